What follows belongs to an exercise in optimizing a design on an open flow for small area, a short achievable clock period and few clock cycles; a production flow would make more cautious choices.
Only simulation tests tie the RTL to the original design; equivalence was not proved.
The runs stand in the order in which they began. Some may have run side by side, so a run need not build on the results above it, and the first need not be the original design.
Not every run is shown, and edits may drop behaviour that the tests do not exercise.

<file path="design/flow/run.sh">
#!/bin/bash
# synth_recipe.tcl (not shown) runs the flow's synth.tcl, then flattens the netlist and writes it again
# the make line also repeats each setting of config.mk as NAME=value (left out here)
make -C /OpenROAD-flow-scripts/flow DESIGN_CONFIG=/design/flow/config.mk WORK_HOME=/design/flow/orfs CLKGATE_MAP_FILE= SYNTH_SCRIPT=/design/flow/synth_recipe.tcl finish
</file>
<file path="design/flow/config.mk">
export PLATFORM = sky130hd
export DESIGN_NAME = mee_arith
export DESIGN_NICKNAME = mee_arith
export VERILOG_FILES = /design/flow/design.v
export SDC_FILE = /design/flow/constraint.sdc
export NUM_CORES = 4
export LEC_CHECK = 0
export CAP_MARGIN = 20
export CORE_MARGIN = 2
export CORE_UTILIZATION = 40
export SLEW_MARGIN = 20
</file>
<file path="design/flow/constraint.sdc">
create_clock -name core_clock -period 13.0 [get_ports {clk}]
set_input_delay 2.6000 -clock core_clock [delete_from_list [all_inputs] [get_ports {clk}]]
set_output_delay 2.6000 -clock core_clock [all_outputs]
set_load 0.01 [all_outputs]
</file>
<file path="design/flow/design.v">
module mee_arith (
    input  wire        clk,
    input  wire        rst,         
    input  wire        cmd_valid,   
    input  wire [31:0] cmd_word,
    input  wire [31:0] op_a,        
    input  wire [31:0] op_b,        
    input  wire [31:0] op_n,        
    input  wire        ovr_clr,     
    output reg         busy,
    output reg         done,
    output reg         ok,
    output reg  [3:0]  err,
    output reg         cmdovr,
    output reg  [31:0] res,
    output reg  [63:0] s,
    output reg  [63:0] t
);
    localparam OP_GCD    = 8'h01;
    localparam OP_XGCD   = 8'h02;
    localparam OP_MODINV = 8'h03;
    localparam OP_MODPOW = 8'h04;
    localparam ERR_ILLEGAL  = 4'd1;
    localparam ERR_RESERVED = 4'd2;
    localparam ST_IDLE    = 4'd0;
    localparam ST_DECODE  = 4'd1;
    localparam ST_EU_TEST = 4'd2;    
    localparam ST_EU_DIV  = 4'd3;    
    localparam ST_EU_MULS = 4'd4;    
    localparam ST_EU_MULT = 4'd5;    
    localparam ST_EU_UPD  = 4'd6;    
    localparam ST_EU_END  = 4'd7;
    localparam ST_MP_BASE = 4'd8;    
    localparam ST_MP_TEST = 4'd9;    
    localparam ST_MP_MULR = 4'd10;   
    localparam ST_MP_RDIV = 4'd11;
    localparam ST_MP_MULB = 4'd12;   
    localparam ST_MP_BDIV = 4'd13;
    localparam ST_FINISH  = 4'd14;
    reg [3:0]  state;
    reg [31:0] lcmd, la, lb, ln;
    wire [7:0] opc = lcmd[7:0];
    reg        swapped;
    reg [31:0] r0, r1, q;
    reg [63:0] s0, s1, t0, t1;
    reg [63:0] s_new;
    reg [31:0] acc, base, k;
    reg [31:0] res_n;
    reg [63:0] s_n, t_n;
    reg        wr_res, wr_st, ok_n;
    reg [3:0]  err_n;
    reg  [31:0] mul_x, mul_y;
    wire [63:0] mul_p = mul_x * mul_y;
    reg  [63:0] div_num;
    reg  [31:0] div_rem;
    reg  [31:0] div_d;
    reg  [6:0]  div_cnt;
    wire [32:0] div_try = {div_rem, div_num[63]};
    wire        div_ge  = div_try >= {1'b0, div_d};
    wire [32:0] div_sub = div_try - {1'b0, div_d};
    wire [31:0] div_rem_nx = div_ge ? div_sub[31:0] : div_try[31:0];
    wire        div_last = (div_cnt == 7'd1);
    wire [63:0] s1_mag = s1[63] ? (~s1 + 64'd1) : s1;
    wire [63:0] t1_mag = t1[63] ? (~t1 + 64'd1) : t1;
    wire [63:0] sa = swapped ? t0 : s0;
    always @(posedge clk) begin
        if (rst) begin
            state   <= ST_IDLE;
            busy    <= 1'b0;
            done    <= 1'b0;
            ok      <= 1'b0;
            err     <= 4'd0;
            cmdovr  <= 1'b0;
            res     <= 32'd0;
            s       <= 64'd0;
            t       <= 64'd0;
            lcmd    <= 32'd0;
            la      <= 32'd0;
            lb      <= 32'd0;
            ln      <= 32'd0;
            swapped <= 1'b0;
            r0      <= 32'd0;
            r1      <= 32'd0;
            q       <= 32'd0;
            s0      <= 64'd0;
            s1      <= 64'd0;
            t0      <= 64'd0;
            t1      <= 64'd0;
            s_new   <= 64'd0;
            acc     <= 32'd0;
            base    <= 32'd0;
            k       <= 32'd0;
            res_n   <= 32'd0;
            s_n     <= 64'd0;
            t_n     <= 64'd0;
            wr_res  <= 1'b0;
            wr_st   <= 1'b0;
            ok_n    <= 1'b0;
            err_n   <= 4'd0;
            mul_x   <= 32'd0;
            mul_y   <= 32'd0;
            div_num <= 64'd0;
            div_rem <= 32'd0;
            div_d   <= 32'd0;
            div_cnt <= 7'd0;
        end else begin
            if (ovr_clr)
                cmdovr <= 1'b0;
            if (cmd_valid && busy)
                cmdovr <= 1'b1;
            case (state)
            ST_IDLE: begin
                if (cmd_valid) begin
                    lcmd  <= cmd_word;
                    la    <= op_a;
                    lb    <= op_b;
                    ln    <= op_n;
                    done  <= 1'b0;
                    ok    <= 1'b0;
                    err   <= 4'd0;
                    busy  <= 1'b1;
                    state <= ST_DECODE;
                end
            end
            ST_DECODE: begin
                wr_res <= 1'b0;
                wr_st  <= 1'b0;
                ok_n   <= 1'b0;
                err_n  <= 4'd0;
                if (opc != OP_GCD && opc != OP_XGCD &&
                    opc != OP_MODINV && opc != OP_MODPOW) begin
                    err_n <= ERR_ILLEGAL;
                    state <= ST_FINISH;
                end else if (lcmd[31:8] != 24'd0) begin
                    err_n <= ERR_RESERVED;
                    state <= ST_FINISH;
                end else if (opc == OP_MODPOW) begin
                    wr_res <= 1'b1;
                    if (ln == 32'd0) begin
                        res_n <= 32'd0;
                        state <= ST_FINISH;
                    end else if (la < 32'd2) begin
                        res_n <= la;
                        ok_n  <= 1'b1;
                        state <= ST_FINISH;
                    end else begin
                        acc     <= (ln == 32'd1) ? 32'd0 : 32'd1;
                        k       <= lb;
                        div_num <= {la, 32'd0};
                        div_rem <= 32'd0;
                        div_d   <= ln;
                        div_cnt <= 7'd32;
                        state   <= ST_MP_BASE;
                    end
                end else begin
                    wr_res <= 1'b1;
                    wr_st  <= (opc == OP_XGCD);
                    res_n  <= 32'd0;
                    s_n    <= 64'd0;
                    t_n    <= 64'd0;
                    if (opc == OP_MODINV) begin
                        if (ln <= 32'd1 || la == 32'd0) begin
                            state <= ST_FINISH;
                        end else begin
                            swapped <= (la < ln);
                            r0      <= (la < ln) ? ln : la;
                            r1      <= (la < ln) ? la : ln;
                            state   <= ST_EU_TEST;
                        end
                    end else begin
                        if (la == 32'd0 || lb == 32'd0) begin
                            state <= ST_FINISH;
                        end else begin
                            swapped <= (la < lb);
                            r0      <= (la < lb) ? lb : la;
                            r1      <= (la < lb) ? la : lb;
                            state   <= ST_EU_TEST;
                        end
                    end
                    s0 <= 64'd1;
                    s1 <= 64'd0;
                    t0 <= 64'd0;
                    t1 <= 64'd1;
                end
            end
            ST_EU_TEST: begin
                if (r1 == 32'd0) begin
                    state <= ST_EU_END;
                end else begin
                    div_num <= {r0, 32'd0};
                    div_rem <= 32'd0;
                    div_d   <= r1;
                    div_cnt <= 7'd32;
                    state   <= ST_EU_DIV;
                end
            end
            ST_EU_DIV: begin
                div_rem <= div_rem_nx;
                div_num <= {div_num[62:0], div_ge};
                div_cnt <= div_cnt - 7'd1;
                if (div_last) begin
                    q <= {div_num[30:0], div_ge};
                    if (opc == OP_GCD) begin
                        state <= ST_EU_UPD;
                    end else begin
                        mul_x <= {div_num[30:0], div_ge};
                        mul_y <= s1_mag[31:0];
                        state <= ST_EU_MULS;
                    end
                end
            end
            ST_EU_MULS: begin
                s_new <= s1[63] ? (s0 + mul_p) : (s0 - mul_p);
                mul_y <= t1_mag[31:0];
                state <= ST_EU_MULT;
            end
            ST_EU_MULT: begin
                t0    <= t1;
                t1    <= t1[63] ? (t0 + mul_p) : (t0 - mul_p);
                s0    <= s1;
                s1    <= s_new;
                state <= ST_EU_UPD;
            end
            ST_EU_UPD: begin
                r0    <= r1;
                r1    <= div_rem;
                state <= ST_EU_TEST;
            end
            ST_EU_END: begin
                state <= ST_FINISH;
                case (opc)
                OP_GCD: begin
                    res_n <= r0;
                    ok_n  <= 1'b1;
                end
                OP_XGCD: begin
                    res_n <= r0;
                    s_n   <= swapped ? t0 : s0;
                    t_n   <= swapped ? s0 : t0;
                    ok_n  <= 1'b1;
                end
                default: begin  
                    if (r0 == 32'd1) begin
                        res_n <= sa[63] ? (ln + sa[31:0]) : sa[31:0];
                        ok_n  <= 1'b1;
                    end else begin
                        res_n <= 32'd0;
                    end
                end
                endcase
            end
            ST_MP_BASE: begin
                div_rem <= div_rem_nx;
                div_num <= {div_num[62:0], div_ge};
                div_cnt <= div_cnt - 7'd1;
                if (div_last) begin
                    base  <= div_rem_nx;
                    state <= ST_MP_TEST;
                end
            end
            ST_MP_TEST: begin
                if (k == 32'd0) begin
                    res_n <= acc;
                    ok_n  <= 1'b1;
                    state <= ST_FINISH;
                end else if (k[0]) begin
                    mul_x <= acc;
                    mul_y <= base;
                    state <= ST_MP_MULR;
                end else begin
                    mul_x <= base;
                    mul_y <= base;
                    state <= ST_MP_MULB;
                end
            end
            ST_MP_MULR: begin
                div_num <= mul_p;
                div_rem <= 32'd0;
                div_d   <= ln;
                div_cnt <= 7'd64;
                state   <= ST_MP_RDIV;
            end
            ST_MP_RDIV: begin
                div_rem <= div_rem_nx;
                div_num <= {div_num[62:0], div_ge};
                div_cnt <= div_cnt - 7'd1;
                if (div_last) begin
                    acc   <= div_rem_nx;
                    mul_x <= base;
                    mul_y <= base;
                    state <= ST_MP_MULB;
                end
            end
            ST_MP_MULB: begin
                div_num <= mul_p;
                div_rem <= 32'd0;
                div_d   <= ln;
                div_cnt <= 7'd64;
                state   <= ST_MP_BDIV;
            end
            ST_MP_BDIV: begin
                div_rem <= div_rem_nx;
                div_num <= {div_num[62:0], div_ge};
                div_cnt <= div_cnt - 7'd1;
                if (div_last) begin
                    base  <= div_rem_nx;
                    k     <= {1'b0, k[31:1]};
                    state <= ST_MP_TEST;
                end
            end
            ST_FINISH: begin
                err <= err_n;
                if (err_n == 4'd0) begin
                    if (wr_res) res <= res_n;
                    if (wr_st) begin
                        s <= s_n;
                        t <= t_n;
                    end
                    ok <= ok_n;
                end
                busy  <= 1'b0;
                done  <= 1'b1;
                state <= ST_IDLE;
            end
            default: state <= ST_IDLE;
            endcase
        end
    end
endmodule
</file>
==> results by group, run 1 <==
Yosys
  – Most area-hungry cell type in the Yosys netlist: dfxtp_1
  – Mean Syn Cell Area: 8.240 um^2
  – Post-synth top flop: dfxtp_1
  – Netlist cell types: 94
  – Gate Count Post-Synth: 11377
  – Register bit total from synthesis: 1143
  – Seq/Total Area, Yosys: 24.41%
  – Post-Syn Area: 93750 um^2
  – Synth Warn #: 1
  – Synth top area cells: dfxtp_1 24%, fa_1 19%, ha_1 7.0%
  – Post-synth top area share: 24.41%
  – Post-synth EDFFs: 0
  – Asr flop ratio synth: 0%

Timing
  – Pins over their slew limit: 0
  – Clock Skews: 0.05357 ns
  – Max Freq: 0.07947 GHz
  – Setup TNS: 0 ns
  – Slew HR: 18.24%
  – Setup violators final: 0
  – Fin crit period: 12.58 ns
  – Period utilization: 96.80%
  – Worst-Margin Slew: 1.222 ns
  – Unrepaired setup endpoints after global routing: no
  – Final Hold Viols: 0

Critical path
  – Setup CP Type: reg2reg
  – Slowest-stage cell, CP: dfxtp_1
  – Crit path launch: mul_x[10]
  – Critical Path End: s_new[63]
  – CP Launch Type: flip-flop
  – Crit. End Element: flip-flop
  – Crit path required time: 13.66 ns
  – Most used cell, CP: fa_1
  – Slowest stage delay, CP: 0.73 ns
  – Worst r2r src: mul_x[10]
  – Worst EP arrival: 13.24 ns
  – Stages on worst setup path: 41
  – Crit path buf inv count: 4
  – Worst r2r path cells: 41
  – CP Max Fanout: 23
  – R2r endpoint: s_new[63]
  – Delay-heaviest family, CP: adder cells
  – Register-to-register setup slack: 0.42 ns

Route
  – DRC: 0
  – Routed wl met3: 30.31 mm
  – Uppermost layer routed: met5
  – Via Count: 83552
  – Antenna viol nets, final: 0
  – Metal2 WL: 148.7 mm
  – 1st-iter DRT viols: 8540
  – Via-per-instance ratio: 5.715
  – WL/cell: 23.97 um
  – Pre-antenna DRT Iters: 12
  – Routed wire length: 350.4 mm
  – WL met1: 158.8 mm

Clock network
  – H-tree depth: 4
  – Reg clk slew, reported paths: 0.06 ns
  – CTS sink cnt: 1143
  – Hold buffer count at cts: 0
  – CTS tree: done
  – CTS Root Cell: clkbuf_16
  – Clock tree buffer depth: 3
  – Num CTS Buffers: 132
  – Worst-skew pair later-pin latency: 0.82 ns

Finish
  – Commonest non-fill, non-tap cell in the layout: nand2_1
  – Share of cells above drive strength 1: 5.949%
  – Reg area: 22900 um^2
  – Number of fill cells in the layout: 23035
  – Area of the multi-input gates: 64310 um^2
  – Fin nets: 12933
  – Commonest non-fill, non-tap cells in the layout: 1555 x nand2_1, 1127 x dfxtp_1, 1052 x inv_1
  – Area Growth Syn to Fin: 12.18%

Global route
  – Initial antenna violation count: 9
  – Vias in the first global route: 82229
  – Largest net degree at the start of global routing: 147
  – First-pass GRT wire length: 528.9 mm
  – Tot GR Track Use: 29.08%
  – Remaining global-route overflow: 0

Hold path
  – Worst Hold Class: reg2reg

Floorplanning
  – Top Ports: 300
  – Core region area: 232800 um^2
  – Starting density of the core: 40.28%
  – Die height: 488.1 um
  – Horiz. Die Dim: 488.1 um
  – FP Rows: 177
  – Area of the die: 238300 um^2

Place
  – RD Place Congestion: 0.9799
  – HPWL after DPL: 270.3 mm
  – IO Port Bufs: 297

Outcome
  – Status: no timing/DRC/antenna violations

Job
  – Maxcap violations: 0
## how the worst min path moves through the flow
| stage | from | to | slack [ns] | cells after the start |
|---|---|---|---|---|
| after floorplan | t1[54] | t1[54] | 0.43 | 2 |
| after global placement | div_num[48] | div_num[48] | 0.44 | 2 |
| after detailed placement | lcmd[7] | lcmd[7] | 0.44 | 2 |
| after CTS | res_n[3] | res[3] | 0.45 | 2 |
| after global routing | s_new[29] | s_new[29] | 0.47 | 2 |
| final | lcmd[7] | lcmd[7] | 0.45 | 2 |
## cells in the mapped netlist, types with 35 or more instances
cell type  number
a21o_1        161
nand3_1        99
a31oi_1        83
buf_1          39
a222oi_1       61
a22oi_1       255
xnor2_1       224
nor4_1         73
nand4_1        65
nor2b_1        41
and2_1        581
nand2_1      1560
ha_1          526
a21oi_1       915
mux2i_1       205
a221oi_1       55
o21ai_0       323
nand2b_1       48
a211oi_1      210
o211ai_1       35
o221ai_1       55
fa_1          900
xor2_1        170
o21a_1         38
o21bai_1       35
o31ai_1        36
clkbuf_1      718
or3_1          41
and3_1         35
nor2_1       1017
dfxtp_1      1143
nor3_1        226
inv_1        1052
## kinds of logic (layout without fill, tap and decap cells)
logic type                 count (synthesis)  count (layout)  synth area share, %
and+or+nand+nor                         3911            3911                19.08
other                                      1               9             0.004000
DFF                                     1143            1143                24.41
xor gates and xnor gates                 397             397                3.740
AOI/OAI and AO/OA                       2462            2462                16.91
adders and majority gates               1426            1426                26.24
buffers and inverters                   1824            1927                7.338
muxes                                    213             213                2.285
## registers in the layout, indices dropped and copies added, names as in the netlist, 64 cells and up
name and cells:
div_num 64, s0 64, s1 64, s 64
s_n 64, s_new 64, t0 64, t1 64
t 64, t_n 64
## area by class of cell
type / instances / area share (%)
clock buffer: 183 / 3.573
tap: 3132 / 3.726
antenna: 7 / 0.01666
multi-input combinational: 8411 / 61.15
sequential: 1143 / 21.78
inverter: 1052 / 3.755
timing repair buffer: 635 / 5.319
clock inverter: 57 / 0.6817
## per-stage QoR
step           instance area (um^2)  hold WS [ns]  util [%]  setup WS (ns)  cells
6_report                     105200        0.4492     45.18         0.4164  14620
5_1_grt                      105200        0.4682     45.18        0.01489  14614
4_1_cts                      105100        0.4502     45.16         0.1439  14613
3_5_place_dp                 100600        0.4441     43.24         0.2424  14373
3_3_place_gp                 100600        0.4379     43.23         0.3957  14373
2_1_floorplan                 93750        0.4255         -          1.893  11378
## repair_timing
| item | CTS | global route |
|---|---|---|
| gates resized for setup | 0 | 17 |
| endpoints found under the setup margin | 0 | 18 |
| setup buffers | 0 | 0 |
## tightest hold or removal path, stage by stage (launching register included)
cell	delay (ns)
dfxtp_1	0.30
nand2_1	0.05
a21oi_1	0.05
## metal layers
layer | up-vias | GRT usage [%]
met5 | - | 0
met4 | 4 | 9.609
met3 | 500 | 5.828
met2 | 3374 | 43.31
met1 | 41614 | 41.85
li1 | 38060 | -
Testbench counts, summed over its fixed seeds: cycles 1,434,598.
Power of run 1 is not shown: the default activity estimate is doubtful for this run.
==> inputs of run 2 (changes only) <==
==> design/flow/design.v (replaced) <==
module mee_arith (
    input  wire        clk,
    input  wire        rst,         
    input  wire        cmd_valid,   
    input  wire [31:0] cmd_word,
    input  wire [31:0] op_a,        
    input  wire [31:0] op_b,        
    input  wire [31:0] op_n,        
    input  wire        ovr_clr,     
    output reg         busy,
    output reg         done,
    output reg         ok,
    output wire [3:0]  err,
    output reg         cmdovr,
    output reg  [31:0] res,
    output wire [63:0] s,
    output wire [63:0] t
);
    reg  [31:0] s_lo, t_lo;
    reg  [1:0]  err_r;
    assign s   = {{32{s_lo[31]}}, s_lo};
    assign t   = {{32{t_lo[31]}}, t_lo};
    assign err = {2'b00, err_r};
    localparam ST_DEC  = 3'd0;
    localparam ST_SWAP = 3'd1;
    localparam ST_EU   = 3'd2;
    localparam ST_MM   = 3'd3;
    reg [2:0]  state;
    reg        c_ill, c_rsv;
    reg [1:0]  c_op;        
    reg [31:0] ra, rb, rn;
    reg [32:0] u0, u1, v0, v1;
    reg [4:0]  cnt;
    reg        phase;       
    reg        swp;         
    reg [1:0]  mm_kind;     
    reg [5:0]  ebits;       
    wire [32:0] dr    = {1'b0, ra} - {1'b0, rb};           
    wire        r_ge  = ~dr[32];
    wire [33:0] d2    = {2'b0, ra} - {1'b0, rb, 1'b0};     
    wire        sh_ok = ~d2[33];
    wire [32:0] du    = u0 - u1;
    wire [32:0] dv    = v0 - v1;
    wire [31:0] inv_fix = u0[31:0] + rn;
    wire [31:0] mx  = (mm_kind == 2'd1) ? ra : u0[31:0];
    wire [31:0] yx  = v0[31] ? mx : 32'd0;
    wire [33:0] m0  = {1'b0, u1[31:0], 1'b0} + {2'b0, yx};
    wire [34:0] m1  = {2'b0, u1[31:0], 1'b0} + {3'b0, yx} - {3'b0, rn};
    wire [34:0] m2  = {2'b0, u1[31:0], 1'b0} + {3'b0, yx} - {2'b0, rn, 1'b0};
    wire [31:0] pn  = ~m2[34] ? m2[31:0] : (~m1[34] ? m1[31:0] : m0[31:0]);
    wire        mm_last = (cnt == 5'd0);
    always @(posedge clk) begin
        if (rst) begin
            busy   <= 1'b0;
            done   <= 1'b0;
            ok     <= 1'b0;
            err_r  <= 2'd0;
            cmdovr <= 1'b0;
            res    <= 32'd0;
            s_lo   <= 32'd0;
            t_lo   <= 32'd0;
            state  <= ST_DEC;
        end else begin
            if (ovr_clr)
                cmdovr <= 1'b0;
            if (cmd_valid && busy)
                cmdovr <= 1'b1;
            if (!busy) begin
                ra    <= op_a;
                rb    <= op_b;
                rn    <= op_n;
                c_ill <= !(cmd_word[7:3] == 5'd0 && cmd_word[2:0] != 3'd0 &&
                           cmd_word[2:0] <= 3'd4);
                c_rsv <= |cmd_word[31:8];
                c_op  <= cmd_word[1:0] - 2'd1;
                state <= ST_DEC;
                if (cmd_valid) begin
                    busy  <= 1'b1;
                    done  <= 1'b0;
                    ok    <= 1'b0;
                    err_r <= 2'd0;
                end
            end else begin
                case (state)
                ST_DEC: begin
                    if (c_ill) begin
                        err_r <= 2'd1;
                        busy  <= 1'b0;
                        done  <= 1'b1;
                    end else if (c_rsv) begin
                        err_r <= 2'd2;
                        busy  <= 1'b0;
                        done  <= 1'b1;
                    end else if (c_op == 2'd3) begin
                        if (rn == 32'd0 || ra < 32'd2 || rn == 32'd1) begin
                            res  <= (rn == 32'd0) ? 32'd0 : (ra < 32'd2) ? ra : 32'd0;
                            ok   <= (rn != 32'd0);
                            busy <= 1'b0;
                            done <= 1'b1;
                        end else begin
                            u0      <= 33'd1;
                            u1      <= 33'd0;
                            v0      <= {1'b0, ra};
                            mm_kind <= 2'd0;
                            cnt     <= 5'd31;
                            ebits   <= 6'd32;
                            state   <= ST_MM;
                        end
                    end else if (c_op == 2'd2) begin
                        if (rn[31:1] == 31'd0 || ra == 32'd0) begin
                            res  <= 32'd0;
                            busy <= 1'b0;
                            done <= 1'b1;
                        end else begin
                            rb    <= rn;
                            state <= ST_SWAP;
                        end
                    end else begin
                        if (ra == 32'd0 || rb == 32'd0) begin
                            res <= 32'd0;
                            if (c_op == 2'd1) begin
                                s_lo <= 32'd0;
                                t_lo <= 32'd0;
                            end
                            busy <= 1'b0;
                            done <= 1'b1;
                        end else begin
                            state <= ST_SWAP;
                        end
                    end
                end
                ST_SWAP: begin
                    swp   <= !r_ge;
                    phase <= 1'b0;
                    cnt   <= 5'd0;
                    if (r_ge) begin
                        u0 <= 33'd1; u1 <= 33'd0;
                        v0 <= 33'd0; v1 <= 33'd1;
                    end else begin
                        ra <= rb;
                        rb <= ra;
                        u0 <= 33'd0; u1 <= 33'd1;
                        v0 <= 33'd1; v1 <= 33'd0;
                    end
                    state <= ST_EU;
                end
                ST_EU: begin
                    if (!phase) begin
                        if (rb == 32'd0) begin
                            busy <= 1'b0;
                            done <= 1'b1;
                            if (c_op == 2'd2) begin
                                if (ra == 32'd1) begin
                                    res <= u0[32] ? inv_fix : u0[31:0];
                                    ok  <= 1'b1;
                                end else begin
                                    res <= 32'd0;
                                end
                            end else begin
                                res <= ra;
                                ok  <= 1'b1;
                                if (c_op == 2'd1) begin
                                    s_lo <= u0[31:0];
                                    t_lo <= v0[31:0];
                                end
                            end
                        end else if (sh_ok) begin
                            rb  <= {rb[30:0], 1'b0};
                            u1  <= {u1[31:0], 1'b0};
                            v1  <= {v1[31:0], 1'b0};
                            cnt <= cnt + 5'd1;
                        end else if (cnt == 5'd0) begin
                            ra <= rb;  rb <= dr[31:0];
                            u0 <= u1;  u1 <= du;
                            v0 <= v1;  v1 <= dv;
                        end else begin
                            ra    <= dr[31:0];
                            u0    <= du;
                            v0    <= dv;
                            rb    <= {1'b0, rb[31:1]};
                            u1    <= {u1[32], u1[32:1]};
                            v1    <= {v1[32], v1[32:1]};
                            cnt   <= cnt - 5'd1;
                            phase <= 1'b1;
                        end
                    end else begin
                        if (cnt == 5'd0) begin
                            ra    <= rb;
                            rb    <= r_ge ? dr[31:0] : ra;
                            u0    <= u1;
                            u1    <= r_ge ? du : u0;
                            v0    <= v1;
                            v1    <= r_ge ? dv : v0;
                            phase <= 1'b0;
                        end else begin
                            if (r_ge) begin
                                ra <= dr[31:0];
                                u0 <= du;
                                v0 <= dv;
                            end
                            rb  <= {1'b0, rb[31:1]};
                            u1  <= {u1[32], u1[32:1]};
                            v1  <= {v1[32], v1[32:1]};
                            cnt <= cnt - 5'd1;
                        end
                    end
                end
                ST_MM: begin
                    u1  <= {1'b0, pn};
                    v0  <= {v0[31:0], 1'b0};
                    cnt <= cnt - 5'd1;
                    if (mm_kind == 2'd0 && !rb[31] && ebits != 6'd0) begin
                        rb    <= {rb[30:0], 1'b0};
                        ebits <= ebits - 6'd1;
                    end
                    if (mm_last) begin
                        u1 <= 33'd0;
                        v0 <= {1'b0, pn};
                        ra <= pn;
                        case (mm_kind)
                        2'd0: begin
                            u0 <= {1'b0, pn};
                            if (!rb[31]) begin
                                res  <= 32'd1;
                                ok   <= 1'b1;
                                busy <= 1'b0;
                                done <= 1'b1;
                            end else begin
                                rb    <= {rb[30:0], 1'b0};
                                ebits <= ebits - 6'd1;
                                if (ebits == 6'd1) begin
                                    res  <= pn;
                                    ok   <= 1'b1;
                                    busy <= 1'b0;
                                    done <= 1'b1;
                                end
                                mm_kind <= 2'd1;
                            end
                        end
                        2'd1: begin
                            if (rb[31]) begin
                                mm_kind <= 2'd2;
                            end else begin
                                rb    <= {rb[30:0], 1'b0};
                                ebits <= ebits - 6'd1;
                                if (ebits == 6'd1) begin
                                    res  <= pn;
                                    ok   <= 1'b1;
                                    busy <= 1'b0;
                                    done <= 1'b1;
                                end
                            end
                        end
                        default: begin
                            rb      <= {rb[30:0], 1'b0};
                            ebits   <= ebits - 6'd1;
                            mm_kind <= 2'd1;
                            if (ebits == 6'd1) begin
                                res  <= pn;
                                ok   <= 1'b1;
                                busy <= 1'b0;
                                done <= 1'b1;
                            end
                        end
                        endcase
                    end
                end
                default: state <= ST_DEC;
                endcase
            end
        end
    end
endmodule
==> run 2 against run 1 <==
Still clean on timing, DRC and antenna. Count of clock-buffer cells in the layout fell by 118. Global-route usage is 8.2 points higher. Critical path depth fell by 17. Register-to-register slack better by 4.5 ns. Sequential share of layout area grew 1.2 points. Cell count down 59%. Critical path type unchanged. Critical endpoint is now ra[11].
==> results by group, run 2 <==
Timing
  – Pins over their slew limit: 0
  – Unrepaired setup endpoints after global routing: no
  – Final Hold Viols: 0
  – Worst-Margin Slew: 1.350 ns
  – Slew HR: 9.996%
  – Period utilization: 62.22%
  – Fin crit period: 8.089 ns
  – Clock Skews: 0.03006 ns
  – Setup TNS: 0 ns
  – Setup violators final: 0
  – Max Freq: 0.1236 GHz

Floorplanning
  – Die height: 303.5 um
  – Area of the die: 92130 um^2
  – FP Rows: 109
  – Core region area: 88650 um^2
  – Horiz. Die Dim: 303.5 um
  – Top Ports: 300
  – Starting density of the core: 40.48%

Hold path
  – Hold EP: t_lo[30]
  – HP Start: t_lo[30]
  – Hold Crit Depth: 2
  – Worst Hold Class: reg2reg

Yosys
  – Synth top area cells: edfxtp_1 21%, ha_1 9.1%, a21oi_1 7.1%
  – Gate Count Post-Synth: 4647
  – Mean Syn Cell Area: 7.723 um^2
  – Post-synth EDFFs: 246
  – Post-synth top flop: edfxtp_1
  – Post-Syn Area: 35890 um^2
  – Register bit total from synthesis: 350
  – Netlist cell types: 115
  – Seq/Total Area, Yosys: 26.39%
  – Most common cell in the netlist: nand2_1
  – Asr flop ratio synth: 0%
  – Most area-hungry cell type in the Yosys netlist: edfxtp_1
  – Synth Warn #: 1
  – Top post-synthesis cells by count: 599 x nand2_1, 510 x a21oi_1, 361 x nor2_1, 278 x o21ai_0, 262 x ha_1
  – Post-synth top area share: 20.58%

Route
  – 1st-iter DRT viols: 5607
  – DRC: 0
  – Via-per-instance ratio: 6.647
  – WL/cell: 29.80 um
  – Via Count: 39657
  – Antenna viol nets, final: 0
  – Routed wire length: 177.8 mm
  – Pre-antenna DRT Iters: 7

Place
  – RD Place Congestion: 1.035
  – HPWL after DPL: 130.7 mm
  – IO Port Bufs: 297

Critical path
  – Setup CP Type: reg2reg
  – Slowest-stage cell, CP: a21oi_1
  – Crit path launch: mm_kind[1]
  – Register-to-register setup slack: 4.91 ns
  – Slowest stage delay, CP: 1.01 ns
  – R2r endpoint: ra[11]
  – Worst r2r path cells: 24
  – Crit. End Element: flip-flop
  – CP Launch Type: flip-flop
  – CP Max Fanout: 32
  – Ordered list of cells on the worst path: nand2b_1, buf_4, nand2_1, a21boi_0, ha_1, fa_1, a211oi_1, o211ai_1, a211oi_1, o21ai_0, a31oi_1, xnor2_1, ha_1, and3_1, a221o_1, nor3_1, and3b_1, or3_4, o21ai_4, nand2_2, nand2_4, mux2_2, a21oi_1, o21ai_0
  – Crit path required time: 13.33 ns
  – Worst r2r src: mm_kind[1]
  – Worst EP arrival: 8.42 ns

Global route
  – Met1 GRT Util: 48.35%
  – Vias in the first global route: 35987
  – Initial antenna violation count: 17
  – Remaining global-route overflow: 0
  – Top Usage Layer GRT: met2
  – First-pass GRT wire length: 252.4 mm
  – Largest net degree at the start of global routing: 83
  – Tot GR Track Use: 37.23%
  – M3 GR Usage: 11.69%
  – M2 GR Usage: 53.72%

Clock network
  – Postcts setup bufs: 0
  – Num CTS Buffers: 47
  – CTS tree: done
  – Clock tree buffer depth: 3
  – Hold buffer count at cts: 0
  – CTS Root Cell: clkbuf_16
  – Reg clk slew, reported paths: 0.07 ns
  – H-tree depth: 2
  – Post_cts resized: 0
  – CTS sink cnt: 350
  – Worst-skew pair later-pin latency: 0.65 ns

Finish
  – Commonest non-fill, non-tap cells in the layout: 597 x nand2_1, 506 x a21oi_1, 356 x nor2_1
  – Commonest non-fill, non-tap cell in the layout: nand2_1
  – Fin nets: 5153
  – Area Growth Syn to Fin: 15.04%
  – Share of cells above drive strength 1: 6.324%

Job
  – Maxcap violations: 0

Outcome
  – Status: no timing/DRC/antenna violations
==> run 2: cell type report <==
cell class              instances  area (um^2)
flip-flops and latches        350         9473
well taps                    1165         1458
diodes                         10        25.02
multi-input cells            3734        24110
fillers                      8956        47360
inverters                     213        799.5
clock buffers                  65         1411
clock inverters                23        206.4
repair buffers                406         3801
==> run 2: critical path: cells and delay by family, from the launching register on <==
family,cells,cell delay [ns]
AO/OA/AOI/OAI,10,3.54
AND/OR/NAND/NOR,8,1.77
adder cells (fa/ha/maj),3,1.09
flip-flops,1,0.54
multiplexers,1,0.37
buffers and inverters,1,0.24
XOR/XNOR,1,0.21
==> run 2: worst max-delay path by stage <==
stage	end	slack, ns	depth (start not counted)
detailed placement	ra[11]	5.37	24
finish	ra[11]	4.91	24
floorplan	u0[0]	6.82	5
global placement	ra[11]	5.47	24
global route	ra[11]	4.67	25
CTS	ra[11]	5.27	24
==> run 2: through the flow <==
step | cell area, um^2 | hold slack, ns | instances | util [%] | setup WS, ns
after floorplan | 35890 | 0.4738 | 4648 | - | 6.817
after global placement | 39620 | 0.4381 | 5867 | 44.70 | 5.469
after detailed placement | 39620 | 0.4434 | 5867 | 44.70 | 5.373
after CTS | 41240 | 0.4516 | 5955 | 46.52 | 5.265
after global routing | 41260 | 0.4657 | 5956 | 46.54 | 4.672
final | 41290 | 0.4474 | 5966 | 46.57 | 4.911
==> run 2: routing by layer <==
layer | share of wire [%] | wire length, um
met3 | 13 | 22740
met4 | 7.1 | 12550
met1 | 39 | 69310
met5 | 0.046 | 82
met2 | 41 | 73130
==> run 2: cell families after synthesis <==
family                     synth area share (%)
DFF                                       26.39
muxes                                     1.925
xor gates and xnor gates                  4.735
and+or+nand+nor                           18.46
AOI/OAI and AO/OA                         32.04
buffers and inverters                     6.921
adders and majority gates                 9.525
other                                   0.01045
Testbench counts for the RTL of run 2, summed over its fixed seeds: cycles 526,418.
Power of run 2 is not shown: the default activity estimate is doubtful for this run.
==> inputs of run 3 (changes only) <==
==> design/flow/design.v (replaced) <==
module mee_arith (
    input  wire        clk,
    input  wire        rst,         
    input  wire        cmd_valid,   
    input  wire [31:0] cmd_word,
    input  wire [31:0] op_a,        
    input  wire [31:0] op_b,        
    input  wire [31:0] op_n,        
    input  wire        ovr_clr,     
    output reg         busy,
    output reg         done,
    output reg         ok,
    output wire [3:0]  err,
    output reg         cmdovr,
    output reg  [31:0] res,
    output wire [63:0] s,
    output wire [63:0] t
);
    reg  [31:0] s_lo, t_lo;
    reg  [1:0]  err_r;
    assign s   = {{32{s_lo[31]}}, s_lo};
    assign t   = {{32{t_lo[31]}}, t_lo};
    assign err = {2'b00, err_r};
    localparam ST_DEC  = 3'd0;
    localparam ST_SWAP = 3'd1;
    localparam ST_EU   = 3'd2;
    localparam ST_NORM = 3'd3;    
    localparam ST_MM   = 3'd4;    
    localparam ST_CONV = 3'd5;    
    localparam ST_UNSC = 3'd6;    
    localparam ST_FIX  = 3'd7;    
    localparam K_RED = 2'd0;      
    localparam K_SQ  = 2'd1;      
    localparam K_MUL = 2'd2;      
    reg [2:0]  state;
    reg        c_ill, c_rsv;
    reg [1:0]  c_op;        
    reg [31:0] ra, rb, rn;
    reg [32:0] u0, v0;
    reg [34:0] u1, v1;
    reg [4:0]  cnt;
    reg        phase;       
    reg [1:0]  kind;
    reg [5:0]  ebits;       
    reg [4:0]  zc;          
    reg [3:0]  steps;       
    reg        th0m1;       
    reg        th2ge4;      
    reg        th2ge5;      
    wire [32:0] dr    = {1'b0, ra} - {1'b0, rb};           
    wire        r_ge  = ~dr[32];
    wire [33:0] d2    = {2'b0, ra} - {1'b0, rb, 1'b0};     
    wire        sh_ok = ~d2[33];
    wire [32:0] du    = u0 - u1[32:0];
    wire [32:0] dv    = v0 - v1[32:0];
    wire [34:0] ps1, pc1, ps2, pc2;
    mee_mmstep st1 (.ps(u1),  .pc(v1),  .y(v0[31]), .x(ra), .n(rn),
                    .th0m1(th0m1), .th2ge4(th2ge4), .th2ge5(th2ge5), .ps_o(ps1), .pc_o(pc1));
    mee_mmstep st2 (.ps(ps1), .pc(pc1), .y(v0[30]), .x(ra), .n(rn),
                    .th0m1(th0m1), .th2ge4(th2ge4), .th2ge5(th2ge5), .ps_o(ps2), .pc_o(pc2));
    wire [34:0] psum  = u1 + v1;
    wire [34:0] psumn = u1 + v1 + {3'b0, rn};
    wire [31:0] pres  = psum[34] ? psumn[31:0] : psum[31:0];
    wire [31:0] ynext_r = zc[0] ? {1'b0, pres[31:1]} : pres;
    wire [31:0] ynext_b = zc[0] ? {1'b0, u0[31:1]} : u0[31:0];
    always @(posedge clk) begin
        if (rst) begin
            busy   <= 1'b0;
            done   <= 1'b0;
            ok     <= 1'b0;
            err_r  <= 2'd0;
            cmdovr <= 1'b0;
            res    <= 32'd0;
            s_lo   <= 32'd0;
            t_lo   <= 32'd0;
            state  <= ST_DEC;
        end else begin
            if (ovr_clr)
                cmdovr <= 1'b0;
            if (cmd_valid && busy)
                cmdovr <= 1'b1;
            if (!busy) begin
                state <= ST_DEC;
                if (cmd_valid) begin
                    busy  <= 1'b1;
                    done  <= 1'b0;
                    ok    <= 1'b0;
                    err_r <= 2'd0;
                end
            end else begin
                case (state)
                ST_DEC: begin
                    if (c_ill) begin
                        err_r <= 2'd1;
                        busy  <= 1'b0;
                        done  <= 1'b1;
                    end else if (c_rsv) begin
                        err_r <= 2'd2;
                        busy  <= 1'b0;
                        done  <= 1'b1;
                    end else if (c_op == 2'd3) begin
                        if (rn == 32'd0 || ra < 32'd2 || rn == 32'd1) begin
                            res  <= (rn == 32'd0) ? 32'd0 : (ra < 32'd2) ? ra : 32'd0;
                            ok   <= (rn != 32'd0);
                            busy <= 1'b0;
                            done <= 1'b1;
                        end else begin
                            state <= ST_NORM;
                        end
                    end else if (c_op == 2'd2) begin
                        if (rn[31:1] == 31'd0 || ra == 32'd0) begin
                            res  <= 32'd0;
                            busy <= 1'b0;
                            done <= 1'b1;
                        end else begin
                            state <= ST_SWAP;
                        end
                    end else begin
                        if (ra == 32'd0 || rb == 32'd0) begin
                            res <= 32'd0;
                            if (c_op == 2'd1) begin
                                s_lo <= 32'd0;
                                t_lo <= 32'd0;
                            end
                            busy <= 1'b0;
                            done <= 1'b1;
                        end else begin
                            state <= ST_SWAP;
                        end
                    end
                end
                ST_SWAP: state <= ST_EU;
                ST_EU: begin
                    if (!phase && rb == 32'd0) begin
                        busy <= 1'b0;
                        done <= 1'b1;
                        if (c_op == 2'd2) begin
                            if (ra == 32'd1 && u0[32]) begin
                                busy  <= 1'b1;
                                done  <= 1'b0;
                                state <= ST_FIX;
                            end else if (ra == 32'd1) begin
                                res <= u0[31:0];
                                ok  <= 1'b1;
                            end else begin
                                res <= 32'd0;
                            end
                        end else begin
                            res <= ra;
                            ok  <= 1'b1;
                            if (c_op == 2'd1) begin
                                s_lo <= u0[31:0];
                                t_lo <= v0[31:0];
                            end
                        end
                    end
                end
                ST_NORM: begin
                    if (rn[31])
                        state <= ST_MM;
                end
                ST_MM: begin
                    if (cnt == 5'd0)
                        state <= ST_CONV;
                end
                ST_CONV: begin
                    if (kind == K_RED && ebits == 6'd0) begin
                        res  <= 32'd1;
                        ok   <= 1'b1;
                        busy <= 1'b0;
                        done <= 1'b1;
                    end else if (ebits == 6'd1 && !(kind == K_SQ && rb[31])) begin
                        if (zc == 5'd0) begin
                            res  <= pres;
                            ok   <= 1'b1;
                            busy <= 1'b0;
                            done <= 1'b1;
                        end else begin
                            state <= ST_UNSC;
                        end
                    end else begin
                        state <= ST_MM;
                    end
                end
                ST_FIX: begin
                    res  <= psum[31:0];
                    ok   <= 1'b1;
                    busy <= 1'b0;
                    done <= 1'b1;
                end
                ST_UNSC: begin
                    if (zc == 5'd1) begin
                        res  <= {1'b0, ra[31:1]};
                        ok   <= 1'b1;
                        busy <= 1'b0;
                        done <= 1'b1;
                    end
                end
                default: state <= ST_DEC;
                endcase
            end
        end
    end
    always @(posedge clk) begin
        th0m1  <= (rn == 32'h80000000);
        th2ge4 <= (rn >= 32'd2863311531);    
        th2ge5 <= (rn >= 32'd3579139414);    
        if (!busy) begin
            ra    <= op_a;
            rb    <= op_b;
            rn    <= op_n;
            c_ill <= !(cmd_word[7:3] == 5'd0 && cmd_word[2:0] != 3'd0 &&
                       cmd_word[2:0] <= 3'd4);
            c_rsv <= |cmd_word[31:8];
            c_op  <= cmd_word[1:0] - 2'd1;
        end else begin
            case (state)
            ST_DEC: begin
                v0    <= {1'b0, ra};
                ebits <= 6'd32;
                zc    <= 5'd0;
                kind  <= K_RED;
                if (c_op == 2'd3)
                    ra <= 32'd1;
                if (c_op == 2'd2)
                    rb <= rn;
            end
            ST_SWAP: begin
                phase <= 1'b0;
                cnt   <= 5'd0;
                if (r_ge) begin
                    u0 <= 33'd1; u1 <= 35'd0;
                    v0 <= 33'd0; v1 <= 35'd1;
                end else begin
                    ra <= rb;
                    rb <= ra;
                    u0 <= 33'd0; u1 <= 35'd1;
                    v0 <= 33'd1; v1 <= 35'd0;
                end
            end
            ST_EU: begin
                if (!phase) begin
                    if (rb == 32'd0) begin
                        u1 <= {2'b0, u0};
                        v1 <= {3'b0, rn};
                    end else if (sh_ok) begin
                        rb  <= {rb[30:0], 1'b0};
                        u1  <= {2'b0, u1[31:0], 1'b0};
                        v1  <= {2'b0, v1[31:0], 1'b0};
                        cnt <= cnt + 5'd1;
                    end else if (cnt == 5'd0) begin
                        ra <= rb;  rb <= dr[31:0];
                        u0 <= u1[32:0];  u1 <= {2'b0, du};
                        v0 <= v1[32:0];  v1 <= {2'b0, dv};
                    end else begin
                        ra    <= dr[31:0];
                        u0    <= du;
                        v0    <= dv;
                        rb    <= {1'b0, rb[31:1]};
                        u1    <= {2'b0, u1[32], u1[32:1]};
                        v1    <= {2'b0, v1[32], v1[32:1]};
                        cnt   <= cnt - 5'd1;
                        phase <= 1'b1;
                    end
                end else begin
                    if (cnt == 5'd0) begin
                        ra    <= rb;
                        rb    <= r_ge ? dr[31:0] : ra;
                        u0    <= u1[32:0];
                        u1    <= {2'b0, r_ge ? du : u0};
                        v0    <= v1[32:0];
                        v1    <= {2'b0, r_ge ? dv : v0};
                        phase <= 1'b0;
                    end else begin
                        if (r_ge) begin
                            ra <= dr[31:0];
                            u0 <= du;
                            v0 <= dv;
                        end
                        rb  <= {1'b0, rb[31:1]};
                        u1  <= {2'b0, u1[32], u1[32:1]};
                        v1  <= {2'b0, v1[32], v1[32:1]};
                        cnt <= cnt - 5'd1;
                    end
                end
            end
            ST_NORM: begin
                if (!rn[31]) begin
                    rn <= {rn[30:0], 1'b0};
                    ra <= {ra[30:0], 1'b0};
                    zc <= zc + 5'd1;
                end else begin
                    u1    <= 35'd0;
                    v1    <= 35'd0;
                    cnt   <= 5'd15;
                    steps <= 4'd15 - zc[4:1];
                end
            end
            ST_MM: begin
                u1  <= ps2;
                v1  <= pc2;
                v0  <= {1'b0, v0[29:0], 2'b00};
                cnt <= cnt - 5'd1;
            end
            ST_CONV: begin
                u1  <= 35'd0;
                v1  <= 35'd0;
                cnt <= {1'b0, steps};
                ra  <= pres;
                v0  <= {1'b0, ynext_r};
                case (kind)
                K_RED: begin
                    u0    <= {1'b0, pres};
                    rb    <= {rb[30:0], 1'b0};
                    ebits <= ebits - 6'd1;
                    kind  <= K_SQ;
                end
                K_SQ: begin
                    if (rb[31]) begin
                        v0   <= {1'b0, ynext_b};
                        kind <= K_MUL;
                    end else begin
                        rb    <= {rb[30:0], 1'b0};
                        ebits <= ebits - 6'd1;
                    end
                end
                default: begin
                    rb    <= {rb[30:0], 1'b0};
                    ebits <= ebits - 6'd1;
                    kind  <= K_SQ;
                end
                endcase
            end
            ST_UNSC: begin
                ra <= {1'b0, ra[31:1]};
                zc <= zc - 5'd1;
            end
            default: ;
            endcase
            if ((state == ST_NORM || state == ST_MM) && kind == K_RED) begin
                if (rb[31:30] == 2'b00 && ebits[5:1] != 5'd0) begin
                    rb    <= {rb[29:0], 2'b00};
                    ebits <= ebits - 6'd2;
                end else if (!rb[31] && ebits != 6'd0) begin
                    rb    <= {rb[30:0], 1'b0};
                    ebits <= ebits - 6'd1;
                end
            end
        end
    end
endmodule
module mee_mmstep (
    input  wire [34:0] ps,
    input  wire [34:0] pc,
    input  wire        y,
    input  wire [31:0] x,
    input  wire [31:0] n,
    input  wire        th0m1,
    input  wire        th2ge4,
    input  wire        th2ge5,
    output wire [34:0] ps_o,
    output wire [34:0] pc_o
);
    wire [34:0] a  = {ps[33:0], 1'b0};
    wire [34:0] b  = {pc[33:0], 1'b0};
    wire [34:0] c  = y ? {3'b0, x} : 35'd0;
    wire [34:0] s1 = a ^ b ^ c;
    wire [34:0] k1 = {((a[33:0] & b[33:0]) | (a[33:0] & c[33:0]) | (b[33:0] & c[33:0])), 1'b0};
    wire [4:0] est = (s1[34:30] + k1[34:30]) ^ 5'b10000;
    wire ge0 = th0m1 ? (est >= 5'd15) : (est >= 5'd14);           
    wire ge1 = est >= 5'd17;                                       
    wire ge2 = th2ge5 ? (est >= 5'd21) :
               th2ge4 ? (est >= 5'd20) : (est >= 5'd19);           
    wire [34:0] d  = !ge0 ? {3'b0, n} :
                     !ge1 ? 35'd0 :
                     !ge2 ? ~{3'b0, n} : ~{2'b0, n, 1'b0};
    assign ps_o = s1 ^ k1 ^ d;
    assign pc_o = {((s1[33:0] & k1[33:0]) | (s1[33:0] & d[33:0]) | (k1[33:0] & d[33:0])), ge1};
endmodule
--- a/design/flow/config.mk
+++ b/design/flow/config.mk
@@ -8,4 +8,5 @@
 export CAP_MARGIN = 20
 export CORE_MARGIN = 2
 export CORE_UTILIZATION = 40
+export SETUP_SLACK_MARGIN = 5
 export SLEW_MARGIN = 20
==> run 3 against run 2 <==
Non-clock buffer count increased by 71. Flip-flop and latch count increased by 17. Area after synthesis is 14% higher. Utilization decreased by 0.35 points. Sequential share of layout area decreased by 2.5 points. First-iteration DRC count is 42% higher. Via count increased by 20%. Global-route usage up 5.7 points. Cell area rose by 14%. Critical endpoint is now u1[18].
==> results by group, run 3 <==
Outcome
  – Status: no timing/DRC/antenna violations

Finish
  – Number of fill cells in the layout: 10268
  – Fin nets: 5836
  – Area of the multi-input gates: 28320 um^2
  – Commonest non-fill, non-tap cells in the layout: 704 x nand2_1, 439 x a21oi_1, 395 x nor2_1
  – Commonest non-fill, non-tap cell in the layout: nand2_1
  – Area Growth Syn to Fin: 14.62%
  – Final Instance Count excl. Fillers: 6784
  – Reg area: 9624 um^2
  – Share of cells above drive strength 1: 7.372%
  – Top flop regs: u1 x35, v1 x35

Hold path
  – Worst Hold Class: reg2reg
  – HP Start: s_lo[30]

Critical path
  – Register-to-register setup slack: 5.32 ns
  – Worst EP arrival: 8.09 ns
  – Crit path launch: ra[29]
  – Slowest-stage cell, CP: fa_1
  – Most used cell, CP: fa_1
  – Worst r2r src: ra[29]
  – CP Launch Type: flip-flop
  – Slowest stage delay, CP: 0.61 ns
  – Delay-heaviest family, CP: adder cells
  – Crit. End Element: flip-flop
  – Crit path required time: 13.41 ns
  – Critical Path End: u1[18]
  – CP Max Fanout: 35
  – Stages on worst setup path: 29
  – Crit path buf inv count: 6
  – R2r endpoint: u1[18]
  – Setup CP Type: reg2reg
  – Worst r2r path cells: 29

Global route
  – First-pass GRT wire length: 328.3 mm
  – Initial antenna violation count: 31
  – Tot GR Track Use: 42.88%
  – Largest net degree at the start of global routing: 113
  – Remaining global-route overflow: 0
  – Vias in the first global route: 42364

Clock network
  – Clock tree buffer depth: 3
  – Num CTS Buffers: 50
  – CTS sink cnt: 367
  – H-tree depth: 2
  – CTS tree: done
  – Hold buffer count at cts: 0
  – CTS Root Cell: clkbuf_16
  – Reg clk slew, reported paths: 0.06 ns
  – Worst-skew pair later-pin latency: 0.70 ns

Yosys
  – Most area-hungry cell type in the Yosys netlist: edfxtp_1
  – Netlist cell types: 97
  – Post-synth EDFFs: 227
  – Post-synth top area share: 16.59%
  – Register bit total from synthesis: 367
  – Top post-synthesis cells by count: 711 x nand2_1, 443 x a21oi_1, 413 x clkbuf_1, 413 x nor2_1, 369 x o21ai_0
  – Synth Warn #: 1
  – Post-Syn Area: 41090 um^2
  – Mean Syn Cell Area: 7.679 um^2
  – Post-synth top flop: edfxtp_1
  – Most common cell in the netlist: nand2_1
  – Synth top area cells: edfxtp_1 17%, dfxtp_1 6.8%, ha_1 6.6%
  – Asr flop ratio synth: 0%
  – Gate Count Post-Synth: 5351
  – Seq/Total Area, Yosys: 23.41%

Timing
  – Slew HR: 7.760%
  – Max Freq: 0.1302 GHz
  – Setup violators final: 0
  – Worst-Margin Slew: 1.379 ns
  – Clock Skews: 0.04784 ns
  – Fin crit period: 7.680 ns
  – Setup TNS: 0 ns
  – Pins over their slew limit: 0
  – Final Hold Viols: 0
  – Unrepaired setup endpoints after global routing: no
  – Period utilization: 59.07%

Route
  – Antenna viol nets, final: 0
  – Via Count: 47474
  – Via-per-instance ratio: 6.998
  – Routed wire length: 237.1 mm
  – DRC: 0
  – 1st-iter DRT viols: 7956
  – Pre-antenna DRT Iters: 12
  – WL/cell: 34.95 um

Floorplanning
  – Horiz. Die Dim: 324.5 um
  – Core region area: 101900 um^2
  – Top Ports: 300
  – Area of the die: 105300 um^2
  – Starting density of the core: 40.33%
  – Die height: 324.5 um
  – FP Rows: 117

Place
  – Placed Cells: 6659
  – IO Port Bufs: 297
  – RD Place Congestion: 1.103
  – HPWL after DPL: 169.2 mm

Job
  – Maxcap violations: 0
-- run 3: changes by cell type after synthesis, moves of 51 or more --
| cell | before | now |
|---|---|---|
| inv_1 | 210 | 328 |
| a32oi_1 | 13 | 64 |
| nand2_1 | 599 | 711 |
| nor2_1 | 361 | 413 |
| a21oi_1 | 510 | 443 |
| clkbuf_1 | 224 | 413 |
| o21ai_0 | 278 | 369 |
| fa_1 | 7 | 131 |
| mux2i_1 | 56 | 110 |
-- run 3: area by class of cell --
cell class                 count  share of cell area [%]
clock inverter                23                  0.4729
antenna                       17                 0.09032
inverter                     329                   2.622
clock buffer                  71                   3.199
sequential                   367                   20.43
timing repair buffer         477                   9.426
multi-input combinational   4132                   60.12
tap                         1368                   3.634
-- run 3: tightest hold or removal path, cell delays in order, from the launching register on --
cell,delay [ns]
dfxtp_1,0.31
nand2_1,0.05
a21oi_1,0.05
-- run 3: how the worst min path moves through the flow --
stage	to	slack, ns	depth (start not counted)
final	s_lo[30]	0.45	2
after detailed placement	s_lo[27]	0.44	2
after global placement	s_lo[24]	0.44	2
after global routing	t_lo[4]	0.47	2
after CTS	s_lo[30]	0.45	2
after floorplan	s_lo[0]	0.48	2
-- run 3: per-stage QoR --
step	setup slack [ns]	hold WS, ns	util [%]	area [um^2]
global route	4.972	0.4704	46.19	47060
global placement	4.590	0.4423	44.19	45020
detailed placement	4.617	0.4434	44.21	45040
CTS	5.038	0.4513	45.94	46800
floorplan	5.254	0.4762	-	41090
finish	5.320	0.4513	46.23	47100
-- run 3: cell families (layout without fill, tap and decap cells) --
kind of cell / after synthesis / after routing / share of synthesized area (%)
adders and majority gates: 347 / 347 / 12.96
muxes: 130 / 130 / 3.337
xor gates and xnor gates: 164 / 164 / 3.496
buffers and inverters: 853 / 900 / 8.493
other: 1 / 19 / 0.009126
and+or+nand+nor: 1640 / 1640 / 17.74
DFF: 367 / 367 / 23.41
AOI/OAI and AO/OA: 1849 / 1849 / 30.55
-- run 3: repair_timing --
action	CTS	global route
cloned	0	1
resized for setup	6	24
setup buffers	1	6
endpoints found under the setup margin	3	43
pin swaps	0	3
-- run 3: routing by layer --
metal | GRT usage (%) | part of all wire, %
met1 | 51.90 | 36
met2 | 60.33 | 40
met4 | 34.86 | 10
met3 | 16.18 | 14
met5 | 0.2264 | 0.076
Testbench counts for the RTL of run 3, summed over its fixed seeds: cycles 296,685.
Power of run 3 is not shown: the default activity estimate is doubtful for this run.
==> inputs of run 4 (changes only) <==
--- a/design/flow/design.v
+++ b/design/flow/design.v
@@ -47,22 +47,31 @@
     reg        th0m1;       
     reg        th2ge4;      
     reg        th2ge5;      
-    wire [32:0] dr    = {1'b0, ra} - {1'b0, rb};           
+    reg  [2:0] qr;          
+    wire [32:0] dr, du, dv;
+    wire [33:0] d2;
+    mee_add #(33) add_dr (.a({1'b0, ra}), .b(~{1'b0, rb}), .ci(1'b1), .s(dr));      
+    mee_add #(34) add_d2 (.a({2'b0, ra}), .b(~{1'b0, rb, 1'b0}), .ci(1'b1), .s(d2));  
+    mee_add #(33) add_du (.a(u0), .b(~u1[32:0]), .ci(1'b1), .s(du));
+    mee_add #(33) add_dv (.a(v0), .b(~v1[32:0]), .ci(1'b1), .s(dv));
     wire        r_ge  = ~dr[32];
-    wire [33:0] d2    = {2'b0, ra} - {1'b0, rb, 1'b0};     
     wire        sh_ok = ~d2[33];
-    wire [32:0] du    = u0 - u1[32:0];
-    wire [32:0] dv    = v0 - v1[32:0];
-    wire [34:0] ps1, pc1, ps2, pc2;
-    mee_mmstep st1 (.ps(u1),  .pc(v1),  .y(v0[31]), .x(ra), .n(rn),
-                    .th0m1(th0m1), .th2ge4(th2ge4), .th2ge5(th2ge5), .ps_o(ps1), .pc_o(pc1));
-    mee_mmstep st2 (.ps(ps1), .pc(pc1), .y(v0[30]), .x(ra), .n(rn),
-                    .th0m1(th0m1), .th2ge4(th2ge4), .th2ge5(th2ge5), .ps_o(ps2), .pc_o(pc2));
-    wire [34:0] psum  = u1 + v1;
-    wire [34:0] psumn = u1 + v1 + {3'b0, rn};
+    wire [34:0] ps2, pc2;
+    wire [2:0]  qn;
+    mee_mm2 mm (.ps(u1), .pc(v1), .q(qr), .y(v0[31:29]), .x(ra), .n(rn),
+                .th0m1(th0m1), .th2ge4(th2ge4), .th2ge5(th2ge5),
+                .ps_o(ps2), .pc_o(pc2), .q_o(qn));
+    wire [34:0] psum, psumn;
+    wire [34:0] cs_s = u1 ^ v1 ^ {3'b0, rn};
+    wire [34:0] cs_c = {((u1[33:0] & v1[33:0]) | (u1[33:0] & {2'b0, rn}) | (v1[33:0] & {2'b0, rn})), 1'b0};
+    mee_add #(35) add_ps  (.a(u1), .b(v1), .ci(1'b0), .s(psum));
+    mee_add #(35) add_psn (.a(cs_s), .b(cs_c), .ci(1'b0), .s(psumn));
     wire [31:0] pres  = psum[34] ? psumn[31:0] : psum[31:0];
     wire [31:0] ynext_r = zc[0] ? {1'b0, pres[31:1]} : pres;
     wire [31:0] ynext_b = zc[0] ? {1'b0, u0[31:1]} : u0[31:0];
+    wire        y1st    = (kind == K_SQ && rb[31]) ? ynext_b[31] : ynext_r[31];
+    wire [2:0]  q1st    = !y1st ? 3'b001 :
+                          {pres[31:30] == 2'b11 && !th2ge4, pres[31:30] != 2'b00, 1'b1};
     always @(posedge clk) begin
         if (rst) begin
             busy   <= 1'b0;
@@ -290,6 +299,7 @@
                     ra <= {ra[30:0], 1'b0};
                     zc <= zc + 5'd1;
                 end else begin
+                    qr    <= {1'b0, v0[31] && ra[31:30] != 2'b00, 1'b1};
                     u1    <= 35'd0;
                     v1    <= 35'd0;
                     cnt   <= 5'd15;
@@ -299,6 +309,7 @@
             ST_MM: begin
                 u1  <= ps2;
                 v1  <= pc2;
+                qr  <= qn;
                 v0  <= {1'b0, v0[29:0], 2'b00};
                 cnt <= cnt - 5'd1;
             end
@@ -307,6 +318,7 @@
                 v1  <= 35'd0;
                 cnt <= {1'b0, steps};
                 ra  <= pres;
+                qr  <= q1st;
                 v0  <= {1'b0, ynext_r};
                 case (kind)
                 K_RED: begin
@@ -349,31 +361,144 @@
         end
     end
 endmodule
-module mee_mmstep (
+module mee_mm2 (
     input  wire [34:0] ps,
     input  wire [34:0] pc,
-    input  wire        y,
+    input  wire [2:0]  q,       
+    input  wire [2:0]  y,       
     input  wire [31:0] x,
     input  wire [31:0] n,
     input  wire        th0m1,
     input  wire        th2ge4,
     input  wire        th2ge5,
     output wire [34:0] ps_o,
-    output wire [34:0] pc_o
+    output wire [34:0] pc_o,
+    output wire [2:0]  q_o      
 );
-    wire [34:0] a  = {ps[33:0], 1'b0};
-    wire [34:0] b  = {pc[33:0], 1'b0};
-    wire [34:0] c  = y ? {3'b0, x} : 35'd0;
-    wire [34:0] s1 = a ^ b ^ c;
-    wire [34:0] k1 = {((a[33:0] & b[33:0]) | (a[33:0] & c[33:0]) | (b[33:0] & c[33:0])), 1'b0};
-    wire [4:0] est = (s1[34:30] + k1[34:30]) ^ 5'b10000;
+    wire [34:0] dm1 = {3'b0, n};
+    wire [34:0] dp1 = ~{3'b0, n};
+    wire [34:0] dp2 = ~{2'b0, n, 1'b0};
+    wire [34:0] a1  = {ps[33:0], 1'b0};
+    wire [34:0] b1  = {pc[33:0], 1'b0};
+    wire [34:0] c1  = y[2] ? {3'b0, x} : 35'd0;
+    wire [34:0] s1  = a1 ^ b1 ^ c1;
+    wire [34:0] k1  = {((a1[33:0] & b1[33:0]) | (a1[33:0] & c1[33:0]) | (b1[33:0] & c1[33:0])), 1'b0};
+    wire [2:0]  q2m1, q20, q2p1, q2p2;
+    mee_est e1m1 (.s(s1[33:27]), .k(k1[33:27]), .d(dm1[33:27]), .y(y[1]), .x(x[31:29]),
+                  .th0m1(th0m1), .th2ge4(th2ge4), .th2ge5(th2ge5), .q(q2m1));
+    mee_est e10  (.s(s1[33:27]), .k(k1[33:27]), .d(7'd0),       .y(y[1]), .x(x[31:29]),
+                  .th0m1(th0m1), .th2ge4(th2ge4), .th2ge5(th2ge5), .q(q20));
+    mee_est e1p1 (.s(s1[33:27]), .k(k1[33:27]), .d(dp1[33:27]), .y(y[1]), .x(x[31:29]),
+                  .th0m1(th0m1), .th2ge4(th2ge4), .th2ge5(th2ge5), .q(q2p1));
+    mee_est e1p2 (.s(s1[33:27]), .k(k1[33:27]), .d(dp2[33:27]), .y(y[1]), .x(x[31:29]),
+                  .th0m1(th0m1), .th2ge4(th2ge4), .th2ge5(th2ge5), .q(q2p2));
+    wire [34:0] d1  = !q[0] ? dm1 : !q[1] ? 35'd0 : !q[2] ? dp1 : dp2;
+    wire [2:0]  q2  = !q[0] ? q2m1 : !q[1] ? q20 : !q[2] ? q2p1 : q2p2;
+    wire [34:0] p1s = s1 ^ k1 ^ d1;
+    wire [34:0] p1c = {((s1[33:0] & k1[33:0]) | (s1[33:0] & d1[33:0]) | (k1[33:0] & d1[33:0])), q[1]};
+    wire [34:0] a2  = {p1s[33:0], 1'b0};
+    wire [34:0] b2  = {p1c[33:0], 1'b0};
+    wire [34:0] c2  = y[1] ? {3'b0, x} : 35'd0;
+    wire [34:0] s2  = a2 ^ b2 ^ c2;
+    wire [34:0] k2  = {((a2[33:0] & b2[33:0]) | (a2[33:0] & c2[33:0]) | (b2[33:0] & c2[33:0])), 1'b0};
+    wire [2:0]  q3m1, q30, q3p1, q3p2;
+    mee_est e2m1 (.s(s2[33:27]), .k(k2[33:27]), .d(dm1[33:27]), .y(y[0]), .x(x[31:29]),
+                  .th0m1(th0m1), .th2ge4(th2ge4), .th2ge5(th2ge5), .q(q3m1));
+    mee_est e20  (.s(s2[33:27]), .k(k2[33:27]), .d(7'd0),       .y(y[0]), .x(x[31:29]),
+                  .th0m1(th0m1), .th2ge4(th2ge4), .th2ge5(th2ge5), .q(q30));
+    mee_est e2p1 (.s(s2[33:27]), .k(k2[33:27]), .d(dp1[33:27]), .y(y[0]), .x(x[31:29]),
+                  .th0m1(th0m1), .th2ge4(th2ge4), .th2ge5(th2ge5), .q(q3p1));
+    mee_est e2p2 (.s(s2[33:27]), .k(k2[33:27]), .d(dp2[33:27]), .y(y[0]), .x(x[31:29]),
+                  .th0m1(th0m1), .th2ge4(th2ge4), .th2ge5(th2ge5), .q(q3p2));
+    wire [34:0] d2  = !q2[0] ? dm1 : !q2[1] ? 35'd0 : !q2[2] ? dp1 : dp2;
+    assign q_o  = !q2[0] ? q3m1 : !q2[1] ? q30 : !q2[2] ? q3p1 : q3p2;
+    assign ps_o = s2 ^ k2 ^ d2;
+    assign pc_o = {((s2[33:0] & k2[33:0]) | (s2[33:0] & d2[33:0]) | (k2[33:0] & d2[33:0])), q2[1]};
+endmodule
+module mee_est (
+    input  wire [6:0] s,
+    input  wire [6:0] k,
+    input  wire [6:0] d,
+    input  wire       y,
+    input  wire [2:0] x,        
+    input  wire       th0m1,
+    input  wire       th2ge4,
+    input  wire       th2ge5,
+    output wire [2:0] q
+);
+    wire [5:0] ps = s[6:1] ^ k[6:1] ^ d[6:1];
+    wire [5:0] pc = (s[5:0] & k[5:0]) | (s[5:0] & d[5:0]) | (k[5:0] & d[5:0]);
+    wire [5:0] a  = ps;
+    wire [5:0] b  = pc;
+    wire [5:0] c  = y ? {3'b0, x} : 6'd0;
+    wire [4:0] sn = a[5:1] ^ b[5:1] ^ c[5:1];
+    wire [4:0] kn = (a[4:0] & b[4:0]) | (a[4:0] & c[4:0]) | (b[4:0] & c[4:0]);
+    wire [4:0] est = (sn + kn) ^ 5'b10000;
     wire ge0 = th0m1 ? (est >= 5'd15) : (est >= 5'd14);           
     wire ge1 = est >= 5'd17;                                       
     wire ge2 = th2ge5 ? (est >= 5'd21) :
                th2ge4 ? (est >= 5'd20) : (est >= 5'd19);           
-    wire [34:0] d  = !ge0 ? {3'b0, n} :
-                     !ge1 ? 35'd0 :
-                     !ge2 ? ~{3'b0, n} : ~{2'b0, n, 1'b0};
-    assign ps_o = s1 ^ k1 ^ d;
-    assign pc_o = {((s1[33:0] & k1[33:0]) | (s1[33:0] & d[33:0]) | (k1[33:0] & d[33:0])), ge1};
+    assign q = {ge2, ge1, ge0};
+endmodule
+module mee_add #(parameter W = 33) (
+    input  wire [W-1:0] a,
+    input  wire [W-1:0] b,
+    input  wire         ci,
+    output wire [W-1:0] s
+);
+    function [W-1:0] mask_up;
+        input integer k;
+        integer i;
+        begin
+            mask_up = 0;
+            for (i = 0; i < W; i = i + 1)
+                if (((i + 1) % (2 << k)) == 0)
+                    mask_up[i] = 1'b1;
+        end
+    endfunction
+    function [W-1:0] mask_dn;
+        input integer k;
+        integer i;
+        begin
+            mask_dn = 0;
+            for (i = 0; i < W; i = i + 1)
+                if (((i + 1) % (2 << k)) == (1 << k) && i >= (2 << k))
+                    mask_dn[i] = 1'b1;
+        end
+    endfunction
+    localparam [W-1:0] MU0 = mask_up(0);
+    localparam [W-1:0] MU1 = mask_up(1);
+    localparam [W-1:0] MU2 = mask_up(2);
+    localparam [W-1:0] MU3 = mask_up(3);
+    localparam [W-1:0] MU4 = mask_up(4);
+    localparam [W-1:0] MU5 = mask_up(5);
+    localparam [W-1:0] MD4 = mask_dn(4);
+    localparam [W-1:0] MD3 = mask_dn(3);
+    localparam [W-1:0] MD2 = mask_dn(2);
+    localparam [W-1:0] MD1 = mask_dn(1);
+    localparam [W-1:0] MD0 = mask_dn(0);
+    wire [W-1:0] g0 = (a & b) | {{(W-1){1'b0}}, (a[0] ^ b[0]) & ci};
+    wire [W-1:0] p0 = a ^ b;
+    wire [W-1:0] g1 = g0 | (p0 & (g0 << 1) & MU0);
+    wire [W-1:0] p1 = p0 & ((p0 << 1) | ~MU0);
+    wire [W-1:0] g2 = g1 | (p1 & (g1 << 2) & MU1);
+    wire [W-1:0] p2 = p1 & ((p1 << 2) | ~MU1);
+    wire [W-1:0] g3 = g2 | (p2 & (g2 << 4) & MU2);
+    wire [W-1:0] p3 = p2 & ((p2 << 4) | ~MU2);
+    wire [W-1:0] g4 = g3 | (p3 & (g3 << 8) & MU3);
+    wire [W-1:0] p4 = p3 & ((p3 << 8) | ~MU3);
+    wire [W-1:0] g5 = g4 | (p4 & (g4 << 16) & MU4);
+    wire [W-1:0] p5 = p4 & ((p4 << 16) | ~MU4);
+    wire [W-1:0] g6 = g5 | (p5 & (g5 << 32) & MU5);
+    wire [W-1:0] p6 = p5 & ((p5 << 32) | ~MU5);
+    wire [W-1:0] g7 = g6 | (p6 & (g6 << 16) & MD4);
+    wire [W-1:0] p7 = p6 & ((p6 << 16) | ~MD4);
+    wire [W-1:0] g8 = g7 | (p7 & (g7 << 8) & MD3);
+    wire [W-1:0] p8 = p7 & ((p7 << 8) | ~MD3);
+    wire [W-1:0] g9 = g8 | (p8 & (g8 << 4) & MD2);
+    wire [W-1:0] p9 = p8 & ((p8 << 4) | ~MD2);
+    wire [W-1:0] g10 = g9 | (p9 & (g9 << 2) & MD1);
+    wire [W-1:0] p10 = p9 & ((p9 << 2) | ~MD1);
+    wire [W-1:0] g11 = g10 | (p10 & (g10 << 1) & MD0);
+    assign s = p0 ^ {g11[W-2:0], ci};
 endmodule
==> design/flow/flow/run.sh (new file) <==
#!/bin/bash
# The standard layout (standard.sh: standard synthesis, floorplan,
# placement, CTS, routing, finish) with the design's SDC and clock period,
# but with timing repair asked to leave 8 ns of setup slack, so that it keeps
# sizing and buffering paths until they are at most 5 ns long. make's
# full output goes to standard.log; each tool's own log is under orfs/logs.
set -euo pipefail
bash standard.sh SETUP_SLACK_MARGIN=8 finish > standard.log 2>&1
==> design/flow/standard.sh (new file) <==
#!/bin/bash
# synth_recipe.tcl (not shown) runs the flow's synth.tcl, then flattens the netlist and writes it again
# the make line also repeats each setting of config.mk as NAME=value (left out here)
make -C /OpenROAD-flow-scripts/flow DESIGN_CONFIG=/design/flow/config.mk WORK_HOME=/design/flow/orfs CLKGATE_MAP_FILE= SYNTH_SCRIPT=/design/flow/synth_recipe.tcl "${@:-finish}"
--- a/design/flow/config.mk
+++ b/design/flow/config.mk
@@ -8,5 +8,5 @@
 export CAP_MARGIN = 20
 export CORE_MARGIN = 2
 export CORE_UTILIZATION = 40
-export SETUP_SLACK_MARGIN = 5
+export PLACE_DENSITY = 0.5
 export SLEW_MARGIN = 20
removed: design/flow/run.sh
==> run 4 against run 3 <==
Largest cell class unchanged. Worst setup slack better by 2.1 ns. Synthesized cell count down 2.4%. Highest routed layer unchanged. Critical endpoint is now u1[26]. Die area up 4.8%.
==> results by group, run 4 <==
Outcome
  – Status: no timing/DRC/antenna violations

Floorplanning
  – FP Rows: 120
  – Die height: 332.2 um
  – Top Ports: 300
  – Horiz. Die Dim: 332.2 um
  – Core region area: 106900 um^2
  – Area of the die: 110400 um^2
  – Starting density of the core: 40.30%

Yosys
  – Post-synthesis adder-cell area fraction: 21.06%
  – Mean Syn Cell Area: 8.246 um^2
  – Seq/Total Area, Yosys: 22.54%
  – Simple-Gate Fraction of Synth Area: 13.76%
  – Post-synth top area share: 16.03%
  – Most area-hungry cell type in the Yosys netlist: edfxtp_1
  – Netlist cell types: 91
  – Post-synth EDFFs: 230
  – Compound-Gate Fraction of Synth Area: 28.71%
  – Top post-synthesis cells by count: 491 x nand2_1, 483 x nor2_1, 424 x a21oi_1, 409 x clkbuf_1, 368 x o21ai_0
  – Synth Warn #: 1
  – Register bit total from synthesis: 370
  – Mux cell area share after synthesis: 2.980%
  – Most common cell in the netlist: nand2_1
  – Post-Syn Area: 43080 um^2
  – Synth top area cells: edfxtp_1 16%, fa_1 13%, ha_1 7.7%
  – Largest family of logic cells by synthesized area: compound AO/OA/AOI/OAI gates
  – Post-synth top flop: edfxtp_1
  – Asr flop ratio synth: 0%
  – Xor/xnor cell area share of the yosys netlist: 2.811%
  – Gate Count Post-Synth: 5225

Critical path
  – Setup CP Type: reg2reg
  – Worst EP arrival: 5.95 ns
  – Crit. End Element: flip-flop
  – Slowest-stage cell, CP: fa_2
  – CP Max Fanout: 7
  – Slowest stage delay, CP: 0.59 ns
  – Ordered list of cells on the worst path: buf_12, nand2_4, fa_2, inv_2, fa_1, fa_1, inv_2, ha_4, fa_2, a21o_1, a21oi_2, xnor2_1, o21a_1, and3_4, a211oi_4, buf_12, buf_12, buf_16, mux2i_1, a22o_1, fa_2, nand2_1, o21ai_1
  – Register-to-register setup slack: 7.44 ns
  – Crit path required time: 13.39 ns
  – CP Launch Type: flip-flop

Route
  – Via Count: 45791
  – DRC: 0
  – Routed wire length: 229.8 mm
  – Pre-antenna DRT Iters: 10
  – Antenna viol nets, final: 0
  – Via-per-instance ratio: 6.698
  – WL/cell: 33.61 um
  – 1st-iter DRT viols: 5972

Clock network
  – Clock tree buffer depth: 3
  – Worst-skew pair later-pin latency: 0.69 ns
  – CTS tree: done
  – Num CTS Buffers: 52
  – CTS sink cnt: 370
  – CTS Root Cell: clkbuf_16
  – H-tree depth: 2
  – Reg clk slew, reported paths: 0.06 ns

Timing
  – Setup TNS: 0 ns
  – Period utilization: 42.76%
  – Worst hold slack: 0.4516 ns
  – Pins over their slew limit: 0
  – Worst-Margin Slew: 1.324 ns
  – Final Hold Viols: 0
  – Setup violators final: 0
  – Max Freq: 0.1799 GHz
  – Slew HR: 11.57%
  – Unrepaired setup endpoints after global routing: yes
  – Fin crit period: 5.559 ns
  – Fin worst setup slack: 7.441 ns
  – Clock Skews: 0.05535 ns

Global route
  – Largest net degree at the start of global routing: 82
  – Tot GR Track Use: 40.08%
  – Remaining global-route overflow: 0
  – Initial antenna violation count: 6
  – First-pass GRT wire length: 324.4 mm
  – Vias in the first global route: 43597

Hold path
  – Worst Hold Class: reg2reg

Finish
  – Share of cells above drive strength 1: 13.15%
  – Fin nets: 6072
  – Top flop regs: u1 x35, v1 x35
  – Area Growth Syn to Fin: 21.01%
  – Number of fill cells in the layout: 10448
  – Commonest non-fill, non-tap cells in the layout: 475 x nand2_1, 457 x nor2_1, 403 x a21oi_1
  – Commonest non-fill, non-tap cell in the layout: nand2_1

Job
  – Maxcap violations: 0

Place
  – RD Place Congestion: 0.9686
  – IO Port Bufs: 297
  – HPWL after DPL: 152.6 mm
  – Pre-CTS setup slack: 6.242 ns
## run 4: layout make-up
| type | count | area [um^2] | share of cell area (%) |
|---|---|---|---|
| sequential | 370 | 9719 | 18.64 |
| inverter | 343 | 1297 | 2.489 |
| multi-input combinational | 4003 | 31340 | 60.10 |
| timing repair buffer | 619 | 6131 | 11.76 |
| clock inverter | 20 | 216.5 | 0.4152 |
| antenna | 3 | 7.507 | 0.01440 |
| tap | 1403 | 1755 | 3.367 |
| clock buffer | 76 | 1674 | 3.211 |
## run 4: worst paths after layout
kind                            startpoint        to  cells after the start
worst max-delay path                v0[31]    u1[26]                     23
worst min-delay path              s_lo[23]  s_lo[23]                      2
worst max register to register      v0[31]    u1[26]                     23
worst min register to register    s_lo[23]  s_lo[23]                      2
## run 4: critical path, delay by kind of cell (launching register included)
kind	cells	cell delay (ns)
DFF	1	0.41
adders and majority gates	6	2.56
AOI/OAI and AO/OA	6	0.99
xor gates and xnor gates	1	0.07
and+or+nand+nor	3	0.30
buffers and inverters	6	0.74
muxes	1	0.20
## run 4: per-layer routing
| layer | track usage (%) | vias to the layer above | share of wire, % |
|---|---|---|---|
| met1 | 51.16 | 22256 | 38 |
| met4 | 25.47 | 6 | 7.8 |
| met3 | 10.25 | 835 | 12 |
| met2 | 60.27 | 3264 | 42 |
| li1 | - | 19430 | - |
| met5 | 0 | - | 0.016 |
## run 4: cell families after synthesis
kind of cell    Yosys count
buf+inv                 857
flops                   370
other cells               1
xor+xnor                133
mux                     114
simple gates           1362
fa+ha+maj               555
compound gates         1833
## run 4: through the flow
stage,instances,instance area [um^2],utilization [%]
floorplan,5226,43300,-
detailed placement,6573,47190,44.14
global route,6836,52130,48.77
finish,6837,52140,48.77
global placement,6573,47190,44.14
CTS,6772,51040,47.75
## run 4: what timing repair did
item                                    4_1_cts  5_1_grt
pin swaps                                    97       67
hold buffers                                  0        0
gates cloned                                 12        6
setup buffers                                91       55
endpoints found under the setup margin      289      202
resized for setup                           209      132
Testbench counts for the RTL of run 4, summed over its fixed seeds: cycles 296,685.
Power of run 4 is not shown: the default activity estimate is doubtful for this run.
==> inputs of run 5 (changes only) <==
==> design/flow/run.sh (new file) <==
#!/bin/bash
# synth_recipe.tcl (not shown) runs the flow's synth.tcl, then flattens the netlist and writes it again
# the make line also repeats each setting of config.mk as NAME=value (left out here)
make -C /OpenROAD-flow-scripts/flow DESIGN_CONFIG=/design/flow/config.mk WORK_HOME=/design/flow/orfs CLKGATE_MAP_FILE= SYNTH_SCRIPT=/design/flow/synth_recipe.tcl finish
--- a/design/flow/config.mk
+++ b/design/flow/config.mk
@@ -9,4 +9,5 @@
 export CORE_MARGIN = 2
 export CORE_UTILIZATION = 40
 export PLACE_DENSITY = 0.5
+export SETUP_SLACK_MARGIN = 5
 export SLEW_MARGIN = 20
removed: design/flow/flow/run.sh
removed: design/flow/standard.sh
==> run 5 against run 4 <==
Register-to-register slack got worse by 1.5 ns. Worst hold slack got worse by 0.0034 ns. Die area is the same. Routed wire length fell by 4.9%. Clock skew is 0.028 ns lower. Critical path type unchanged. Non-clock buffer count shrank 155.
==> results by group, run 5 <==
Outcome
  – Status: no timing/DRC/antenna violations

Clock network
  – CTS tree: done
  – Post_cts resized: 0
  – CTS Root Cell: clkbuf_16
  – Clock tree buffer depth: 3
  – Num CTS Buffers: 52
  – Postcts setup bufs: 0
  – CTS sink cnt: 370
  – H-tree depth: 2
  – Worst-skew pair later-pin latency: 0.68 ns
  – Hold buffer count at cts: 0
  – Reg clk slew, reported paths: 0.07 ns

Yosys
  – Mean Syn Cell Area: 8.246 um^2
  – Top post-synthesis cells by count: 491 x nand2_1, 483 x nor2_1, 424 x a21oi_1, 409 x clkbuf_1, 368 x o21ai_0
  – Post-synth top flop: edfxtp_1
  – Gate Count Post-Synth: 5225
  – Synth top area cells: edfxtp_1 16%, fa_1 13%, ha_1 7.7%
  – Register bit total from synthesis: 370
  – Netlist cell types: 91
  – Asr flop ratio synth: 0%
  – Synth Warn #: 1
  – Most common cell in the netlist: nand2_1
  – Post-synth top area share: 16.03%
  – Post-synth EDFFs: 230
  – Seq/Total Area, Yosys: 22.54%
  – Post-Syn Area: 43080 um^2
  – Most area-hungry cell type in the Yosys netlist: edfxtp_1

Critical path
  – R2r endpoint: u1[32]
  – Register-to-register setup slack: 5.96 ns
  – CP Max Fanout: 22
  – Worst r2r src: ra[29]
  – Crit path required time: 13.42 ns
  – Worst r2r path cells: 21
  – Crit. End Element: flip-flop
  – Worst EP arrival: 7.46 ns
  – Setup CP Type: reg2reg
  – Most used cell, CP: fa_1
  – CP Launch Type: flip-flop
  – Ordered list of cells on the worst path: nand2_1, fa_1, inv_1, fa_1, fa_1, inv_1, ha_1, fa_1, a21o_1, a21oi_1, xnor2_1, o21a_1, and3_1, nand2_1, nand3_2, buf_4, o21ai_0, fa_1, o2bb2ai_1, a311oi_1, nand2_1
  – Slowest-stage cell, CP: edfxtp_1
  – Slowest stage delay, CP: 0.84 ns

Timing
  – Slew HR: 16.42%
  – Clock Skews: 0.02703 ns
  – Unrepaired setup endpoints after global routing: no
  – Worst-Margin Slew: 1.251 ns
  – Pins over their slew limit: 0
  – Max Freq: 0.1420 GHz
  – Final Hold Viols: 0
  – Fin crit period: 7.043 ns
  – Setup violators final: 0
  – Setup TNS: 0 ns
  – Period utilization: 54.17%

Finish
  – Fin nets: 5913
  – Area Growth Syn to Fin: 13.91%
  – Commonest non-fill, non-tap cells in the layout: 485 x nand2_1, 463 x nor2_1, 422 x a21oi_1
  – Share of cells above drive strength 1: 6.789%
  – Top flop regs: u1 x35, v1 x35
  – Commonest non-fill, non-tap cell in the layout: nand2_1

Route
  – WL/cell: 32.71 um
  – Routed wire length: 218.4 mm
  – Via-per-instance ratio: 6.678
  – Antenna viol nets, final: 0
  – Pre-antenna DRT Iters: 10
  – DRC: 0
  – 1st-iter DRT viols: 6281
  – Via Count: 44597

Hold path
  – Hold Crit Depth: 2
  – Hold EP: s_lo[26]
  – Worst Hold Class: reg2reg
  – HP Start: s_lo[26]

Global route
  – Vias in the first global route: 42189
  – Largest net degree at the start of global routing: 167
  – Initial antenna violation count: 8
  – Remaining global-route overflow: 0
  – First-pass GRT wire length: 311.4 mm
  – Tot GR Track Use: 38.44%

Place
  – RD Place Congestion: 1.003
  – HPWL after DPL: 156.3 mm
  – IO Port Bufs: 297

Floorplanning
  – Core region area: 106900 um^2
  – Starting density of the core: 40.30%
  – FP Rows: 120
  – Die height: 332.2 um
  – Top Ports: 300
  – Horiz. Die Dim: 332.2 um
  – Area of the die: 110400 um^2

Job
  – Maxcap violations: 0
## run 5: cell types whose count changed in the layout (fill, tap and decap cells not counted), moves of 19 or more
cell     previous run  this run
fa_1              232       285
a21oi_1           403       422
fa_2               53         0
buf_4             258       167
buf_12             26         1
o21ai_1            46         4
buf_6              22         0
o21ai_0           318       365
## run 5: cells by family (layout without fill, tap and decap cells)
logic type	count (synthesis)	in the layout	synth area share [%]
AO/OA/AOI/OAI	1833	1833	28.71
AND/OR/NAND/NOR	1362	1362	13.76
buffers and inverters	857	904	8.129
adder cells (fa/ha/maj)	555	555	21.06
flip-flops	370	370	22.54
XOR/XNOR	133	133	2.811
multiplexers	114	114	2.980
other	1	4	0.008704
## run 5: how the worst max path moves through the flow
| stage | from | to | slack [ns] | cells past startpoint |
|---|---|---|---|---|
| after floorplan | v0[31] | u1[32] | 6.86 | 22 |
| after global placement | ra[29] | u1[32] | 6.17 | 21 |
| after detailed placement | ra[29] | u1[32] | 6.07 | 21 |
| after CTS | ra[29] | u1[32] | 6.03 | 21 |
| after global routing | ra[29] | u1[32] | 5.66 | 21 |
| final | ra[29] | u1[32] | 5.96 | 21 |
## run 5: cell type report
cell class | count | area, um^2
Inverter | 343 | 1290
Fill cell | 10617 | 57820
Multi-Input combinational cell | 3999 | 30160
Sequential cell | 370 | 9716
Timing Repair Buffer | 464 | 4237
Antenna cell | 2 | 5.005
Clock buffer | 73 | 1590
Clock inverter | 24 | 324.1
Tap cell | 1403 | 1755
## run 5: per-layer routing
metal  GRT usage, %  part of all wire [%]  vias to the layer above  wire length [um]
met2          58.13                    43                     3022             94030
li1               -                     -                    19076                 -
met3          9.698                    11                      711             24280
met5              0                 0.059                        -               128
met4          22.75                   6.9                       18             15110
met1          49.53                    39                    21770             84870
## run 5: metrics by stage
stage | util [%] | instance area (um^2) | setup slack [ns] | hold WS, ns | cells
CTS | 45.90 | 49070 | 6.027 | 0.4529 | 6676
global placement | 44.11 | 47150 | 6.171 | 0.4445 | 6579
global route | 45.90 | 49070 | 5.659 | 0.4683 | 6676
finish | 45.91 | 49080 | 5.957 | 0.4482 | 6678
floorplan | - | 43090 | 6.855 | 0.4762 | 5226
detailed placement | 44.11 | 47160 | 6.067 | 0.4447 | 6579
## run 5: critical path, delay by kind of cell, from the launching register on
family	cells	cell delay [ns]
adder cells (fa/ha/maj)	6	2.95
buffers and inverters	3	0.63
AO/OA/AOI/OAI	6	1.02
XOR/XNOR	1	0.14
AND/OR/NAND/NOR	5	1.17
flip-flops	1	0.84
Power of run 5 is not shown: the default activity estimate is doubtful for this run.
==> inputs of run 6 (changes only) <==
==> design/flow/flow/run.sh (new file) <==
#!/bin/bash
# The standard layout (standard.sh: standard synthesis, floorplan,
# placement, CTS, routing, finish) with the design's SDC and clock period,
# but with timing repair asked to leave 7 ns of setup slack, so that it keeps
# sizing and buffering paths until they are at most 6 ns long. make's
# full output goes to standard.log; each tool's own log is under orfs/logs.
set -euo pipefail
bash standard.sh SETUP_SLACK_MARGIN=7 finish > standard.log 2>&1
==> design/flow/standard.sh (new file) <==
#!/bin/bash
# synth_recipe.tcl (not shown) runs the flow's synth.tcl, then flattens the netlist and writes it again
# the make line also repeats each setting of config.mk as NAME=value (left out here)
make -C /OpenROAD-flow-scripts/flow DESIGN_CONFIG=/design/flow/config.mk WORK_HOME=/design/flow/orfs CLKGATE_MAP_FILE= SYNTH_SCRIPT=/design/flow/synth_recipe.tcl "${@:-finish}"
--- a/design/flow/config.mk
+++ b/design/flow/config.mk
@@ -9,5 +9,4 @@
 export CORE_MARGIN = 2
 export CORE_UTILIZATION = 40
 export PLACE_DENSITY = 0.5
-export SETUP_SLACK_MARGIN = 5
 export SLEW_MARGIN = 20
removed: design/flow/run.sh
==> run 6 against run 5 <==
Register-to-register slack better by 1.1 ns. Cell area is 0.81% higher. Highest routed layer unchanged. Count of clock-buffer cells in the layout is 1 higher. Largest cell class unchanged. Critical endpoint is now ra[14].
==> results by group, run 6 <==
Floorplanning
  – Starting density of the core: 40.30%
  – FP Rows: 120
  – Horiz. Die Dim: 332.2 um
  – Top Ports: 300
  – Area of the die: 110400 um^2
  – Die height: 332.2 um
  – Core region area: 106900 um^2

Yosys
  – Netlist cell types: 91
  – Synth top area cells: edfxtp_1 16%, fa_1 13%, ha_1 7.7%
  – Post-synth top area share: 16.03%
  – Post-synthesis adder-cell area fraction: 21.06%
  – Synth Warn #: 1
  – Register bit total from synthesis: 370
  – Most area-hungry cell type in the Yosys netlist: edfxtp_1
  – Mean Syn Cell Area: 8.246 um^2
  – Gate Count Post-Synth: 5225
  – Asr flop ratio synth: 0%
  – Mux cell area share after synthesis: 2.980%
  – Post-synth top flop: edfxtp_1
  – Post-Syn Area: 43080 um^2
  – Compound-Gate Fraction of Synth Area: 28.71%
  – Most common cell in the netlist: nand2_1
  – Post-synth EDFFs: 230
  – Xor/xnor cell area share of the yosys netlist: 2.811%
  – Simple-Gate Fraction of Synth Area: 13.76%
  – Seq/Total Area, Yosys: 22.54%
  – Top post-synthesis cells by count: 491 x nand2_1, 483 x nor2_1, 424 x a21oi_1, 409 x clkbuf_1, 368 x o21ai_0
  – Largest family of logic cells by synthesized area: compound AO/OA/AOI/OAI gates

Global route
  – Initial antenna violation count: 8
  – First-pass GRT wire length: 313.8 mm
  – Tot GR Track Use: 38.58%
  – Vias in the first global route: 43272
  – Largest net degree at the start of global routing: 86
  – Remaining global-route overflow: 0

Clock network
  – CTS sink cnt: 370
  – Reg clk slew, reported paths: 0.06 ns
  – CTS tree: done
  – Clock tree buffer depth: 3
  – Worst-skew pair later-pin latency: 0.68 ns
  – Num CTS Buffers: 50
  – CTS Root Cell: clkbuf_16
  – Hold buffer count at cts: 0
  – H-tree depth: 2

Finish
  – Final Instance Count excl. Fillers: 6728
  – Area of the multi-input gates: 30240 um^2
  – Commonest non-fill, non-tap cells in the layout: 483 x nand2_1, 464 x nor2_1, 421 x a21oi_1
  – Number of fill cells in the layout: 10614
  – Share of cells above drive strength 1: 7.908%
  – Fin nets: 5966
  – Top flop regs: u1 x35, v1 x35
  – Reg area: 9717 um^2
  – Commonest non-fill, non-tap cell in the layout: nand2_1
  – Area Growth Syn to Fin: 14.83%

Timing
  – Fin crit period: 5.989 ns
  – Unrepaired setup endpoints after global routing: no
  – Final Hold Viols: 0
  – Worst hold slack: 0.4493 ns
  – Setup violators final: 0
  – Clock Skews: 0.04037 ns
  – Pins over their slew limit: 0
  – Setup TNS: 0 ns
  – Period utilization: 46.07%
  – Slew HR: 10.55%
  – Max Freq: 0.1670 GHz
  – Worst-Margin Slew: 1.337 ns

Route
  – DRC: 0
  – WL/cell: 32.99 um
  – 1st-iter DRT viols: 6126
  – Pre-antenna DRT Iters: 10
  – Via-per-instance ratio: 6.698
  – Routed wire length: 221.9 mm
  – Via Count: 45064
  – Antenna viol nets, final: 0

Critical path
  – Crit. End Element: flip-flop
  – CP Launch Type: flip-flop
  – Worst EP arrival: 6.39 ns
  – CP Max Fanout: 18
  – Crit path required time: 13.40 ns
  – Setup CP Type: reg2reg

Place
  – RD Place Congestion: 0.9949
  – Placed Cells: 6577
  – HPWL after DPL: 154.9 mm
  – IO Port Bufs: 297

Job
  – Maxcap violations: 0

Hold path
  – Worst Hold Class: reg2reg

Outcome
  – Status: no timing/DRC/antenna violations
run 6: routing by layer:
layer | track usage (%) | part of all wire [%]
met1 | 48.96 | 39
met2 | 59.25 | 43
met3 | 9.598 | 11
met4 | 23.05 | 7.2
met5 | 0 | 0.026
run 6: cell type report:
class | instances | share of cell area, %
diodes | 1 | 0.005058
clock buffers | 74 | 3.007
clock inverters | 19 | 0.2175
inverters | 343 | 2.623
multi-input cells | 3999 | 61.13
flip-flops and latches | 370 | 19.64
well taps | 1403 | 3.548
repair buffers | 519 | 9.833
run 6: critical path, cell delays in order, from the launching register on:
cell and delay, ns:
edfxtp_1 0.55, ha_1 0.27, fa_1 0.46, nand3_1 0.16
a21oi_1 0.10, a211o_1 0.37, o2111a_1 0.34, nor3_4 0.45
o41ai_4 0.19, xnor2_4 0.15, buf_4 0.44, buf_4 0.50
mux2i_1 0.86, a211oi_1 0.20, a2111oi_0 0.54, o2bb2ai_1 0.11
run 6: metrics by stage:
step | area [um^2] | utilization (%) | setup WS, ns
4_1_cts | 48860 | 45.71 | 6.945
3_3_place_gp | 47110 | 44.07 | 6.048
3_5_place_dp | 47110 | 44.07 | 5.967
5_1_grt | 49470 | 46.28 | 7.001
6_report | 49480 | 46.28 | 7.011
2_1_floorplan | 43100 | - | 7.080
run 6: path summary, 6_finish.rpt:
check | from | end | slack [ns] | cells after the start
hold reg to reg | s_lo[18] | s_lo[18] | 0.45 | 2
hold / removal | s_lo[18] | s_lo[18] | 0.45 | 2
setup / recovery | u1[0] | ra[14] | 7.01 | 15
setup reg to reg | u1[0] | ra[14] | 7.01 | 15
run 6: timing repair:
action,4_1_cts,5_1_grt
pin swaps,0,5
gates cloned,0,6
gates resized for setup,14,46
setup endpoints to repair,94,74
setup buffers,13,37
run 6: cells by family after synthesis:
family	Yosys count
simple gates	1362
buf+inv	857
compound gates	1833
fa+ha+maj	555
xor+xnor	133
flops	370
other cells	1
mux	114
Power of run 6 is not shown: the default activity estimate is doubtful for this run.
==> inputs of run 7 (changes only) <==
--- a/design/flow/design.v
+++ b/design/flow/design.v
@@ -48,6 +48,7 @@
     reg        th2ge4;      
     reg        th2ge5;      
     reg  [2:0] qr;          
+    reg [31:0] yx1;         
     wire [32:0] dr, du, dv;
     wire [33:0] d2;
     mee_add #(33) add_dr (.a({1'b0, ra}), .b(~{1'b0, rb}), .ci(1'b1), .s(dr));      
@@ -58,7 +59,7 @@
     wire        sh_ok = ~d2[33];
     wire [34:0] ps2, pc2;
     wire [2:0]  qn;
-    mee_mm2 mm (.ps(u1), .pc(v1), .q(qr), .y(v0[31:29]), .x(ra), .n(rn),
+    mee_mm2 mm (.ps(u1), .pc(v1), .q(qr), .yx1(yx1), .y(v0[30:29]), .x(ra), .n(rn),
                 .th0m1(th0m1), .th2ge4(th2ge4), .th2ge5(th2ge5),
                 .ps_o(ps2), .pc_o(pc2), .q_o(qn));
     wire [34:0] psum, psumn;
@@ -300,6 +301,7 @@
                     zc <= zc + 5'd1;
                 end else begin
                     qr    <= {1'b0, v0[31] && ra[31:30] != 2'b00, 1'b1};
+                    yx1   <= v0[31] ? ra : 32'd0;
                     u1    <= 35'd0;
                     v1    <= 35'd0;
                     cnt   <= 5'd15;
@@ -310,6 +312,7 @@
                 u1  <= ps2;
                 v1  <= pc2;
                 qr  <= qn;
+                yx1 <= v0[29] ? ra : 32'd0;
                 v0  <= {1'b0, v0[29:0], 2'b00};
                 cnt <= cnt - 5'd1;
             end
@@ -319,6 +322,7 @@
                 cnt <= {1'b0, steps};
                 ra  <= pres;
                 qr  <= q1st;
+                yx1 <= y1st ? pres : 32'd0;
                 v0  <= {1'b0, ynext_r};
                 case (kind)
                 K_RED: begin
@@ -365,7 +369,8 @@
     input  wire [34:0] ps,
     input  wire [34:0] pc,
     input  wire [2:0]  q,       
-    input  wire [2:0]  y,       
+    input  wire [31:0] yx1,     
+    input  wire [1:0]  y,       
     input  wire [31:0] x,
     input  wire [31:0] n,
     input  wire        th0m1,
@@ -380,7 +385,7 @@
     wire [34:0] dp2 = ~{2'b0, n, 1'b0};
     wire [34:0] a1  = {ps[33:0], 1'b0};
     wire [34:0] b1  = {pc[33:0], 1'b0};
-    wire [34:0] c1  = y[2] ? {3'b0, x} : 35'd0;
+    wire [34:0] c1  = {3'b0, yx1};
     wire [34:0] s1  = a1 ^ b1 ^ c1;
     wire [34:0] k1  = {((a1[33:0] & b1[33:0]) | (a1[33:0] & c1[33:0]) | (b1[33:0] & c1[33:0])), 1'b0};
     wire [2:0]  q2m1, q20, q2p1, q2p2;
==> design/flow/flow/run.sh (replaced) <==
#!/bin/bash
# The standard layout (standard.sh: standard synthesis, floorplan,
# placement, CTS, routing, finish) with the design's SDC and clock period,
# but with timing repair asked to leave 8 ns of setup slack, so that it keeps
# sizing and buffering paths until they are at most 5 ns long. make's
# full output goes to standard.log; each tool's own log is under orfs/logs.
set -euo pipefail
bash standard.sh SETUP_SLACK_MARGIN=8 finish > standard.log 2>&1
==> run 7 against run 6 <==
Global-route usage rose by 2.7 points. Worst setup slack improved by 0.41 ns. Die area rose by 2.8%. Clock skew fell by 0.011 ns. Still clean. Critical path depth rose by 4. Non-clock buffer count rose by 36. First-iteration DRC count rose by 9.6%. Worst hold slack improved by 0.011 ns. Highest routed layer unchanged. Cell area rose by 5.8%. Critical endpoint is now u1[15]. Register-to-register slack improved by 0.41 ns. Largest cell class unchanged. Flip-flop and latch count rose by 32.
==> results by group, run 7 <==
Clock network
  – CTS Root Cell: clkbuf_16
  – H-tree depth: 2
  – CTS tree: done
  – Reg clk slew, reported paths: 0.06 ns
  – Num CTS Buffers: 57
  – Worst-skew pair later-pin latency: 0.71 ns
  – Clock tree buffer depth: 3
  – Hold buffer count at cts: 0
  – CTS sink cnt: 402

Yosys
  – Seq/Total Area, Yosys: 24.09%
  – Top post-synthesis cells by count: 518 x nand2_1, 400 x nor2_1, 382 x clkbuf_1, 371 x inv_1, 363 x a21oi_1
  – Post-synth top area share: 17.76%
  – Mean Syn Cell Area: 8.475 um^2
  – Asr flop ratio synth: 0%
  – Synth top area cells: edfxtp_1 18%, fa_1 13%, ha_1 7.5%
  – Register bit total from synthesis: 402
  – Most common cell in the netlist: nand2_1
  – Synth Warn #: 1
  – Post-Syn Area: 44290 um^2
  – Most area-hungry cell type in the Yosys netlist: edfxtp_1
  – Post-synth EDFFs: 262
  – Post-synth top flop: edfxtp_1
  – Gate Count Post-Synth: 5226
  – Netlist cell types: 94

Finish
  – Share of cells above drive strength 1: 11.06%
  – Area Growth Syn to Fin: 18.13%
  – Top flop regs: u1 x35, v1 x35
  – Commonest non-fill, non-tap cell in the layout: nand2_1
  – Commonest non-fill, non-tap cells in the layout: 503 x nand2_1, 376 x nor2_1, 360 x inv_1
  – Post-route core utilization: 47.48%
  – Fin nets: 6016

Floorplanning
  – Die height: 336.8 um
  – Top Ports: 300
  – Area of the die: 113400 um^2
  – FP Rows: 122
  – Core region area: 110200 um^2
  – Horiz. Die Dim: 336.8 um
  – Starting density of the core: 40.19%

Route
  – Antenna viol nets, final: 0
  – Via Count: 46645
  – Via-per-instance ratio: 6.788
  – Routed wire length: 238.4 mm
  – DRC: 0
  – 1st-iter DRT viols: 6717
  – Pre-antenna DRT Iters: 8
  – WL/cell: 34.69 um

Critical path
  – Crit. End Element: flip-flop
  – Crit path required time: 13.44 ns
  – CP Max Fanout: 38
  – Worst EP arrival: 6.02 ns
  – CP Launch Type: flip-flop
  – Setup CP Type: reg2reg

Timing
  – Period utilization: 42.94%
  – Fin crit period: 5.582 ns
  – Max Freq: 0.1791 GHz
  – Setup TNS: 0 ns
  – Pins over their slew limit: 0
  – Setup violators final: 0
  – Unrepaired setup endpoints after global routing: yes
  – Fin worst setup slack: 7.418 ns
  – Final Hold Viols: 0
  – Worst-Margin Slew: 1.159 ns
  – Slew HR: 22.42%
  – Clock Skews: 0.02970 ns

Place
  – HPWL after DPL: 159.6 mm
  – Pre-CTS setup slack: 6.596 ns
  – IO Port Bufs: 297
  – RD Place Congestion: 1.004

Global route
  – First-pass GRT wire length: 335.5 mm
  – Tot GR Track Use: 41.31%
  – Remaining global-route overflow: 0
  – Vias in the first global route: 44146
  – Initial antenna violation count: 14
  – Largest net degree at the start of global routing: 123

Hold path
  – Worst Hold Class: reg2reg

Outcome
  – Status: no timing/DRC/antenna violations

Job
  – Maxcap violations: 0
-- run 7: cell type report --
class / instances / area [um^2]
fillers: 10808 / 57890
multi-input cells: 3943 / 31060
flip-flops and latches: 402 / 10680
repair buffers: 555 / 5274
well taps: 1488 / 1862
clock buffers: 78 / 1695
inverters: 374 / 1414
clock inverters: 30 / 334.1
diodes: 2 / 5.005
-- run 7: cells by family (layout without fill, tap and decap cells) --
group | count (synthesis) | after routing | share of synthesized area [%]
flip-flops | 402 | 402 | 24.09
buffers and inverters | 888 | 1037 | 8.260
multiplexers | 128 | 128 | 3.113
adder cells (fa/ha/maj) | 555 | 555 | 20.49
other | 1 | 4 | 0.008466
AO/OA/AOI/OAI | 1877 | 1877 | 29.24
AND/OR/NAND/NOR | 1242 | 1248 | 12.14
XOR/XNOR | 133 | 133 | 2.661
-- run 7: final timing paths --
kind | cells past startpoint | startpoint | slack [ns] | end
max | 19 | v1[28] | 7.42 | u1[15]
min | 2 | res[2] | 0.46 | res[2]
max reg2reg | 19 | v1[28] | 7.42 | u1[15]
min reg2reg | 2 | res[2] | 0.46 | res[2]
-- run 7: timing repair --
| action | 4_1_cts | 5_1_grt |
|---|---|---|
| cloned | 9 | 0 |
| setup buffers | 61 | 34 |
| resized for setup | 123 | 69 |
| pin swaps | 43 | 33 |
| setup endpoints to repair | 234 | 340 |
-- run 7: metrics by stage --
step                      hold WS (ns)  area [um^2]  std cells
after CTS                       0.4648        51690       6836
after global placement          0.4557        48450       6658
final                           0.4604        52320       6872
after detailed placement        0.4565        48450       6658
after global routing            0.4823        52320       6870
after floorplan                 0.4761        44500       5227
-- run 7: worst max-delay path, cell delays in order (launching register included) --
cell	delay, ns
edfxtp_1	0.44
buf_12	0.17
fa_2	0.64
fa_1	0.49
fa_1	0.56
inv_2	0.06
ha_4	0.16
fa_2	0.34
a21o_1	0.20
a21oi_2	0.18
xnor2_2	0.11
buf_4	0.14
buf_4	0.12
nor2_1	0.11
a221oi_2	0.10
a211oi_4	0.21
buf_12	0.36
a22o_1	0.23
fa_2	0.43
a22o_1	0.21
-- run 7: per-layer routing --
layer | wire [um] | global-route usage, %
met1 | 90060 | 52.68
met5 | 94 | 0
met3 | 28240 | 11.06
met2 | 100700 | 61.33
met4 | 19320 | 27.37
Testbench counts for the RTL of run 7, summed over its fixed seeds: cycles 296,685.
Power of run 7 is not shown: the default activity estimate is doubtful for this run.
==> inputs of run 8 (changes only) <==
--- a/design/flow/design.v
+++ b/design/flow/design.v
@@ -48,7 +48,6 @@
     reg        th2ge4;      
     reg        th2ge5;      
     reg  [2:0] qr;          
-    reg [31:0] yx1;         
     wire [32:0] dr, du, dv;
     wire [33:0] d2;
     mee_add #(33) add_dr (.a({1'b0, ra}), .b(~{1'b0, rb}), .ci(1'b1), .s(dr));      
@@ -59,7 +58,7 @@
     wire        sh_ok = ~d2[33];
     wire [34:0] ps2, pc2;
     wire [2:0]  qn;
-    mee_mm2 mm (.ps(u1), .pc(v1), .q(qr), .yx1(yx1), .y(v0[30:29]), .x(ra), .n(rn),
+    mee_mm2 mm (.ps(u1), .pc(v1), .q(qr), .y(v0[31:29]), .x(ra), .n(rn),
                 .th0m1(th0m1), .th2ge4(th2ge4), .th2ge5(th2ge5),
                 .ps_o(ps2), .pc_o(pc2), .q_o(qn));
     wire [34:0] psum, psumn;
@@ -301,7 +300,6 @@
                     zc <= zc + 5'd1;
                 end else begin
                     qr    <= {1'b0, v0[31] && ra[31:30] != 2'b00, 1'b1};
-                    yx1   <= v0[31] ? ra : 32'd0;
                     u1    <= 35'd0;
                     v1    <= 35'd0;
                     cnt   <= 5'd15;
@@ -312,7 +310,6 @@
                 u1  <= ps2;
                 v1  <= pc2;
                 qr  <= qn;
-                yx1 <= v0[29] ? ra : 32'd0;
                 v0  <= {1'b0, v0[29:0], 2'b00};
                 cnt <= cnt - 5'd1;
             end
@@ -322,7 +319,6 @@
                 cnt <= {1'b0, steps};
                 ra  <= pres;
                 qr  <= q1st;
-                yx1 <= y1st ? pres : 32'd0;
                 v0  <= {1'b0, ynext_r};
                 case (kind)
                 K_RED: begin
@@ -369,8 +365,7 @@
     input  wire [34:0] ps,
     input  wire [34:0] pc,
     input  wire [2:0]  q,       
-    input  wire [31:0] yx1,     
-    input  wire [1:0]  y,       
+    input  wire [2:0]  y,       
     input  wire [31:0] x,
     input  wire [31:0] n,
     input  wire        th0m1,
@@ -385,7 +380,7 @@
     wire [34:0] dp2 = ~{2'b0, n, 1'b0};
     wire [34:0] a1  = {ps[33:0], 1'b0};
     wire [34:0] b1  = {pc[33:0], 1'b0};
-    wire [34:0] c1  = {3'b0, yx1};
+    wire [34:0] c1  = y[2] ? {3'b0, x} : 35'd0;
     wire [34:0] s1  = a1 ^ b1 ^ c1;
     wire [34:0] k1  = {((a1[33:0] & b1[33:0]) | (a1[33:0] & c1[33:0]) | (b1[33:0] & c1[33:0])), 1'b0};
     wire [2:0]  q2m1, q20, q2p1, q2p2;
--- a/design/flow/config.mk
+++ b/design/flow/config.mk
@@ -5,8 +5,8 @@
 export SDC_FILE = /design/flow/constraint.sdc
 export NUM_CORES = 4
 export LEC_CHECK = 0
-export CAP_MARGIN = 20
+export CAP_MARGIN = 10
 export CORE_MARGIN = 2
 export CORE_UTILIZATION = 40
 export PLACE_DENSITY = 0.5
-export SLEW_MARGIN = 20
+export SLEW_MARGIN = 10
==> run 8 against run 7 <==
Critical path depth rose by 4. Clock skew up 0.024 ns. First-iteration DRC count decreased by 6.4%.
==> results by group, run 8 <==
Global route
  – First-pass GRT wire length: 324.4 mm
  – Largest net degree at the start of global routing: 82
  – Top Usage Layer GRT: met2
  – Tot GR Track Use: 40.08%
  – M2 GR Usage: 60.27%
  – Initial antenna violation count: 6
  – M3 GR Usage: 10.25%
  – Vias in the first global route: 43597
  – Remaining global-route overflow: 0
  – Met1 GRT Util: 51.16%

Timing
  – Fin worst setup slack: 7.439 ns
  – Clock Skews: 0.05325 ns
  – Worst-Margin Slew: 1.250 ns
  – Pins over their slew limit: 0
  – Setup TNS: 0 ns
  – Max Freq: 0.1798 GHz
  – Period utilization: 42.77%
  – Final Hold Viols: 0
  – Unrepaired setup endpoints after global routing: yes
  – Setup violators final: 0
  – Fin crit period: 5.561 ns
  – Slew HR: 16.47%
  – Worst hold slack: 0.4516 ns

Route
  – 1st-iter DRT viols: 6290
  – Pre-antenna DRT Iters: 9
  – Antenna viol nets, final: 0
  – WL/cell: 33.62 um
  – DRC: 0
  – Via Count: 45778
  – Via-per-instance ratio: 6.697
  – Routed wire length: 229.8 mm

Floorplanning
  – FP Rows: 120
  – Area of the die: 110400 um^2
  – Starting density of the core: 40.30%
  – Top Ports: 300
  – Die height: 332.2 um
  – Horiz. Die Dim: 332.2 um
  – Core region area: 106900 um^2

Place
  – Pre-CTS setup slack: 6.242 ns
  – RD Place Congestion: 0.9686
  – IO Port Bufs: 297
  – HPWL after DPL: 152.6 mm

Outcome
  – Status: no timing/DRC/antenna violations

Critical path
  – CP Max Fanout: 7
  – Worst EP arrival: 5.98 ns
  – Crit path required time: 13.42 ns
  – Setup CP Type: reg2reg
  – CP Launch Type: flip-flop
  – Crit. End Element: flip-flop

Finish
  – Share of cells above drive strength 1: 13.13%
  – Area Growth Syn to Fin: 20.94%
  – Fin nets: 6071
  – Top flop regs: u1 x35, v1 x35
  – Commonest non-fill, non-tap cells in the layout: 475 x nand2_1, 457 x nor2_1, 403 x a21oi_1
  – Number of fill cells in the layout: 10454
  – Commonest non-fill, non-tap cell in the layout: nand2_1

Yosys
  – Mean Syn Cell Area: 8.246 um^2
  – Synth top area cells: edfxtp_1 16%, fa_1 13%, ha_1 7.7%
  – Post-Syn Area: 43080 um^2
  – Netlist cell types: 91
  – Post-synth top flop: edfxtp_1
  – Seq/Total Area, Yosys: 22.54%
  – Gate Count Post-Synth: 5225
  – Post-synth EDFFs: 230
  – Most common cell in the netlist: nand2_1
  – Most area-hungry cell type in the Yosys netlist: edfxtp_1
  – Asr flop ratio synth: 0%
  – Post-synth top area share: 16.03%
  – Top post-synthesis cells by count: 491 x nand2_1, 483 x nor2_1, 424 x a21oi_1, 409 x clkbuf_1, 368 x o21ai_0
  – Register bit total from synthesis: 370
  – Synth Warn #: 1

Clock network
  – Clock tree buffer depth: 3
  – Num CTS Buffers: 52
  – CTS sink cnt: 370
  – CTS Root Cell: clkbuf_16
  – CTS tree: done
  – Reg clk slew, reported paths: 0.06 ns
  – H-tree depth: 2
  – Worst-skew pair later-pin latency: 0.69 ns

Hold path
  – Worst Hold Class: reg2reg

Job
  – Maxcap violations: 0
-- run 8: cell count changes after synthesis, sizes merged, moves of 32 or more --
| cell | before | now |
|---|---|---|
| o211ai | 244 | 106 |
| a211oi | 123 | 214 |
| nor2 | 402 | 483 |
| a21oi | 363 | 428 |
| nand3 | 72 | 111 |
| edfxtp | 262 | 230 |
| inv | 372 | 340 |
-- run 8: worst max-delay path, stage by stage, from the launching register on --
cell	delay (ns)
edfxtp_1	0.41
buf_12	0.15
nand2_4	0.05
fa_2	0.59
inv_2	0.06
fa_1	0.49
fa_1	0.52
inv_2	0.05
ha_4	0.15
fa_2	0.38
a21o_1	0.18
a21oi_2	0.15
xnor2_1	0.07
o21a_1	0.19
and3_4	0.19
a211oi_4	0.23
buf_12	0.18
buf_12	0.15
buf_16	0.17
mux2i_1	0.21
a22o_1	0.17
fa_2	0.43
nand2_1	0.06
o21ai_1	0.08
-- run 8: per-stage QoR --
stage                     std cells  util, %  area [um^2]
after floorplan                5226        -        43300
after global placement         6573    44.14        47190
after detailed placement       6573    44.14        47190
after CTS                      6772    47.75        51040
after global routing           6835    48.74        52100
final                          6836    48.74        52100
-- run 8: worst paths after layout --
kind / from / end / slack [ns] / cells after the start
worst max-delay path: v0[31] / u1[6] / 7.44 / 23
worst min-delay path: s_lo[23] / s_lo[23] / 0.45 / 2
worst max register to register: v0[31] / u1[6] / 7.44 / 23
worst min register to register: s_lo[23] / s_lo[23] / 0.45 / 2
-- run 8: repair_timing --
action | CTS | global route
endpoints found under the setup margin | 289 | 202
cloned | 12 | 6
hold buffers | 0 | 0
pin swaps | 97 | 67
setup buffers | 91 | 55
gates resized for setup | 209 | 131
-- run 8: routing by layer --
metal  vias to the layer above  wire, um
met3                       831     26830
li1                      19417         -
met5                         -        80
met4                         6     17810
met2                      3272     97880
met1                     22252     87220
-- run 8: cell type report --
type / instances / area (um^2) / area share [%]
Clock buffer: 76 / 1674 / 3.213
Antenna cell: 3 / 7.507 / 0.01441
Clock inverter: 20 / 216.5 / 0.4154
Timing Repair Buffer: 618 / 6098 / 11.70
Inverter: 343 / 1297 / 2.490
Multi-Input combinational cell: 4003 / 31340 / 60.14
Sequential cell: 370 / 9719 / 18.65
Tap cell: 1403 / 1755 / 3.369
-- run 8: logic make-up after synthesis --
group,Yosys count,synth area share (%)
mux,114,2.980
buf+inv,857,8.129
simple gates,1362,13.76
fa+ha+maj,555,21.06
compound gates,1833,28.71
other cells,1,0.008704
flops,370,22.54
xor+xnor,133,2.811
Testbench counts for the RTL of run 8, summed over its fixed seeds: cycles 296,685.
Power of run 8 is not shown: the default activity estimate is doubtful for this run.
==> inputs of run 9 (changes only) <==
==> design/flow/flow/run.sh (replaced) <==
#!/bin/bash
# The standard layout (standard.sh: standard synthesis, floorplan,
# placement, CTS, routing, finish) with the design's SDC and clock period,
# but with timing repair asked to leave 7.5 ns of setup slack, so that it keeps
# sizing and buffering paths until they are at most 5.5 ns long. make's
# full output goes to standard.log; each tool's own log is under orfs/logs.
set -euo pipefail
bash standard.sh SETUP_SLACK_MARGIN=7.5 finish > standard.log 2>&1
--- a/design/flow/config.mk
+++ b/design/flow/config.mk
@@ -5,8 +5,8 @@
 export SDC_FILE = /design/flow/constraint.sdc
 export NUM_CORES = 4
 export LEC_CHECK = 0
-export CAP_MARGIN = 10
+export CAP_MARGIN = 20
 export CORE_MARGIN = 2
 export CORE_UTILIZATION = 40
 export PLACE_DENSITY = 0.5
-export SLEW_MARGIN = 10
+export SLEW_MARGIN = 20
==> run 9 against run 8 <==
Still clean on timing, DRC and antenna. Global-route usage decreased by 0.55 points. Clock skew decreased by 0.012 ns. Synthesized cell count unchanged. Area after synthesis unchanged. Die area unchanged. Worst hold slack improved by 0.0011 ns. Sequential share of layout area increased by 0.62 points. Worst setup slack got worse by 0.080 ns. Cell count decreased by 1.2%. Largest cell class unchanged. Highest routed layer unchanged.
==> results by group, run 9 <==
Yosys
  – Post-synthesis adder-cell area fraction: 21.06%
  – Simple-Gate Fraction of Synth Area: 13.76%
  – Top post-synthesis cells by count: 491 x nand2_1, 483 x nor2_1, 424 x a21oi_1, 409 x clkbuf_1, 368 x o21ai_0
  – Synth top area cells: edfxtp_1 16%, fa_1 13%, ha_1 7.7%
  – Most common cell in the netlist: nand2_1
  – Most area-hungry cell type in the Yosys netlist: edfxtp_1
  – Gate Count Post-Synth: 5225
  – Seq/Total Area, Yosys: 22.54%
  – Synth Warn #: 1
  – Xor/xnor cell area share of the yosys netlist: 2.811%
  – Mean Syn Cell Area: 8.246 um^2
  – Netlist cell types: 91
  – Compound-Gate Fraction of Synth Area: 28.71%
  – Post-synth top area share: 16.03%
  – Post-Syn Area: 43080 um^2
  – Post-synth top flop: edfxtp_1
  – Largest family of logic cells by synthesized area: compound AO/OA/AOI/OAI gates
  – Asr flop ratio synth: 0%
  – Mux cell area share after synthesis: 2.980%
  – Post-synth EDFFs: 230
  – Register bit total from synthesis: 370

Route
  – WL/cell: 33.31 um
  – Via-per-instance ratio: 6.686
  – Antenna viol nets, final: 0
  – Via Count: 45144
  – DRC: 0
  – Pre-antenna DRT Iters: 9
  – Routed wire length: 224.9 mm
  – 1st-iter DRT viols: 6372

Floorplanning
  – Core region area: 106900 um^2
  – Die height: 332.2 um
  – FP Rows: 120
  – Area of the die: 110400 um^2
  – Horiz. Die Dim: 332.2 um
  – Starting density of the core: 40.30%
  – Top Ports: 300

Global route
  – First-pass GRT wire length: 320.0 mm
  – Tot GR Track Use: 39.52%
  – M3 GR Usage: 10.02%
  – Initial antenna violation count: 5
  – Met1 GRT Util: 50.52%
  – Top Usage Layer GRT: met2
  – Vias in the first global route: 42982
  – M2 GR Usage: 59.65%
  – Remaining global-route overflow: 0
  – Largest net degree at the start of global routing: 147

Timing
  – Worst hold slack: 0.4527 ns
  – Max Freq: 0.1773 GHz
  – Worst-Margin Slew: 1.301 ns
  – Clock Skews: 0.04167 ns
  – Unrepaired setup endpoints after global routing: yes
  – Slew HR: 12.97%
  – Setup violators final: 0
  – Period utilization: 43.39%
  – Setup TNS: 0 ns
  – Fin crit period: 5.641 ns
  – Pins over their slew limit: 0
  – Final Hold Viols: 0

Place
  – RD Place Congestion: 0.9761
  – IO Port Bufs: 297
  – HPWL after DPL: 155.3 mm
  – Area after DPL: 47100 um^2

Finish
  – Commonest non-fill, non-tap cell in the layout: nand2_1
  – Number of fill cells in the layout: 10484
  – Final instance area: 50400 um^2
  – Commonest non-fill, non-tap cells in the layout: 479 x nand2_1, 462 x nor2_1, 413 x a21oi_1
  – Area of the multi-input gates: 30700 um^2
  – Top flop regs: u1 x35, v1 x35
  – Area Growth Syn to Fin: 16.99%
  – Fin nets: 5986
  – Share of cells above drive strength 1: 10.31%
  – Reg area: 9716 um^2
  – Post-route core utilization: 47.15%

Clock network
  – CTS Root Cell: clkbuf_16
  – CTS sink cnt: 370
  – CTS tree: done
  – Num CTS Buffers: 50
  – Worst-skew pair later-pin latency: 0.69 ns
  – Clock tree buffer depth: 3
  – Reg clk slew, reported paths: 0.06 ns
  – H-tree depth: 2

Critical path
  – Crit path required time: 13.40 ns
  – Slowest-stage cell, CP: mux2i_1
  – CP Max Fanout: 8
  – Slowest stage delay, CP: 0.79 ns
  – Ordered list of cells on the worst path: ha_1, fa_1, nand3_1, a21oi_1, a211o_1, o2111a_1, nor3_4, o41ai_4, xnor2_4, mux2i_1, a211oi_1, a2111oi_1, o2bb2ai_1
  – Delay-heaviest family, CP: compound AO/OA/AOI/OAI gates
  – Crit path buf inv count: 0
  – Worst EP arrival: 6.04 ns
  – Crit. End Element: flip-flop
  – CP Launch Type: flip-flop
  – Setup CP Type: reg2reg

Job
  – Maxcap violations: 0

Outcome
  – Status: no timing/DRC/antenna violations

Hold path
  – Worst Hold Class: reg2reg
-- run 9: per-layer routing --
layer,share of wire [%],wire (um)
met4,7.3,16340
met1,39,87560
met2,43,96420
met3,11,24380
met5,0.085,192
-- run 9: worst paths after layout --
kind                  from  endpoint  slack [ns]  cells after the start
hold / removal    s_lo[26]  s_lo[26]        0.45                      2
setup reg to reg     v1[0]    ra[14]        7.36                     13
hold reg to reg   s_lo[26]  s_lo[26]        0.45                      2
setup / recovery     v1[0]    ra[14]        7.36                     13
-- run 9: per-stage QoR --
step                worst slack (ns)  instances
detailed placement             6.308       6570
CTS                            7.426       6715
global placement               6.405       6570
global route                   7.244       6747
finish                         7.359       6752
floorplan                      7.367       5226
-- run 9: logic make-up (layout without fill, tap and decap cells) --
logic type | Yosys count | count (layout)
other | 1 | 7
muxes | 114 | 114
DFF | 370 | 370
buffers and inverters | 857 | 975
xor gates and xnor gates | 133 | 133
and+or+nand+nor | 1362 | 1362
AOI/OAI and AO/OA | 1833 | 1833
adders and majority gates | 555 | 555
-- run 9: cell type report --
type / count / share of cell area [%]
Multi-Input combinational cell: 3999 / 60.91
Clock buffer: 78 / 3.066
Antenna cell: 5 / 0.02482
Sequential cell: 370 / 19.28
Inverter: 343 / 2.597
Clock inverter: 15 / 0.1663
Tap cell: 1403 / 3.483
Timing Repair Buffer: 539 / 10.48
-- run 9: what timing repair did --
action,4_1_cts,5_1_grt
hold buffers,0,0
setup buffers,45,28
cloned,7,2
resized for setup,101,130
setup endpoints to repair,160,143
pin swaps,24,61
-- run 9: worst register-to-register path, stage by stage, from the launching register on --
cell and delay [ns]:
edfxtp_1 0.55, ha_1 0.29, fa_1 0.48, nand3_1 0.18, a21oi_1 0.10, a211o_1 0.37, o2111a_1 0.33, nor3_4 0.47
o41ai_4 0.21, xnor2_4 0.58, mux2i_1 0.81, a211oi_1 0.23, a2111oi_1 0.68, o2bb2ai_1 0.11
Power of run 9 is not shown: the default activity estimate is doubtful for this run.

==> port drivers added, routing unchanged <==
The results above use ideal ports. As a check the final layouts listed here were re-extracted and re-timed, cells and wires unchanged.
Step 1: set_driving_cell puts a clkbuf_16 on clk and a buf_2 on each other input, an assumption about the parent block.
Step 2 adds t to the input delays and takes it off the output delays; t is the mean of the earliest and latest rising clock arrival at the registers after step 1. Input paths then give back, and output paths get back, about the clock's delay inside the block.
Three values: ideal ports, drivers, drivers and shift; two values: the first two.
| run | t (ns) | setup slack, ns | worst setup path at the end | worst register clock-pin slew, ns | cell pins on the clock port's net |
|---|---|---|---|---|---|
| run 1 | 0.879 | 0.416 / 0.417 / 0.417 | register to register | 0.07 / 0.07 | 1 |
| run 2 | 0.699 | 4.911 / 4.911 / 4.911 | register to register | 0.07 / 0.07 | 1 |
| run 3 | 0.752 | 5.320 / 5.320 / 5.320 | register to register | 0.07 / 0.07 | 1 |
| run 4 | 0.738 | 7.441 / 7.441 / 7.441 | register to register | 0.07 / 0.07 | 1 |
| run 5 | 0.738 | 5.957 / 5.957 / 5.957 | register to register | 0.07 / 0.07 | 1 |
| run 6 | 0.738 | 7.011 / 7.011 / 7.011 | register to register | 0.07 / 0.07 | 1 |
| run 7 | 0.770 | 7.418 / 7.418 / 7.418 | register to register | 0.07 / 0.07 | 1 |
| run 8 | 0.736 | 7.439 / 7.439 / 7.439 | register to register | 0.07 / 0.07 | 1 |
| run 9 | 0.742 | 7.359 / 7.359 / 7.359 | register to register | 0.07 / 0.07 | 1 |
After both steps every run listed still meets setup and hold.
